This is an optimization exercise on Yosys and OpenROAD, whose aim is small area, a short achievable clock period and few clock cycles, not a production implementation.
The RTL was checked by simulation tests, not by an equivalence proof against the original design.
The runs stand in the order in which they began. Some may have run side by side, so a run need not build on the results above it, and the first need not be the original design.
Not every run is shown, and edits may drop behaviour that the tests do not exercise.
Power and IR drop assume default switching activity.

### config.mk
export PLATFORM = sky130hd
export DESIGN_NAME = skt_nco
export DESIGN_NICKNAME = skt_nco
export VERILOG_FILES = /design/flow/design.v
export SDC_FILE = /design/flow/constraint.sdc
export NUM_CORES = 4
export LEC_CHECK = 0
export CAP_MARGIN = 20
export CORE_MARGIN = 2
export CORE_UTILIZATION = 40
export SLEW_MARGIN = 20
### constraint.sdc
create_clock -name core_clock -period 25.0 [get_ports {clk}]
set_input_delay 5.0000 -clock core_clock [delete_from_list [all_inputs] [get_ports {clk}]]
set_output_delay 5.0000 -clock core_clock [all_outputs]
set_load 0.01 [all_outputs]
### design.v
module skt_fp_round (
    input  wire               sign,
    input  wire signed [11:0] e,
    input  wire        [47:0] m,
    input  wire               sticky,
    output reg         [31:0] r
);
    reg        [11:0] sh;
    reg        [48:0] ms;     
    reg               lost;
    reg        [24:0] mant;
    reg               g, s, inc;
    reg signed [11:0] ee;
    always @* begin
        ee   = e;
        sh   = 12'd0;
        ms   = {m, sticky};
        lost = 1'b0;
        if (e < 1) begin
            sh = 12'sd1 - e;
            if (sh > 12'd49) begin
                lost = |ms;
                ms   = 49'd0;
            end else begin
                lost = |(ms & ((49'd1 << sh) - 49'd1));
                ms   = ms >> sh;
            end
            ms[0] = ms[0] | lost;
            ee    = 12'sd1;
        end
        mant = {1'b0, ms[48:25]};
        g    = ms[24];
        s    = |ms[23:0];
        inc  = g & (s | mant[0]);
        mant = mant + {24'd0, inc};
        if (mant[24]) begin
            mant = mant >> 1;
            ee   = ee + 12'sd1;
        end
        if (m == 48'd0 && !sticky)
            r = {sign, 31'd0};
        else if (ee >= 12'sd255)
            r = {sign, 8'hFF, 23'd0};
        else if (!mant[23])
            r = {sign, 8'd0, mant[22:0]};
        else
            r = {sign, ee[7:0], mant[22:0]};
    end
endmodule
module skt_clz51 (
    input  wire [50:0] x,
    output reg  [5:0]  n
);
    integer i;
    always @* begin
        n = 6'd51;
        for (i = 0; i < 51; i = i + 1)
            if (x[i]) n = 6'd50 - i[5:0];
    end
endmodule
module skt_fp_add (
    input  wire [31:0] a,
    input  wire [31:0] b,
    output reg  [31:0] r
);
    wire a_nan = (a[30:23] == 8'hFF) && (a[22:0] != 0);
    wire b_nan = (b[30:23] == 8'hFF) && (b[22:0] != 0);
    wire a_inf = (a[30:23] == 8'hFF) && (a[22:0] == 0);
    wire b_inf = (b[30:23] == 8'hFF) && (b[22:0] == 0);
    wire        swap  = b[30:0] > a[30:0];
    wire [31:0] bg   = swap ? b : a;
    wire [31:0] lit = swap ? a : b;
    wire [7:0]  eb = (bg[30:23] == 0) ? 8'd1 : bg[30:23];
    wire [7:0]  es = (lit[30:23] == 0) ? 8'd1 : lit[30:23];
    wire [23:0] mb = {bg[30:23] != 0, bg[22:0]};
    wire [23:0] ms = {lit[30:23] != 0, lit[22:0]};
    wire [7:0]  d  = eb - es;
    wire        sub = bg[31] ^ lit[31];
    reg  [49:0] sm;
    reg         st;
    reg  [50:0] sum;
    always @* begin
        sm = {ms, 26'd0};
        st = 1'b0;
        if (d > 8'd50) begin
            st = |sm;
            sm = 50'd0;
        end else begin
            st = |(sm & ((50'd1 << d) - 50'd1));
            sm = sm >> d;
        end
        sm[0] = sm[0] | st;
        if (sub) sum = {1'b0, mb, 26'd0} - {1'b0, sm};
        else     sum = {1'b0, mb, 26'd0} + {1'b0, sm};
    end
    wire [5:0]  lz;
    skt_clz51 u_clz (.x(sum), .n(lz));
    wire [50:0] norm = sum << lz;
    wire signed [11:0] e_n = $signed({4'd0, eb}) + 12'sd1 - $signed({6'd0, lz});
    wire [31:0] rounded;
    skt_fp_round u_rnd (
        .sign  (bg[31]),
        .e     (e_n),
        .m     (norm[50:3]),
        .sticky(|norm[2:0]),
        .r     (rounded)
    );
    always @* begin
        if (a_nan || b_nan || (a_inf && b_inf && (a[31] != b[31])))
            r = 32'h7FC00000;
        else if (a_inf)
            r = a;
        else if (b_inf)
            r = b;
        else if (sum == 51'd0)
            r = {bg[31] & lit[31], 31'd0};
        else
            r = rounded;
    end
endmodule
module skt_fp_mul (
    input  wire [31:0] a,
    input  wire [31:0] b,
    output reg  [31:0] r
);
    wire a_nan  = (a[30:23] == 8'hFF) && (a[22:0] != 0);
    wire b_nan  = (b[30:23] == 8'hFF) && (b[22:0] != 0);
    wire a_inf  = (a[30:23] == 8'hFF) && (a[22:0] == 0);
    wire b_inf  = (b[30:23] == 8'hFF) && (b[22:0] == 0);
    wire a_zero = a[30:0] == 0;
    wire b_zero = b[30:0] == 0;
    wire sign   = a[31] ^ b[31];
    wire [7:0]  ea = (a[30:23] == 0) ? 8'd1 : a[30:23];
    wire [7:0]  eb = (b[30:23] == 0) ? 8'd1 : b[30:23];
    wire [23:0] ma = {a[30:23] != 0, a[22:0]};
    wire [23:0] mb = {b[30:23] != 0, b[22:0]};
    wire [47:0] p  = ma * mb;
    wire [5:0]  lz;
    skt_clz51 u_clz (.x({p, 3'd0}), .n(lz));
    wire [47:0] norm = p << lz;
    wire signed [11:0] e_n = $signed({4'd0, ea}) + $signed({4'd0, eb}) - 12'sd126
                             - $signed({6'd0, lz});
    wire [31:0] rounded;
    skt_fp_round u_rnd (
        .sign  (sign),
        .e     (e_n),
        .m     (norm),
        .sticky(1'b0),
        .r     (rounded)
    );
    always @* begin
        if (a_nan || b_nan || (a_inf && b_zero) || (b_inf && a_zero))
            r = 32'h7FC00000;
        else if (a_inf || b_inf)
            r = {sign, 8'hFF, 23'd0};
        else if (a_zero || b_zero)
            r = {sign, 31'd0};
        else
            r = rounded;
    end
endmodule
module skt_fp_div (
    input  wire        clk,
    input  wire        rst,
    input  wire        start,
    input  wire [31:0] a,
    input  wire [31:0] b,
    output reg         done,
    output reg  [31:0] r
);
    localparam IDLE = 2'd0, RUN = 2'd1, FIN = 2'd2;
    wire a_nan  = (a[30:23] == 8'hFF) && (a[22:0] != 0);
    wire b_nan  = (b[30:23] == 8'hFF) && (b[22:0] != 0);
    wire a_inf  = (a[30:23] == 8'hFF) && (a[22:0] == 0);
    wire b_inf  = (b[30:23] == 8'hFF) && (b[22:0] == 0);
    wire a_zero = a[30:0] == 0;
    wire b_zero = b[30:0] == 0;
    wire sign   = a[31] ^ b[31];
    wire [5:0] lza, lzb;
    skt_clz51 u_clza (.x({3'd0, a[30:23] != 0, a[22:0], 24'd0}), .n(lza));
    skt_clz51 u_clzb (.x({3'd0, b[30:23] != 0, b[22:0], 24'd0}), .n(lzb));
    wire [23:0] na = {a[30:23] != 0, a[22:0]} << (lza - 6'd3);
    wire [23:0] nb = {b[30:23] != 0, b[22:0]} << (lzb - 6'd3);
    wire signed [11:0] ea = $signed({4'd0, (a[30:23] == 0) ? 8'd1 : a[30:23]})
                            - $signed({6'd0, lza - 6'd3});
    wire signed [11:0] eb = $signed({4'd0, (b[30:23] == 0) ? 8'd1 : b[30:23]})
                            - $signed({6'd0, lzb - 6'd3});
    reg  [1:0]         state;
    reg  [4:0]         count;
    reg  [25:0]        rem;
    reg  [23:0]        dvs;
    reg  [26:0]        q;
    reg                rsign;
    reg  signed [11:0] rexp;
    wire [25:0] diff = rem - {2'd0, dvs};
    wire        ge   = rem >= {2'd0, dvs};
    wire [47:0] m_n = q[26] ? {q, 21'd0} : {q[25:0], 22'd0};
    wire signed [11:0] e_n = q[26] ? rexp : rexp - 12'sd1;
    wire [31:0] rounded;
    skt_fp_round u_rnd (
        .sign  (rsign),
        .e     (e_n),
        .m     (m_n),
        .sticky(rem != 0),
        .r     (rounded)
    );
    always @(posedge clk) begin
        if (rst) begin
            state <= IDLE;
            done  <= 1'b0;
        end else begin
            done <= 1'b0;
            case (state)
                IDLE: if (start) begin
                    if (a_nan || b_nan || (a_inf && b_inf) || (a_zero && b_zero)) begin
                        r    <= 32'h7FC00000;
                        done <= 1'b1;
                    end else if (a_inf || b_zero) begin
                        r    <= {sign, 8'hFF, 23'd0};
                        done <= 1'b1;
                    end else if (a_zero || b_inf) begin
                        r    <= {sign, 31'd0};
                        done <= 1'b1;
                    end else begin
                        rem   <= {2'd0, na};
                        dvs   <= nb;
                        q     <= 27'd0;
                        count <= 5'd0;
                        rsign <= sign;
                        rexp  <= ea - eb + 12'sd127;
                        state <= RUN;
                    end
                end
                RUN: begin
                    q   <= {q[25:0], ge};
                    rem <= (ge ? diff : rem) << 1;
                    count <= count + 5'd1;
                    if (count == 5'd26) state <= FIN;
                end
                FIN: begin
                    r     <= rounded;
                    done  <= 1'b1;
                    state <= IDLE;
                end
                default: state <= IDLE;
            endcase
        end
    end
endmodule
module skt_nco (
    input  wire        clk,
    input  wire        rst,
    input  wire        cp_valid,
    input  wire [39:0] cp_cmd,
    output reg         cp_rsp_valid,
    output reg  [32:0] cp_rsp,
    input  wire        sp_valid,
    input  wire [39:0] sp_cmd,
    output reg         sp_rsp_valid,
    output reg  [32:0] sp_rsp
);
    localparam [31:0] F_ZERO    = 32'h00000000;
    localparam [31:0] F_HALF    = 32'h3F000000;
    localparam [31:0] F_ONE     = 32'h3F800000;
    localparam [31:0] F_MONE    = 32'hBF800000;
    localparam [31:0] F_FOUR    = 32'h40800000;
    localparam [31:0] F_TWO_PI  = 32'h40C90FDB;
    localparam [31:0] F_PI      = 32'h40490FDB;
    localparam [31:0] F_HALF_PI = 32'h3FC90FDB;
    localparam [31:0] F_S3      = 32'hBE2AAAAB;    
    localparam [31:0] F_S5      = 32'h3C088889;    
    localparam [31:0] F_S7      = 32'hB9500D01;    
    localparam [31:0] F_S9      = 32'h3638EF1D;    
    localparam [3:0] OP_SETSR = 4'h1, OP_SETF  = 4'h2, OP_RST   = 4'h3,
                     OP_START = 4'h4, OP_SPEED = 4'h5, OP_DEPTH = 4'h6,
                     OP_GAIN  = 4'h7, OP_SEL   = 4'h8, OP_RD    = 4'h9,
                     OP_NEXT  = 4'hA, OP_SKIP  = 4'hB, OP_TICK  = 4'hC;
    function f_nan(input [31:0] x);
        f_nan = (x[30:23] == 8'hFF) && (x[22:0] != 0);
    endfunction
    function f_zero(input [31:0] x);
        f_zero = (x[30:0] == 0);
    endfunction
    function f_lt(input [31:0] x, input [31:0] y);
        if (f_nan(x) || f_nan(y) || (f_zero(x) && f_zero(y)))
            f_lt = 1'b0;
        else if (x[31] != y[31])
            f_lt = x[31];
        else if (!x[31])
            f_lt = x[30:0] < y[30:0];
        else
            f_lt = x[30:0] > y[30:0];
    endfunction
    function f_ge(input [31:0] x, input [31:0] y);
        f_ge = !f_nan(x) && !f_nan(y) && !f_lt(x, y);
    endfunction
    function [1:0] decode(input [39:0] w, input is_sp);
        reg [3:0]  op;
        reg [1:0]  u;
        reg [31:0] d;
        reg        ok;
        begin
            op = w[39:36];
            u  = w[35:34];
            d  = w[31:0];
            case (op)
                OP_SETSR, OP_SETF:            ok = (u != 2'd3);
                OP_RST, OP_NEXT, OP_SKIP:     ok = (u != 2'd3) && (d == 0);
                OP_START, OP_SPEED,
                OP_DEPTH, OP_GAIN:            ok = (u == 2'd0);
                OP_SEL:                       ok = (u == 2'd0) && (d[31:2] == 0) && (d[1:0] != 2'd3);
                OP_RD:                        ok = (u == 2'd0) && (d[31:4] == 0);
                OP_TICK:                      ok = (u == 2'd0) && (d == 0);
                default:                      ok = 1'b0;
            endcase
            if (!ok || w[33:32] != 2'd0)
                decode = 2'd1;
            else if (is_sp != (op >= OP_NEXT))
                decode = 2'd2;
            else
                decode = 2'd0;
        end
    endfunction
    reg [31:0] sr    [0:2];
    reg [31:0] freq  [0:2];
    reg [31:0] inc   [0:2];
    reg [31:0] phase [0:2];
    reg [31:0] speed, depth, gain;
    reg [1:0]  oscsel;
    reg        cp_pend, sp_pend;
    reg [39:0] cp_word, sp_word;
    localparam [5:0]
        S_IDLE   = 6'd0,  S_DEC    = 6'd1,
        S_I0     = 6'd2,  S_I1     = 6'd3,  S_I2     = 6'd4,  S_IRET   = 6'd5,
        S_U0     = 6'd6,  S_ADV0   = 6'd7,  S_ADV1   = 6'd8,  S_UEND   = 6'd9,
        S_TRI0   = 6'd10, S_TRI1   = 6'd11, S_TRI2   = 6'd12,
        S_SIN0   = 6'd13, S_SIN1   = 6'd14, S_SIN2   = 6'd15, S_SIN3   = 6'd16,
        S_SIN4   = 6'd17, S_SIN5   = 6'd18, S_SIN6   = 6'd19, S_SIN7   = 6'd20,
        S_SIN8   = 6'd21, S_SIN9   = 6'd22, S_SIN10  = 6'd23, S_SIN11  = 6'd24,
        S_SIN12  = 6'd25, S_SIN13  = 6'd26,
        S_C0     = 6'd27, S_C1     = 6'd28, S_C2     = 6'd29, S_C3     = 6'd30,
        S_C4     = 6'd31, S_C5     = 6'd32,
        S_RESP   = 6'd33;
    reg [5:0]  state;
    reg        cur_sp;       
    reg [39:0] word;
    reg [1:0]  unit;         
    reg [31:0] i_sr, i_f;    
    reg [31:0] p, i;         
    reg        want_val;     
    reg [31:0] val;          
    reg [31:0] t, y, z;      
    reg        neg;
    reg [1:0]  sel;          
    reg        rerr;
    reg [31:0] rdata;
    wire [3:0]  w_op   = word[39:36];
    wire [1:0]  w_u    = word[35:34];
    wire [31:0] w_data = word[31:0];
    reg  [31:0] add_a, add_b, mul_a, mul_b;
    wire [31:0] add_r, mul_r, div_r;
    reg         div_start;
    wire        div_done;
    skt_fp_add u_add (.a(add_a), .b(add_b), .r(add_r));
    skt_fp_mul u_mul (.a(mul_a), .b(mul_b), .r(mul_r));
    skt_fp_div u_div (.clk(clk), .rst(rst), .start(div_start),
                      .a(unit == 2'd0 ? t : i_f), .b(i_sr),
                      .done(div_done), .r(div_r));
    wire [31:0] lim = (unit == 2'd0) ? F_TWO_PI : F_ONE;
    always @* begin
        add_a = 32'd0; add_b = 32'd0;
        mul_a = 32'd0; mul_b = 32'd0;
        case (state)
            S_I0:    begin mul_a = F_TWO_PI; mul_b = i_f; end
            S_ADV0:  begin add_a = p; add_b = i; end
            S_ADV1:  begin add_a = t; add_b = {~lim[31], lim[30:0]}; end
            S_TRI0:  begin mul_a = F_FOUR; mul_b = p; add_a = F_ONE; add_b = {~p[31], p[30:0]}; end
            S_TRI1:  begin mul_a = F_FOUR; mul_b = t; end
            S_TRI2:  begin add_a = t; add_b = F_MONE; end
            S_SIN0:  begin add_a = p; add_b = {~F_PI[31], F_PI[30:0]}; end
            S_SIN1:  begin add_a = F_PI; add_b = {~y[31], y[30:0]}; end
            S_SIN2:  begin mul_a = y; mul_b = y; end
            S_SIN3:  begin mul_a = z; mul_b = F_S9; end
            S_SIN4:  begin add_a = t; add_b = F_S7; end
            S_SIN5:  begin mul_a = t; mul_b = z; end
            S_SIN6:  begin add_a = t; add_b = F_S5; end
            S_SIN7:  begin mul_a = t; mul_b = z; end
            S_SIN8:  begin add_a = t; add_b = F_S3; end
            S_SIN9:  begin mul_a = t; mul_b = z; end
            S_SIN10: begin mul_a = t; mul_b = y; end
            S_SIN11: begin add_a = y; add_b = t; end
            S_C0:    begin add_a = val; add_b = F_ONE; end
            S_C1:    begin mul_a = t; mul_b = F_HALF; end
            S_C2:    begin mul_a = t; mul_b = depth; add_a = F_ONE; add_b = {~depth[31], depth[30:0]}; end
            S_C3:    begin add_a = t; add_b = y; end
            S_C4:    begin mul_a = t; mul_b = gain; end
            default: ;
        endcase
    end
    integer k;
    always @(posedge clk) begin
        if (rst) begin
            for (k = 0; k < 3; k = k + 1) begin
                sr[k]    <= F_ZERO;
                freq[k]  <= F_ZERO;
                inc[k]   <= F_ZERO;
                phase[k] <= F_ZERO;
            end
            speed        <= 32'h40000000;
            depth        <= F_ONE;
            gain         <= F_ONE;
            oscsel       <= 2'd0;
            cp_pend      <= 1'b0;
            sp_pend      <= 1'b0;
            cp_rsp_valid <= 1'b0;
            sp_rsp_valid <= 1'b0;
            div_start    <= 1'b0;
            state        <= S_IDLE;
        end else begin
            cp_rsp_valid <= 1'b0;
            sp_rsp_valid <= 1'b0;
            div_start    <= 1'b0;
            if (cp_valid) begin
                cp_pend <= 1'b1;
                cp_word <= cp_cmd;
            end
            if (sp_valid) begin
                sp_pend <= 1'b1;
                sp_word <= sp_cmd;
            end
            case (state)
                S_IDLE: begin
                    if (cp_pend) begin
                        word    <= cp_word;
                        cur_sp  <= 1'b0;
                        cp_pend <= 1'b0;
                        state   <= S_DEC;
                    end else if (sp_pend) begin
                        word    <= sp_word;
                        cur_sp  <= 1'b1;
                        sp_pend <= 1'b0;
                        state   <= S_DEC;
                    end
                end
                S_DEC: begin
                    rdata <= F_ZERO;
                    rerr  <= decode(word, cur_sp) != 2'd0;
                    state <= S_RESP;
                    case (decode(word, cur_sp))
                        2'd1: rdata <= 32'd1;
                        2'd2: rdata <= 32'd2;
                        default: case (w_op)
                            OP_SETSR: begin
                                sr[w_u] <= w_data;
                                unit    <= w_u;
                                i_sr    <= w_data;
                                i_f     <= freq[w_u];
                                state   <= S_I0;
                            end
                            OP_SETF: begin
                                freq[w_u] <= w_data;
                                unit      <= w_u;
                                i_sr      <= sr[w_u];
                                i_f       <= w_data;
                                state     <= S_I0;
                            end
                            OP_RST:   phase[w_u] <= F_ZERO;
                            OP_START: begin
                                unit  <= 2'd0;
                                y     <= speed;       
                                i_sr  <= w_data;
                                i_f   <= speed;
                                state <= S_I0;
                            end
                            OP_SPEED: begin
                                speed <= w_data;
                                unit  <= 2'd0;
                                i_sr  <= sr[0];
                                i_f   <= w_data;
                                state <= S_I0;
                            end
                            OP_DEPTH: depth  <= w_data;
                            OP_GAIN:  gain   <= w_data;
                            OP_SEL:   oscsel <= w_data[1:0];
                            OP_RD: case (w_data[3:0])
                                4'd12:   rdata <= speed;
                                4'd13:   rdata <= depth;
                                4'd14:   rdata <= gain;
                                4'd15:   rdata <= {30'd0, oscsel};
                                default: case (w_data[1:0])
                                    2'd0: rdata <= sr[w_data[3:2]];
                                    2'd1: rdata <= freq[w_data[3:2]];
                                    2'd2: rdata <= inc[w_data[3:2]];
                                    default: rdata <= phase[w_data[3:2]];
                                endcase
                            endcase
                            OP_NEXT, OP_SKIP: begin
                                unit     <= w_u;
                                want_val <= (w_op == OP_NEXT);
                                state    <= S_U0;
                            end
                            OP_TICK: begin
                                sel   <= oscsel;         
                                unit  <= 2'd0;
                                state <= S_U0;
                            end
                            default: ;
                        endcase
                    endcase
                end
                S_I0: begin
                    if (f_zero(i_sr) || f_zero(i_f)) begin
                        t     <= F_ZERO;
                        state <= S_IRET;
                    end else begin
                        if (unit == 2'd0) t <= mul_r;    
                        div_start <= 1'b1;
                        state     <= S_I1;
                    end
                end
                S_I1: state <= S_I2;
                S_I2: if (div_done) begin
                    t     <= div_r;
                    state <= S_IRET;
                end
                S_IRET: begin
                    inc[unit] <= t;
                    state     <= S_RESP;
                    if (w_op == OP_START) begin
                        sr[unit]    <= i_sr;
                        freq[unit]  <= i_f;
                        phase[unit] <= F_ZERO;
                        if (unit != 2'd2) begin
                            unit  <= unit + 2'd1;
                            state <= S_I0;
                        end
                    end else if (w_op == OP_SPEED) begin
                        freq[unit] <= i_f;
                        if (unit != 2'd2) begin
                            unit  <= unit + 2'd1;
                            i_sr  <= sr[unit + 2'd1];
                            state <= S_I0;
                        end
                    end
                end
                S_U0: begin
                    p <= phase[unit];
                    i <= inc[unit];
                    if (w_op == OP_TICK)
                        want_val <= (sel == unit);
                    state <= S_ADV0;
                    if (f_zero(inc[unit])) begin
                        if ((w_op == OP_TICK) ? (sel == unit) : (w_op == OP_NEXT))
                            val <= F_ZERO;
                        state <= S_UEND;
                    end else if ((w_op == OP_TICK) ? (sel == unit) : (w_op == OP_NEXT)) begin
                        case (unit)
                            2'd0:    state <= S_SIN0;
                            2'd1:    begin
                                val   <= f_lt(phase[1], F_HALF) ? F_ONE : F_MONE;
                                state <= S_ADV0;
                            end
                            default: state <= S_TRI0;
                        endcase
                    end
                end
                S_TRI0: begin
                    if (f_lt(p, F_HALF)) begin
                        t     <= mul_r;           
                        state <= S_TRI2;
                    end else begin
                        t     <= add_r;           
                        state <= S_TRI1;
                    end
                end
                S_TRI1: begin t <= mul_r; state <= S_TRI2; end
                S_TRI2: begin val <= add_r; state <= S_ADV0; end
                S_SIN0: begin
                    if (f_ge(p, F_PI)) begin
                        y   <= add_r;             
                        neg <= 1'b1;
                    end else begin
                        y   <= p;
                        neg <= 1'b0;
                    end
                    state <= S_SIN1;
                end
                S_SIN1: begin
                    if (f_lt(F_HALF_PI, y)) y <= add_r;    
                    state <= S_SIN2;
                end
                S_SIN2:  begin z <= mul_r; state <= S_SIN3;  end
                S_SIN3:  begin t <= mul_r; state <= S_SIN4;  end
                S_SIN4:  begin t <= add_r; state <= S_SIN5;  end
                S_SIN5:  begin t <= mul_r; state <= S_SIN6;  end
                S_SIN6:  begin t <= add_r; state <= S_SIN7;  end
                S_SIN7:  begin t <= mul_r; state <= S_SIN8;  end
                S_SIN8:  begin t <= add_r; state <= S_SIN9;  end
                S_SIN9:  begin t <= mul_r; state <= S_SIN10; end
                S_SIN10: begin t <= mul_r; state <= S_SIN11; end
                S_SIN11: begin t <= add_r; state <= S_SIN12; end
                S_SIN12: begin
                    if (f_lt(F_ONE, t)) t <= F_ONE;
                    state <= S_SIN13;
                end
                S_SIN13: begin
                    val   <= neg ? {~t[31], t[30:0]} : t;
                    state <= S_ADV0;
                end
                S_ADV0: begin t <= add_r; state <= S_ADV1; end
                S_ADV1: begin
                    phase[unit] <= f_ge(t, lim) ? add_r : t;
                    state       <= S_UEND;
                end
                S_UEND: begin
                    if (w_op == OP_TICK) begin
                        if (unit != 2'd2) begin
                            unit  <= unit + 2'd1;
                            state <= S_U0;
                        end else
                            state <= S_C0;
                    end else begin
                        rdata <= (w_op == OP_NEXT) ? val : F_ZERO;
                        state <= S_RESP;
                    end
                end
                S_C0: begin t <= add_r; state <= S_C1; end            
                S_C1: begin                                          
                    t     <= mul_r;
                    state <= f_lt(depth, F_ONE) ? S_C2 : S_C4;
                end
                S_C2: begin t <= mul_r; y <= add_r; state <= S_C3; end    
                S_C3: begin t <= add_r; state <= S_C4; end
                S_C4: begin t <= mul_r; state <= S_C5; end            
                S_C5: begin rdata <= t; state <= S_RESP; end
                S_RESP: begin
                    if (cur_sp) begin
                        sp_rsp_valid <= 1'b1;
                        sp_rsp       <= {rerr, rdata};
                    end else begin
                        cp_rsp_valid <= 1'b1;
                        cp_rsp       <= {rerr, rdata};
                    end
                    state <= S_IDLE;
                end
                default: state <= S_IDLE;
            endcase
        end
    end
endmodule
### run.sh
#!/bin/bash
# synth_recipe.tcl (not shown) runs the flow's synth.tcl, then flattens the netlist and writes it again
# the make line also repeats each setting of config.mk as NAME=value (left out here)
make -C /OpenROAD-flow-scripts/flow DESIGN_CONFIG=/design/flow/config.mk WORK_HOME=/design/flow/orfs CLKGATE_MAP_FILE= SYNTH_SCRIPT=/design/flow/synth_recipe.tcl finish
==> flow_summary.yaml, run 1 <==
setup_path:
  path_max_fanout: 38
  critPathArrivalTime_ps: 24260
  reg2reg_slack_ps: 1380
  crit_path_max_incr_delay_ps: 870
  cp_data_required_time_ps: 25640
  cp-start-kind: "register"
  regToRegStartpoint: "state[3]"
  cp_slowest_cell: "or4b_1"
  worstReg2RegEnd: "t[0]"
  r2r_cells: 69
  startpoint: "state[3]"
  end_kind: "register"
  crit_end: "t[0]"
  path_common_cell: "nor2_1"
  crit_type: "reg2reg"
cts:
  postCtsSetupBuffers: 0
  clock_sinks: 1238
  path_clk_slew_ps: 60
  cts_tree: "built"
  numCtsBuffers: 153
  htreeDepth: 4
  clk_path_buf_depth: 4
  clock-root-buffer: "clkbuf_16"
  post_cts_resized: 0
  postCtsHoldBufs: 0
  clk_latency_ps: 920
logic_synthesis:
  yosys_most_used_dff: "edfxtp_1"
  ys_ff_latch: 1238
  synthTopCellsByArea: "edfxtp_1, fa_1, mux4_2"
  syn_area_um2: 123000
  ys_warn_count: 6
  synthArstFlopShare_pct: 0
  synth_edf_count: 1120
  yosys.area.top_type: "edfxtp_1"
  avgSynthCellArea_um2: 8.84
  ys_types: 141
  yosysTopAreaCellShare_pct: 27.4
  netlist_instances: 13900
  seq_area_frac_synth_pct: 29.4
floorplan:
  coreArea_um2: 305000
  die_area_um2: 311000
  die_w_um: 557
  initial_core_util_pct: 40.1
  die_h_um: 557
  rows: 203
  io_pins: 152
global_route:
  antenna_found_initial: 110
  grt_pass1_vias: 119000
  grt_usage_pct: 45.6
  grt_pass1_wl_mm: 992
  grt_max_degree: 103
  overflow: 0
place:
  portBuffers: 151
  placedInstanceArea_um2: 131000
  place_congestion: 1.17
  dp.final_hpwl_mm: 542
  dp_slack_ps: 2110
route:
  avgRoutedWirePerCell_um: 39.9
  avgViaCountPerCell: 7.02
  first_iter_violations: 20100
  ant_nets: 0
  routed_wl_mm: 723
  num_vias: 127000
  firstDrtPassIters: 10
  drc: 0
pwr:
  ir_worst_vdd_v: 0.0000544
  p_leak_nw: 49.6
  power_density_nw_per_um2: 40.5
  finalPower_mw: 5.52
sta:
  setup_viol: 0
  fin_skew_ps: 79.1
  fmax_mhz: 42.3
  period_share_pct: 94.5
  slew_headroom_pct: 9.74
  worst_pin_slew_ps: 1350
  drv_slew: 0
  rsz0062_at_grt: "false"
  min_period_ps: 23620
  fin_ws_ps: 1380
  fin_tns_setup_ps: 0
  finalHoldViolCount: 0
cells_and_area:
  layout_common_cells: "nand2_1, nor2_1, edfxtp_1, a21oi_1, o21ai_0"
  layout.nets: 14800
  final_common_cell: "nand2_1"
  finish.utilization_pct: 44.6
  area_growth_pct: 11.1
  drive_gt1_share_pct: 12.1
  final_area_um2: 136000
worst_hold_path:
  hold_class: "reg2reg"
run:
  cap_violations: 0
outcome:
  status: "finished clean"
[cell families (layout without fill, tap and decap cells)]
logic type	count (synthesis)	in the layout	share of synthesized area, %
buf+inv	1674	1736	5.31
simple gates	5280	5280	20.3
other cells	0	98	0
mux	798	798	10.1
compound gates	3679	3679	20.7
xor+xnor	326	326	2.35
flops	1238	1238	29.4
fa+ha+maj	872	872	11.9
[state kept, by name, summed over array words and instances, names as in the netlist, 33 cells and up, named ones only]
name	cells
freq	128
inc	128
phase	128
sr	128
cp_word	40
sp_word	40
word	40
cp_rsp	33
sp_rsp	33
[critical path: cells and delay by family, from the launching register on]
kind | cells | cell delay [ps]
AND/OR/NAND/NOR | 25 | 9900
AO/OA/AOI/OAI | 23 | 6020
adder cells (fa/ha/maj) | 11 | 5000
buffers and inverters | 8 | 1320
XOR/XNOR | 2 | 700
flip-flops | 1 | 300
[synth_stat cells (all sizes together), types with 91 or more instances]
cell	count
a211oi	184
a21o	141
a21oi	766
a22o	91
a22oi	268
a31oi	146
and2	196
and3	200
buf	186
clkbuf	821
dfxtp	118
edfxtp	1120
fa	489
ha	381
inv	658
mux2	103
mux2i	355
mux4	340
nand2	1762
nand2b	107
nand3	424
nand4	167
nor2	1332
nor3	425
nor4	210
o211ai	174
o21ai	728
o22ai	156
xnor2	177
xor2	147
[power breakdown]
group          switching [mW]  internal (mW)
Combinational           0.549          0.265
Sequential             0.0858           2.32
Clock                    1.01           1.29
[final cells by class]
cell class	count	area, um2
fillers	30000	169000
multi-input cells	11000	80900
flip-flops and latches	1238	36000
repair buffers	798	6490
well taps	4100	5130
clock buffers	189	4080
inverters	667	2500
clock inverters	82	856
diodes	98	245
[per-stage QoR]
step	hold slack (ps)	instances
5_1_grt	469	18100
2_1_floorplan	421	13900
6_report	452	18100
3_3_place_gp	432	17700
4_1_cts	454	18000
3_5_place_dp	441	17700
[worst min-delay path by stage]
| stage | startpoint | endpoint | slack, ps | cells past startpoint |
|---|---|---|---|---|
| 6_report | rdata[10] | cp_rsp[10] | 450 | 0 |
| 5_1_grt | rdata[27] | sp_rsp[27] | 470 | 0 |
| 4_1_cts | rdata[10] | sp_rsp[10] | 450 | 0 |
| 3_5_place_dp | rdata[10] | sp_rsp[10] | 440 | 0 |
| 3_3_place_gp | rdata[10] | sp_rsp[10] | 430 | 0 |
| 2_1_floorplan | rdata[0] | cp_rsp[0] | 420 | 0 |
[per-layer routing]
metal  routed length, um  GRT usage, %  up-vias
met5                 300         0.247        -
met1              246000          51.5    62400
met3               82200          14.4     3036
met4               84200          43.3       44
met2              311000          68.0     9795
li1                    -             -    51900
Testbench counts, summed over its fixed seeds: cycles 116,869.
--- run 2: outline of the changes from run 1 ---
design.v: 650 -> 1799 lines; modules unchanged: 0
  skt_fp_round: edited, 49 -> 49 lines
  skt_lzc32: new, 30 lines
  skt_clz24: new, 8 lines
  skt_fp_add: edited, 60 -> 52 lines
  skt_fp_mul: edited, 41 -> 55 lines
  skt_fp_div: edited, 88 -> 99 lines
  skt_mul24: new, 1027 lines, shown in part
  skt_nco: edited, 401 -> 479 lines
  removed: skt_clz51
==> module skt_fp_round, changes in run 2 <==
@@ -8,3 +8,3 @@
     reg        [11:0] sh;
-    reg        [48:0] ms;     
+    reg        [48:0] ms;
     reg               lost;
==> module skt_lzc32 as of run 2 <==
module skt_lzc32 (
    input  wire [31:0] x,
    output wire [5:0]  n
);
    wire [15:0] v1;  wire [15:0] c1;
    wire [7:0]  v2;  wire [15:0] c2;
    wire [3:0]  v3;  wire [11:0] c3;
    wire [1:0]  v4;  wire [7:0]  c4;
    genvar i;
    generate
        for (i = 0; i < 16; i = i + 1) begin : l1
            assign v1[i] = x[2*i+1] | x[2*i];
            assign c1[i] = !x[2*i+1];
        end
        for (i = 0; i < 8; i = i + 1) begin : l2
            assign v2[i] = v1[2*i+1] | v1[2*i];
            assign c2[2*i+1:2*i] = v1[2*i+1] ? {1'b0, c1[2*i+1]} : {1'b1, c1[2*i]};
        end
        for (i = 0; i < 4; i = i + 1) begin : l3
            assign v3[i] = v2[2*i+1] | v2[2*i];
            assign c3[3*i+2:3*i] = v2[2*i+1] ? {1'b0, c2[4*i+3:4*i+2]} : {1'b1, c2[4*i+1:4*i]};
        end
        for (i = 0; i < 2; i = i + 1) begin : l4
            assign v4[i] = v3[2*i+1] | v3[2*i];
            assign c4[4*i+3:4*i] = v3[2*i+1] ? {1'b0, c3[6*i+5:6*i+3]} : {1'b1, c3[6*i+2:6*i]};
        end
    endgenerate
    assign n = !(v4[1] | v4[0]) ? 6'd32 :
               v4[1] ? {2'b00, c4[7:4]} : {2'b01, c4[3:0]};
endmodule
==> module skt_clz24 as of run 2 <==
module skt_clz24 (
    input  wire [23:0] x,
    output wire [4:0]  n
);
    wire [5:0] n32;
    skt_lzc32 u_lzc (.x({x, 8'hFF}), .n(n32));
    assign n = n32[4:0];
endmodule
==> module skt_fp_add as of run 2 <==
module skt_fp_add (
    input  wire [31:0] a,
    input  wire [31:0] b,
    output reg  [31:0] r
);
    wire a_nan = (a[30:23] == 8'hFF) && (a[22:0] != 0);
    wire b_nan = (b[30:23] == 8'hFF) && (b[22:0] != 0);
    wire a_inf = (a[30:23] == 8'hFF) && (a[22:0] == 0);
    wire b_inf = (b[30:23] == 8'hFF) && (b[22:0] == 0);
    wire        swap = b[30:0] > a[30:0];
    wire [7:0]  ea   = (a[30:23] == 0) ? 8'd1 : a[30:23];
    wire [7:0]  eb_  = (b[30:23] == 0) ? 8'd1 : b[30:23];
    wire [7:0]  dab  = ea - eb_;
    wire [7:0]  dba  = eb_ - ea;
    wire [31:0] bg   = swap ? b : a;
    wire [31:0] lit  = swap ? a : b;
    wire [7:0]  eb   = swap ? eb_ : ea;
    wire [7:0]  d    = swap ? dba : dab;
    wire [23:0] mb   = {bg[30:23] != 0, bg[22:0]};
    wire [23:0] ms   = {lit[30:23] != 0, lit[22:0]};
    wire        sub  = a[31] ^ b[31];
    wire        far  = d > 8'd26;
    wire [26:0] sm   = far ? 27'd0 : ({ms, 3'd0} >> d[4:0]);
    wire        st   = far ? (lit[30:0] != 0)
                           : |({ms, 3'd0} & ~({27{1'b1}} << d[4:0]));
    wire [26:0] sma  = {sm[26:1], sm[0] | st};
    wire [27:0] sum  = {1'b0, mb, 3'd0} + ({1'b0, sma} ^ {28{sub}}) + {27'd0, sub};
    wire [7:0]  emax = eb - 8'd1;
    wire [31:0] mark = (emax > 8'd26) ? 32'd0 : (32'h80000000 >> emax[4:0]);
    wire [5:0]  lz;
    skt_lzc32 u_lzc (.x({sum[26:0], 5'd0} | mark), .n(lz));
    wire [26:0] nl   = sum[26:0] << lz[4:0];
    wire [26:0] m    = sum[27] ? {sum[27:2], sum[1] | sum[0]} : nl;
    wire [8:0]  e    = sum[27] ? {1'b0, eb} + 9'd1 : {1'b0, eb} - {3'd0, lz};
    wire [7:0]  fld  = m[26] ? e[7:0] : 8'd0;
    wire        rinc = m[2] & (m[1] | m[0] | m[3]);
    wire [30:0] rnd  = {fld, m[25:3]} + {30'd0, rinc};
    always @* begin
        if (a_nan || b_nan || (a_inf && b_inf && (a[31] != b[31])))
            r = 32'h7FC00000;
        else if (a_inf)
            r = a;
        else if (b_inf)
            r = b;
        else if (sum == 28'd0)
            r = {a[31] & b[31], 31'd0};
        else if (e >= 9'd255)
            r = {bg[31], 8'hFF, 23'd0};
        else
            r = {bg[31], rnd};
    end
endmodule
==> module skt_fp_mul as of run 2 <==
module skt_fp_mul (
    input  wire [31:0] a,
    input  wire [31:0] b,
    input  wire        half,
    output reg  [31:0] r
);
    wire a_nan  = (a[30:23] == 8'hFF) && (a[22:0] != 0);
    wire b_nan  = (b[30:23] == 8'hFF) && (b[22:0] != 0);
    wire a_inf  = (a[30:23] == 8'hFF) && (a[22:0] == 0);
    wire b_inf  = (b[30:23] == 8'hFF) && (b[22:0] == 0);
    wire a_zero = a[30:0] == 0;
    wire b_zero = b[30:0] == 0;
    wire sign   = a[31] ^ b[31];
    wire [7:0]  ea = (a[30:23] == 0) ? 8'd1 : a[30:23];
    wire [7:0]  eb = (b[30:23] == 0) ? 8'd1 : b[30:23];
    wire [23:0] ma = {a[30:23] != 0, a[22:0]};
    wire [23:0] mb = {b[30:23] != 0, b[22:0]};
    wire [47:0] p;
    skt_mul24 u_arr (.a(ma), .b(mb), .p(p));
    wire [4:0] la, lb;
    skt_clz24 u_la (.x(ma), .n(la));
    skt_clz24 u_lb (.x(mb), .n(lb));
    wire [5:0] ll = {1'b0, la} + {1'b0, lb};
    wire signed [10:0] e0 = $signed({3'd0, ea}) + $signed({3'd0, eb}) - 11'sd126
                            - $signed({10'd0, half});
    wire signed [10:0] e0m1 = e0 - 11'sd1;
    wire [5:0]  s1 = (e0m1 < $signed({5'd0, ll})) ? e0m1[5:0] : ll;
    wire [47:0] pl = p << s1;
    wire signed [10:0] e1 = e0 - $signed({5'd0, s1});
    wire        f1 = !pl[47] && (e1 > 11'sd1);
    wire [47:0] pn = f1 ? {pl[46:0], 1'b0} : pl;
    wire signed [10:0] en = f1 ? e1 - 11'sd1 : e1;
    wire [10:0] rsh = 11'sd1 - e0;
    wire [47:0] pr  = (rsh > 11'd48) ? 48'd0 : (p >> rsh[5:0]);
    wire        rst_ = (rsh > 11'd48) ? 1'b1 : |(p & ~({48{1'b1}} << rsh[5:0]));
    wire        under = e0 < 11'sd1;
    wire [47:0] m   = under ? pr : pn;
    wire        stk = under ? rst_ : 1'b0;
    wire [7:0]  fld = (!under && m[47]) ? en[7:0] : 8'd0;
    wire        rinc = m[23] & (|m[22:0] | stk | m[24]);
    wire [30:0] rnd  = {fld, m[46:24]} + {30'd0, rinc};
    wire        ovf  = !under && (en > 11'sd254);
    always @* begin
        if (a_nan || b_nan || (a_inf && b_zero) || (b_inf && a_zero))
            r = 32'h7FC00000;
        else if (a_inf || b_inf)
            r = {sign, 8'hFF, 23'd0};
        else if (a_zero || b_zero)
            r = {sign, 31'd0};
        else if (ovf)
            r = {sign, 8'hFF, 23'd0};
        else
            r = {sign, rnd};
    end
endmodule
==> module skt_fp_div as of run 2 <==
module skt_fp_div #(parameter K = 3) (
    input  wire        clk,
    input  wire        rst,
    input  wire        start,
    input  wire [31:0] a,
    input  wire [31:0] b,
    output wire        done,
    output reg  [31:0] r
);
    localparam IDLE = 2'd0, RUN = 2'd1, FIN = 2'd2;
    wire a_nan  = (a[30:23] == 8'hFF) && (a[22:0] != 0);
    wire b_nan  = (b[30:23] == 8'hFF) && (b[22:0] != 0);
    wire a_inf  = (a[30:23] == 8'hFF) && (a[22:0] == 0);
    wire b_inf  = (b[30:23] == 8'hFF) && (b[22:0] == 0);
    wire a_zero = a[30:0] == 0;
    wire b_zero = b[30:0] == 0;
    wire sign   = a[31] ^ b[31];
    wire [4:0] lza, lzb;
    skt_clz24 u_clza (.x({a[30:23] != 0, a[22:0]}), .n(lza));
    skt_clz24 u_clzb (.x({b[30:23] != 0, b[22:0]}), .n(lzb));
    wire [23:0] na = {a[30:23] != 0, a[22:0]} << lza;
    wire [23:0] nb = {b[30:23] != 0, b[22:0]} << lzb;
    wire signed [11:0] ea = $signed({4'd0, (a[30:23] == 0) ? 8'd1 : a[30:23]})
                            - $signed({7'd0, lza});
    wire signed [11:0] eb = $signed({4'd0, (b[30:23] == 0) ? 8'd1 : b[30:23]})
                            - $signed({7'd0, lzb});
    reg  [1:0]         state;
    reg  [4:0]         count;
    reg  [25:0]        rem;
    reg  [23:0]        dvs;
    reg  [26:0]        q;
    reg                rsign;
    reg  signed [11:0] rexp;
    reg  [1:0]         spec;     
    reg  [25:0] rm [0:K];
    reg  [K-1:0] qb;
    integer k;
    always @* begin
        rm[0] = rem;
        for (k = 0; k < K; k = k + 1) begin
            qb[K-1-k] = rm[k] >= {2'd0, dvs};
            rm[k+1]   = (qb[K-1-k] ? rm[k] - {2'd0, dvs} : rm[k]) << 1;
        end
    end
    wire [47:0] m_n = q[26] ? {q, 21'd0} : {q[25:0], 22'd0};
    wire signed [11:0] e_n = q[26] ? rexp : rexp - 12'sd1;
    wire [31:0] rounded;
    skt_fp_round u_rnd (
        .sign  (rsign),
        .e     (e_n),
        .m     (m_n),
        .sticky(rem != 0),
        .r     (rounded)
    );
    assign done = (state == FIN);
    always @* begin
        case (spec)
            2'd1:    r = 32'h7FC00000;
            2'd2:    r = {rsign, 8'hFF, 23'd0};
            2'd3:    r = {rsign, 31'd0};
            default: r = rounded;
        endcase
    end
    always @(posedge clk) begin
        if (rst) begin
            state <= IDLE;
        end else begin
            case (state)
                IDLE, FIN: if (start) begin
                    rsign <= sign;
                    state <= FIN;
                    if (a_nan || b_nan || (a_inf && b_inf) || (a_zero && b_zero))
                        spec  <= 2'd1;
                    else if (a_inf || b_zero)
                        spec  <= 2'd2;
                    else if (a_zero || b_inf)
                        spec  <= 2'd3;
                    else begin
                        spec  <= 2'd0;
                        rem   <= {2'd0, na};
                        dvs   <= nb;
                        q     <= 27'd0;
                        count <= 5'd0;
                        rexp  <= ea - eb + 12'sd127;
                        state <= RUN;
                    end
                end else
                    state <= IDLE;
                RUN: begin
                    q     <= {q[26-K:0], qb};
                    rem   <= rm[K];
                    count <= count + K;
                    if (count == 5'd27 - K) state <= FIN;
                end
                default: state <= IDLE;
            endcase
        end
    end
endmodule
==> module skt_mul24 as of run 2, first 10 of 1027 lines <==
module skt_mul24 (
    input  wire [23:0] a,
    input  wire [23:0] b,
    output wire [47:0] p
);
    wire [23:0] pp [0:23];
    genvar gi;
    generate for (gi = 0; gi < 24; gi = gi + 1) begin : g_pp
        assign pp[gi] = a & {24{b[gi]}};
    end endgenerate
==> module skt_nco as of run 2 <==
module skt_nco (
    input  wire        clk,
    input  wire        rst,
    input  wire        cp_valid,
    input  wire [39:0] cp_cmd,
    output reg         cp_rsp_valid,
    output wire [32:0] cp_rsp,
    input  wire        sp_valid,
    input  wire [39:0] sp_cmd,
    output reg         sp_rsp_valid,
    output wire [32:0] sp_rsp
);
    localparam [31:0] F_ZERO    = 32'h00000000;
    localparam [31:0] F_HALF    = 32'h3F000000;
    localparam [31:0] F_ONE     = 32'h3F800000;
    localparam [31:0] F_MONE    = 32'hBF800000;
    localparam [31:0] F_TWO     = 32'h40000000;
    localparam [31:0] F_FOUR    = 32'h40800000;
    localparam [31:0] F_TWO_PI  = 32'h40C90FDB;
    localparam [31:0] F_PI      = 32'h40490FDB;
    localparam [31:0] F_HALF_PI = 32'h3FC90FDB;
    localparam [31:0] F_S3      = 32'hBE2AAAAB;    
    localparam [31:0] F_S5      = 32'h3C088889;    
    localparam [31:0] F_S7      = 32'hB9500D01;    
    localparam [31:0] F_S9      = 32'h3638EF1D;    
    localparam [3:0] OP_SETSR = 4'h1, OP_SETF  = 4'h2, OP_RST   = 4'h3,
                     OP_START = 4'h4, OP_SPEED = 4'h5, OP_DEPTH = 4'h6,
                     OP_GAIN  = 4'h7, OP_SEL   = 4'h8, OP_RD    = 4'h9,
                     OP_NEXT  = 4'hA, OP_SKIP  = 4'hB, OP_TICK  = 4'hC;
    function f_nan(input [31:0] x);
        f_nan = (x[30:23] == 8'hFF) && (x[22:0] != 0);
    endfunction
    function f_zero(input [31:0] x);
        f_zero = (x[30:0] == 0);
    endfunction
    function f_lt(input [31:0] x, input [31:0] y);
        if (f_nan(x) || f_nan(y) || (f_zero(x) && f_zero(y)))
            f_lt = 1'b0;
        else if (x[31] != y[31])
            f_lt = x[31];
        else if (!x[31])
            f_lt = x[30:0] < y[30:0];
        else
            f_lt = x[30:0] > y[30:0];
    endfunction
    function f_ge(input [31:0] x, input [31:0] y);
        f_ge = !f_nan(x) && !f_nan(y) && !f_lt(x, y);
    endfunction
    function [31:0] f_neg(input [31:0] x);
        f_neg = {~x[31], x[30:0]};
    endfunction
    function [1:0] decode(input [39:0] w, input is_sp);
        reg [3:0]  op;
        reg [1:0]  u;
        reg [31:0] d;
        reg        ok;
        begin
            op = w[39:36];
            u  = w[35:34];
            d  = w[31:0];
            case (op)
                OP_SETSR, OP_SETF:            ok = (u != 2'd3);
                OP_RST, OP_NEXT, OP_SKIP:     ok = (u != 2'd3) && (d == 0);
                OP_START, OP_SPEED,
                OP_DEPTH, OP_GAIN:            ok = (u == 2'd0);
                OP_SEL:                       ok = (u == 2'd0) && (d[31:2] == 0) && (d[1:0] != 2'd3);
                OP_RD:                        ok = (u == 2'd0) && (d[31:4] == 0);
                OP_TICK:                      ok = (u == 2'd0) && (d == 0);
                default:                      ok = 1'b0;
            endcase
            if (!ok || w[33:32] != 2'd0)
                decode = 2'd1;
            else if (is_sp != (op >= OP_NEXT))
                decode = 2'd2;
            else
                decode = 2'd0;
        end
    endfunction
    reg [31:0] sr    [0:2];
    reg [31:0] freq  [0:2];
    reg [31:0] inc   [0:2];
    reg [31:0] phase [0:2];
    reg [31:0] speed, depth, gain;
    reg [1:0]  oscsel;
    reg [31:0] omd;          
    reg        dlt1;         
    reg [2:0]  inc_z;        
    reg        cp_pend, sp_pend;
    reg [3:0]  cp_op;
    reg [1:0]  cp_u;
    reg [31:0] cp_data;
    reg [1:0]  cp_err;
    reg        cp_depth;     
    reg [1:0]  sp_u;
    reg [1:0]  sp_err;
    reg        sp_tick, sp_next, sp_skip;    
    reg [32:0] rsp;
    assign cp_rsp = rsp;
    assign sp_rsp = rsp;
    localparam [1:0] M_IDLE = 2'd0, M_UNIT = 2'd1, M_PFIN = 2'd2, M_INC = 2'd3;
    localparam [4:0]
        V_S1  = 5'd0,  V_S2  = 5'd1,  V_S3  = 5'd2,  V_S4  = 5'd3,
        V_S5  = 5'd4,  V_S6  = 5'd5,  V_S7  = 5'd6,  V_S8  = 5'd7,
        V_S9  = 5'd8,  V_S10 = 5'd9,  V_S11 = 5'd10, V_TM  = 5'd11,
        V_TA  = 5'd12, V_C0  = 5'd13, V_C1  = 5'd14, V_C2  = 5'd15,
        V_C3  = 5'd16, V_VAL = 5'd17;
    localparam [1:0] I_CHK = 2'd0, I_DIV = 2'd1, I_WAIT = 2'd2;
    reg [1:0]  mst;
    reg        cur_sp;       
    reg        tick;         
    reg [4:0]  vst;
    reg        vsine;        
    reg [31:0] t, y, z;
    reg        neg;
    reg [2:0]  padd;         
    reg [2:0]  pchk;         
    reg [1:0]  ist;
    reg [1:0]  iu;
    reg [2:0]  imask;        
    reg        ishare;       
    wire        p_busy_r = (padd != 3'd0) || (pchk != 3'd0);
    wire        go     = ((mst == M_IDLE) || (mst == M_PFIN && !p_busy_r)) && (cp_pend || sp_pend);
    wire        x_sp   = !cp_pend;
    wire [1:0]  x_err  = x_sp ? sp_err : cp_err;
    wire        d_cp   = go && cp_pend && (cp_err == 2'd0);
    wire        d_sp   = go && !cp_pend;
    wire        d_unit = d_sp && (sp_tick || sp_next || sp_skip);
    wire        d_val  = d_sp && (sp_tick || sp_next);
    wire [1:0]  vu     = sp_tick ? oscsel : sp_u;
    wire        vz     = inc_z[vu];
    wire        c_sq   = d_val && (vz || vu == 2'd1);
    wire        c_tri  = d_val && !vz && (vu == 2'd2);
    wire        c_sin  = d_val && !vz && (vu == 2'd0);
    wire        d_depth = go && cp_pend && cp_depth;
    wire [2:0]  padd_go = sp_tick ? ~inc_z : (~inc_z & (3'd1 << sp_u));
    wire        sq_lt  = f_lt(phase[1], F_HALF);
    wire [31:0] sq_r   = vz ? F_ONE : (sq_lt ? F_TWO : F_ZERO);      
    wire [31:0] sq_v   = vz ? F_ZERO : (sq_lt ? F_ONE : F_MONE);     
    wire [2:0] padd_eff = d_unit ? padd_go : ((mst == M_UNIT || mst == M_PFIN) ? padd : 3'd0);
    wire [2:0] pchk_eff = d_unit ? 3'd0    : ((mst == M_UNIT || mst == M_PFIN) ? pchk : 3'd0);
    wire       p_busy   = (padd_eff != 3'd0) || (pchk_eff != 3'd0);
    reg        p_sub;
    reg [1:0]  pu;
    always @* begin
        p_sub = 1'b1;
        if (pchk_eff[0])      pu = 2'd0;
        else if (pchk_eff[1]) pu = 2'd1;
        else if (pchk_eff[2]) pu = 2'd2;
        else begin
            p_sub = 1'b0;
            if (padd_eff[0])      pu = 2'd0;
            else if (padd_eff[1]) pu = 2'd1;
            else                  pu = 2'd2;
        end
    end
    wire u_on  = (mst == M_UNIT);
    wire v_add = c_sin || c_tri || d_depth ||
                 (u_on && (vst == V_S1 || vst == V_S4 || vst == V_S6 || vst == V_S8 ||
                           vst == V_S11 || vst == V_TA || vst == V_C0 || vst == V_C2));
    wire p_go  = p_busy && !v_add;
    reg  [31:0] add_a, add_b, mul_a, mul_b;
    reg         mul_h;
    wire [31:0] add_r, mul_r, div_r;
    reg         div_start;
    wire        div_done;
    skt_fp_add u_add (.a(add_a), .b(add_b), .r(add_r));
    skt_fp_mul u_mul (.a(mul_a), .b(mul_b), .half(mul_h), .r(mul_r));
    skt_fp_div u_div (.clk(clk), .rst(rst), .start(div_start),
                      .a((iu == 2'd0) ? t : freq[iu]), .b(sr[iu]),
                      .done(div_done), .r(div_r));
    wire [31:0] dg = dlt1 ? depth : gain;
    wire [31:0] ts = (vsine && neg) ? f_neg(t) : t;
    always @* begin
        if (p_go) begin
            add_a = phase[pu];
            add_b = p_sub ? ((pu == 2'd0) ? f_neg(F_TWO_PI) : F_MONE) : inc[pu];
        end else if (c_sin) begin
            add_a = phase[0]; add_b = f_neg(F_PI);
        end else if (c_tri) begin
            add_a = F_ONE;    add_b = f_neg(phase[2]);
        end else if (d_depth) begin
            add_a = F_ONE;    add_b = f_neg(cp_data);
        end else begin
            case (vst)
                V_S1:    begin add_a = F_PI; add_b = f_neg(y); end
                V_S4:    begin add_a = t;    add_b = F_S7;    end
                V_S6:    begin add_a = t;    add_b = F_S5;    end
                V_S8:    begin add_a = t;    add_b = F_S3;    end
                V_S11:   begin add_a = y;    add_b = t;       end
                V_TA:    begin add_a = t;    add_b = F_MONE;  end
                V_C0:    begin add_a = ts;   add_b = F_ONE;   end
                default: begin add_a = t;    add_b = omd;     end
            endcase
        end
        mul_h = 1'b0;
        if (c_sq) begin
            mul_a = sq_r;     mul_b = dg;   mul_h = 1'b1;
        end else if (c_tri) begin
            mul_a = F_FOUR;   mul_b = phase[2];
        end else if (c_sin) begin
            mul_a = phase[0]; mul_b = phase[0];
        end else if (mst == M_INC) begin
            mul_a = F_TWO_PI; mul_b = freq[0];
        end else begin
            case (vst)
                V_S1, V_S2: begin mul_a = y; mul_b = y; end
                V_S3:    begin mul_a = z;      mul_b = F_S9; end
                V_S10:   begin mul_a = t;      mul_b = y;    end
                V_TM:    begin mul_a = F_FOUR; mul_b = t;    end
                V_C1:    begin mul_a = t;      mul_b = dg;   mul_h = 1'b1; end
                V_C3:    begin mul_a = t;      mul_b = gain; end
                default: begin mul_a = t;      mul_b = z;    end
            endcase
        end
        div_start = 1'b0;
        if (mst == M_INC) begin
            if (ist == I_DIV)
                div_start = 1'b1;
            else if (ist == I_CHK && iu != 2'd0 && !f_zero(freq[iu]) && !f_zero(sr[iu]))
                div_start = 1'b1;
        end
    end
    function [2:0] inext(input [2:0] m, input [1:0] u);
        inext = m & ~((3'd2 << u) - 3'd1);
    endfunction
    wire [2:0] inx = inext(imask, iu);
    wire add_ge_l = (pu == 2'd0) ? f_ge(add_r, F_TWO_PI) : f_ge(add_r, F_ONE);
    integer k;
    always @(posedge clk) begin
        if (rst) begin
            for (k = 0; k < 3; k = k + 1) begin
                sr[k]    <= F_ZERO;
                freq[k]  <= F_ZERO;
                inc[k]   <= F_ZERO;
                phase[k] <= F_ZERO;
            end
            speed        <= 32'h40000000;
            depth        <= F_ONE;
            gain         <= F_ONE;
            oscsel       <= 2'd0;
            omd          <= F_ZERO;
            dlt1         <= 1'b0;
            inc_z        <= 3'b111;
            cp_pend      <= 1'b0;
            sp_pend      <= 1'b0;
            cp_rsp_valid <= 1'b0;
            sp_rsp_valid <= 1'b0;
            mst          <= M_IDLE;
            padd         <= 3'd0;
            pchk         <= 3'd0;
        end else begin
            cp_rsp_valid <= 1'b0;
            sp_rsp_valid <= 1'b0;
            if (mst == M_UNIT || mst == M_PFIN || d_unit) begin
                padd <= padd_eff;
                pchk <= pchk_eff;
                if (p_go) begin
                    phase[pu] <= add_r;
                    if (p_sub)
                        pchk[pu] <= 1'b0;
                    else begin
                        padd[pu] <= 1'b0;
                        pchk[pu] <= add_ge_l;
                    end
                end
            end
            if (mst == M_PFIN && !p_busy_r) mst <= M_IDLE;
            if (go) begin
                if (x_sp) sp_pend <= 1'b0;
                else      cp_pend <= 1'b0;
                cur_sp <= x_sp;
                rsp    <= {x_err != 2'd0, 30'd0, x_err};
                if (d_cp) case (cp_op)
                    OP_SETSR: begin
                        sr[cp_u] <= cp_data;
                        imask    <= 3'd1 << cp_u;  iu <= cp_u;  ishare <= 1'b0;
                        ist      <= I_CHK;         mst <= M_INC;
                    end
                    OP_SETF: begin
                        freq[cp_u] <= cp_data;
                        imask      <= 3'd1 << cp_u;  iu <= cp_u;  ishare <= 1'b0;
                        ist        <= I_CHK;         mst <= M_INC;
                    end
                    OP_RST:   phase[cp_u] <= F_ZERO;
                    OP_START: begin
                        for (k = 0; k < 3; k = k + 1) begin
                            sr[k]    <= cp_data;
                            freq[k]  <= speed;
                            phase[k] <= F_ZERO;
                        end
                        imask <= 3'b011;  iu <= 2'd0;  ishare <= 1'b1;
                        ist   <= I_CHK;   mst <= M_INC;
                    end
                    OP_SPEED: begin
                        speed <= cp_data;
                        for (k = 0; k < 3; k = k + 1)
                            freq[k] <= cp_data;
                        ishare <= (sr[1] == sr[2]);
                        imask  <= (sr[1] == sr[2]) ? 3'b011 : 3'b111;
                        iu     <= 2'd0;
                        ist    <= I_CHK;   mst <= M_INC;
                    end
                    OP_DEPTH: begin
                        depth <= cp_data;
                        omd   <= add_r;
                        dlt1  <= f_lt(cp_data, F_ONE);
                    end
                    OP_GAIN:  gain   <= cp_data;
                    OP_SEL:   oscsel <= cp_data[1:0];
                    OP_RD: case (cp_data[3:0])
                        4'd12:   rsp[31:0] <= speed;
                        4'd13:   rsp[31:0] <= depth;
                        4'd14:   rsp[31:0] <= gain;
                        4'd15:   rsp[31:0] <= {30'd0, oscsel};
                        default: case (cp_data[1:0])
                            2'd0: rsp[31:0] <= sr[cp_data[3:2]];
                            2'd1: rsp[31:0] <= freq[cp_data[3:2]];
                            2'd2: rsp[31:0] <= inc[cp_data[3:2]];
                            default: rsp[31:0] <= phase[cp_data[3:2]];
                        endcase
                    endcase
                    default: ;
                endcase
                if (d_unit) begin
                    tick  <= sp_tick;
                    vsine <= 1'b0;
                    neg   <= 1'b0;
                    mst   <= sp_skip ? M_PFIN : M_UNIT;
                end
                if (c_sq) begin
                    if (sp_tick) begin
                        t   <= mul_r;
                        vst <= V_C2;
                        if (!dlt1) begin
                            rsp[31:0] <= mul_r;
                            mst       <= M_PFIN;
                        end
                    end else begin
                        rsp[31:0] <= sq_v;
                        mst       <= M_PFIN;
                    end
                end
                if (c_tri) begin
                    if (f_lt(phase[2], F_HALF)) begin
                        t   <= mul_r;             
                        vst <= V_TA;
                    end else begin
                        t   <= add_r;             
                        vst <= V_TM;
                    end
                end
                if (c_sin) begin
                    vsine <= 1'b1;
                    if (f_ge(phase[0], F_PI)) begin
                        y   <= add_r;             
                        neg <= 1'b1;
                        vst <= V_S1;
                    end else if (f_lt(F_HALF_PI, phase[0])) begin
                        y   <= f_neg(add_r);      
                        vst <= V_S2;
                    end else begin
                        y   <= phase[0];
                        z   <= mul_r;             
                        vst <= V_S3;
                    end
                end
                if (!d_val || (c_sq && (!sp_tick || !dlt1))) begin
                    if (x_sp) sp_rsp_valid <= 1'b1;
                    else      cp_rsp_valid <= 1'b1;
                end
            end
            if (mst == M_UNIT) begin
                case (vst)
                    V_S1: begin
                        if (f_lt(F_HALF_PI, y)) begin
                            y   <= add_r;         
                            vst <= V_S2;
                        end else begin
                            z   <= mul_r;         
                            vst <= V_S3;
                        end
                    end
                    V_S2:  begin z <= mul_r; vst <= V_S3;  end
                    V_S3:  begin t <= mul_r; vst <= V_S4;  end
                    V_S4:  begin t <= add_r; vst <= V_S5;  end
                    V_S5:  begin t <= mul_r; vst <= V_S6;  end
                    V_S6:  begin t <= add_r; vst <= V_S7;  end
                    V_S7:  begin t <= mul_r; vst <= V_S8;  end
                    V_S8:  begin t <= add_r; vst <= V_S9;  end
                    V_S9:  begin t <= mul_r; vst <= V_S10; end
                    V_S10: begin t <= mul_r; vst <= V_S11; end
                    V_S11: begin t <= add_r; vst <= tick ? V_C0 : V_VAL; end
                    V_TM:  begin t <= mul_r; vst <= V_TA;  end
                    V_TA:  begin t <= add_r; vst <= tick ? V_C0 : V_VAL; end
                    V_C0: begin
                        if (vsine && f_lt(F_ONE, t)) t <= neg ? F_ZERO : F_TWO;
                        else                         t <= add_r;
                        vst <= V_C1;
                    end
                    V_C1: begin
                        t   <= mul_r;
                        vst <= V_C2;
                        if (!dlt1) begin
                            rsp <= {1'b0, mul_r};
                            mst <= M_PFIN;
                            if (cur_sp) sp_rsp_valid <= 1'b1;
                            else        cp_rsp_valid <= 1'b1;
                        end
                    end
                    V_C2:  begin t <= add_r; vst <= V_C3;  end
                    V_C3, V_VAL: begin
                        if (vst == V_C3)
                            rsp <= {1'b0, mul_r};
                        else if (vsine)
                            rsp <= {1'b0, neg ^ (f_lt(F_ONE, t) ? 1'b0 : t[31]),
                                    f_lt(F_ONE, t) ? F_ONE[30:0] : t[30:0]};
                        else
                            rsp <= {1'b0, t};
                        mst <= M_PFIN;
                        if (cur_sp) sp_rsp_valid <= 1'b1;
                        else        cp_rsp_valid <= 1'b1;
                    end
                    default: ;
                endcase
            end
            if (mst == M_INC) begin
                case (ist)
                    I_CHK: begin
                        if (f_zero(freq[iu]) || f_zero(sr[iu])) begin
                            inc[iu]   <= F_ZERO;
                            inc_z[iu] <= 1'b1;
                            if (ishare && iu == 2'd1) begin
                                inc[2]   <= F_ZERO;
                                inc_z[2] <= 1'b1;
                            end
                            imask <= inx;
                            if (inx == 3'd0) mst <= M_IDLE;
                            else iu <= inx[1] ? 2'd1 : 2'd2;
                        end else if (iu == 2'd0) begin
                            t   <= mul_r;
                            ist <= I_DIV;
                        end else
                            ist <= I_WAIT;
                    end
                    I_DIV: ist <= I_WAIT;
                    I_WAIT: if (div_done) begin
                        inc[iu]   <= div_r;
                        inc_z[iu] <= f_zero(div_r);
                        if (ishare && iu == 2'd1) begin
                            inc[2]   <= div_r;
                            inc_z[2] <= f_zero(div_r);
                        end
                        imask <= inx;
                        ist   <= I_CHK;
                        if (inx == 3'd0) mst <= M_IDLE;
                        else iu <= inx[1] ? 2'd1 : 2'd2;
                    end
                    default: ;
                endcase
            end
            if (cp_valid) begin
                cp_pend  <= 1'b1;
                cp_op    <= cp_cmd[39:36];
                cp_u     <= cp_cmd[35:34];
                cp_data  <= cp_cmd[31:0];
                cp_err   <= decode(cp_cmd, 1'b0);
                cp_depth <= (decode(cp_cmd, 1'b0) == 2'd0) && (cp_cmd[39:36] == OP_DEPTH);
            end
            if (sp_valid) begin
                sp_pend <= 1'b1;
                sp_u    <= sp_cmd[35:34];
                sp_err  <= decode(sp_cmd, 1'b1);
                sp_tick <= (decode(sp_cmd, 1'b1) == 2'd0) && (sp_cmd[39:36] == OP_TICK);
                sp_next <= (decode(sp_cmd, 1'b1) == 2'd0) && (sp_cmd[39:36] == OP_NEXT);
                sp_skip <= (decode(sp_cmd, 1'b1) == 2'd0) && (sp_cmd[39:36] == OP_SKIP);
            end
        end
    end
endmodule
==> run 2 against run 1 <==
Still clean. Die area fell by 13%. Routed wire length fell by 22%. Final area fell by 15%. Clock-buffer cell count fell by 53. Flip-flop and latch count fell by 284. Clock skew rose by 25 ps. Non-clock buffer count fell by 224. Sequential share of layout area fell by 3.0 points. Hold slack improved by 13 ps. Critical path depth did not move. Register-to-register slack improved by 2100 ps. Critical endpoint is now pchk[2]. Largest cell class unchanged.
==> flow_summary.yaml, run 2 <==
outcome:
  status: "finished clean"
route:
  num_vias: 108000
  first_iter_violations: 15800
  routed_wl_mm: 565
  firstDrtPassIters: 9
  drc: 0
  avgViaCountPerCell: 6.69
  avgRoutedWirePerCell_um: 35.0
  ant_nets: 0
setup_path:
  cp_data_required_time_ps: 25660
  critical-path-top-delay-family: "compound AO/OA/AOI/OAI gates"
  r2r_cells: 69
  worstReg2RegEnd: "pchk[2]"
  cp_slowest_cell: "edfxtp_1"
  crit_path_max_incr_delay_ps: 1000
  end_kind: "register"
  path_max_fanout: 81
  reg2reg_slack_ps: 3520
  crit_type: "reg2reg"
  regToRegStartpoint: "sp_tick"
  cp-start-kind: "register"
  critPathArrivalTime_ps: 22140
  path_buf_inv: 7
floorplan:
  initial_core_util_pct: 40.1
  coreArea_um2: 265000
  die_h_um: 519
  die_w_um: 519
  die_area_um2: 269000
  rows: 189
  io_pins: 152
worst_hold_path:
  hold_class: "reg2reg"
  hold_end: "omd[25]"
  hold_depth: 2
  holdCritStartpoint: "omd[25]"
place:
  place_congestion: 1.09
  portBuffers: 151
  dp_slack_ps: 4440
  dp.final_hpwl_mm: 430
cts:
  postCtsSetupBuffers: 0
  cts_tree: "built"
  clk_path_buf_depth: 3
  postCtsHoldBufs: 0
  numCtsBuffers: 105
  path_clk_slew_ps: 60
  htreeDepth: 3
  clock-root-buffer: "clkbuf_16"
  post_cts_resized: 0
  clk_latency_ps: 840
  clock_sinks: 954
logic_synthesis:
  synthArstFlopShare_pct: 0
  synth.top_cells.by_count: "nand2_1, nor2_1, inv_1"
  synth.most_common_cell: "nand2_1"
  yosys_most_used_dff: "edfxtp_1"
  yosys.area.top_type: "edfxtp_1"
  synth_edf_count: 802
  avgSynthCellArea_um2: 8.30
  ys_warn_count: 7
  seq_area_frac_synth_pct: 25.6
  netlist_instances: 12800
  syn_area_um2: 106000
  yosysTopAreaCellShare_pct: 22.7
  ys_types: 141
  synthTopCellsByArea: "edfxtp_1, fa_1, nand2_1"
  ys_ff_latch: 954
sta:
  setup_viol: 0
  drv_slew: 0
  fin_ws_ps: 3520
  worst_pin_slew_ps: 1370
  period_share_pct: 85.9
  min_period_ps: 21480
  slew_headroom_pct: 7.83
  rsz0062_at_grt: "false"
  fin_tns_setup_ps: 0
  fmax_mhz: 46.6
  finalHoldViolCount: 0
  fin_skew_ps: 104
global_route:
  grt_max_degree: 83
  grt_pass1_wl_mm: 786
  grt_usage_pct: 40.6
  antenna_found_initial: 59
  overflow: 0
  grt_pass1_vias: 100000
cells_and_area:
  final_common_cell: "nand2_1"
  layout_common_cells: "nand2_1, nor2_1, inv_1, a21oi_1, edfxtp_1"
  layout.nets: 13400
  drive_gt1_share_pct: 9.49
  area_growth_pct: 9.05
run:
  cap_violations: 0
==> run 2: how the worst max path moves through the flow <==
stage | from | end | depth (start not counted)
2_1_floorplan | sp_tick | t[29] | 72
3_3_place_gp | sp_tick | pchk[2] | 69
3_5_place_dp | sp_tick | pchk[2] | 69
4_1_cts | sp_tick | pchk[2] | 71
5_1_grt | sp_tick | pchk[2] | 69
6_report | sp_tick | pchk[2] | 69
==> run 2: cells by family after synthesis <==
group	Yosys count	synth area share [%]
DFF	954	25.6
and+or+nand+nor	4778	20.8
AOI/OAI and AO/OA	3401	21.4
adders and majority gates	817	13.1
muxes	716	9.83
buffers and inverters	1801	6.64
xor gates and xnor gates	311	2.58
==> run 2: metal layers <==
layer / track usage (%) / wire, um / vias up
met5: 0.0178 / 431 / -
met4: 31.3 / 53900 / 60
met3: 10.6 / 62800 / 2032
met2: 61.2 / 242000 / 7403
met1: 49.5 / 206000 / 52800
li1: - / - / 45900
==> run 2: final cells by class <==
class,instances,area (um2)
Clock buffer,136,2860
Antenna cell,27,67.6
Multi-Input combinational cell,10000,72700
Clock inverter,61,627
Timing Repair Buffer,574,4710
Tap cell,3533,4420
Fill cell,26300,149000
Inverter,860,3230
Sequential cell,954,27100
==> run 2: stage by stage <==
stage               util [%]  std cells  hold slack (ps)  cell area, um2
floorplan                  -      12800              433          106000
global placement        42.4      15900              454          112000
detailed placement      42.4      15900              457          112000
CTS                     43.7      16100              465          116000
global route            43.7      16100              491          116000
finish                  43.7      16200              465          116000
==> run 2: tightest hold or removal path, stage by stage (launching register included) <==
cell	delay, ps
dfxtp_1	310
nand2_1	50
a21oi_1	50
Testbench counts for the RTL of run 2, summed over its fixed seeds: cycles 35,393.
Power of run 2 is not shown: default switching activity piles up to over one toggle a cycle in this logic, so the estimate is an artifact.
==> run 3: changes to the inputs <==
--- a/design.v
+++ b/design.v
@@ -1,50 +1 @@
-module skt_fp_round (
-    input  wire               sign,
-    input  wire signed [11:0] e,
-    input  wire        [47:0] m,
-    input  wire               sticky,
-    output reg         [31:0] r
-);
-    reg        [11:0] sh;
-    reg        [48:0] ms;
-    reg               lost;
-    reg        [24:0] mant;
-    reg               g, s, inc;
-    reg signed [11:0] ee;
-    always @* begin
-        ee   = e;
-        sh   = 12'd0;
-        ms   = {m, sticky};
-        lost = 1'b0;
-        if (e < 1) begin
-            sh = 12'sd1 - e;
-            if (sh > 12'd49) begin
-                lost = |ms;
-                ms   = 49'd0;
-            end else begin
-                lost = |(ms & ((49'd1 << sh) - 49'd1));
-                ms   = ms >> sh;
-            end
-            ms[0] = ms[0] | lost;
-            ee    = 12'sd1;
-        end
-        mant = {1'b0, ms[48:25]};
-        g    = ms[24];
-        s    = |ms[23:0];
-        inc  = g & (s | mant[0]);
-        mant = mant + {24'd0, inc};
-        if (mant[24]) begin
-            mant = mant >> 1;
-            ee   = ee + 12'sd1;
-        end
-        if (m == 48'd0 && !sticky)
-            r = {sign, 31'd0};
-        else if (ee >= 12'sd255)
-            r = {sign, 8'hFF, 23'd0};
-        else if (!mant[23])
-            r = {sign, 8'd0, mant[22:0]};
-        else
-            r = {sign, ee[7:0], mant[22:0]};
-    end
-endmodule
 module skt_lzc32 (
@@ -90,3 +41,5 @@
     input  wire [31:0] b,
-    output reg  [31:0] r
+    output reg  [31:0] r,
+    output reg         ge_tp,
+    output reg         ge_one
 );
@@ -123,16 +76,22 @@
     wire        rinc = m[2] & (m[1] | m[0] | m[3]);
-    wire [30:0] rnd  = {fld, m[25:3]} + {30'd0, rinc};
+    wire [30:0] pre  = {fld, m[25:3]};
+    wire [30:0] rnd  = pre + {30'd0, rinc};
+    wire        n_tp  = (pre > 31'h40C90FDA) || (pre == 31'h40C90FDA && rinc);
+    wire        n_one = (pre > 31'h3F7FFFFF) || (pre == 31'h3F7FFFFF && rinc);
     always @* begin
+        ge_tp  = 1'b0;
+        ge_one = 1'b0;
         if (a_nan || b_nan || (a_inf && b_inf && (a[31] != b[31])))
             r = 32'h7FC00000;
-        else if (a_inf)
-            r = a;
-        else if (b_inf)
-            r = b;
-        else if (sum == 28'd0)
+        else if (a_inf) begin
+            r = a;  ge_tp = !a[31];  ge_one = !a[31];
+        end else if (b_inf) begin
+            r = b;  ge_tp = !b[31];  ge_one = !b[31];
+        end else if (sum == 28'd0)
             r = {a[31] & b[31], 31'd0};
-        else if (e >= 9'd255)
-            r = {bg[31], 8'hFF, 23'd0};
-        else
-            r = {bg[31], rnd};
+        else if (e >= 9'd255) begin
+            r = {bg[31], 8'hFF, 23'd0};  ge_tp = !bg[31];  ge_one = !bg[31];
+        end else begin
+            r = {bg[31], rnd};  ge_tp = !bg[31] && n_tp;  ge_one = !bg[31] && n_one;
+        end
     end
@@ -194,3 +153,3 @@
 endmodule
-module skt_fp_div #(parameter K = 3) (
+module skt_fp_div #(parameter K = 4) (
     input  wire        clk,
@@ -203,3 +162,4 @@
 );
-    localparam IDLE = 2'd0, RUN = 2'd1, FIN = 2'd2;
+    localparam [2:0] IDLE = 3'd0, NORM = 3'd1, RUN = 3'd2, DEN0 = 3'd3,
+                     DEN  = 3'd4, FIN  = 3'd5;
     wire a_nan  = (a[30:23] == 8'hFF) && (a[22:0] != 0);
@@ -211,12 +171,6 @@
     wire sign   = a[31] ^ b[31];
-    wire [4:0] lza, lzb;
-    skt_clz24 u_clza (.x({a[30:23] != 0, a[22:0]}), .n(lza));
-    skt_clz24 u_clzb (.x({b[30:23] != 0, b[22:0]}), .n(lzb));
-    wire [23:0] na = {a[30:23] != 0, a[22:0]} << lza;
-    wire [23:0] nb = {b[30:23] != 0, b[22:0]} << lzb;
-    wire signed [11:0] ea = $signed({4'd0, (a[30:23] == 0) ? 8'd1 : a[30:23]})
-                            - $signed({7'd0, lza});
-    wire signed [11:0] eb = $signed({4'd0, (b[30:23] == 0) ? 8'd1 : b[30:23]})
-                            - $signed({7'd0, lzb});
-    reg  [1:0]         state;
+    wire [7:0] ea = (a[30:23] == 0) ? 8'd1 : a[30:23];
+    wire [7:0] eb = (b[30:23] == 0) ? 8'd1 : b[30:23];
+    localparam integer NI = ((27 + K - 1) / K) * K;
+    reg  [2:0]         state;
     reg  [4:0]         count;
@@ -224,3 +178,3 @@
     reg  [23:0]        dvs;
-    reg  [26:0]        q;
+    reg  [NI-1:0]      q;
     reg                rsign;
@@ -228,2 +182,4 @@
     reg  [1:0]         spec;     
+    reg                dn;       
+    reg                stk;
     reg  [25:0] rm [0:K];
@@ -238,14 +194,22 @@
     end
-    wire [47:0] m_n = q[26] ? {q, 21'd0} : {q[25:0], 22'd0};
-    wire signed [11:0] e_n = q[26] ? rexp : rexp - 12'sd1;
-    wire [31:0] rounded;
-    skt_fp_round u_rnd (
-        .sign  (rsign),
-        .e     (e_n),
-        .m     (m_n),
-        .sticky(rem != 0),
-        .r     (rounded)
-    );
-    assign done = (state == FIN);
+    wire [NI-1:0] q_run = {q[NI-1-K:0], qb};
+    wire signed [11:0] e_run = q_run[NI-1] ? rexp : rexp - 12'sd1;
+    wire [26:0] qo  = q[NI-1 -: 27];
+    wire        qx  = (NI > 27) ? (q[NI-27-1:0] != 0) : 1'b0;
+    wire        rst_any = (rem != 0) || qx;
+    reg  [23:0]        mt;
+    reg                g, s;
+    reg  signed [11:0] ee;
+    reg  [24:0]        m2;
+    reg  signed [11:0] ef;
     always @* begin
+        if (dn) begin
+            mt = qo[26:3]; g = qo[2]; s = (qo[1:0] != 0) || stk;     ee = 12'sd1;
+        end else if (qo[26]) begin
+            mt = qo[26:3]; g = qo[2]; s = (qo[1:0] != 0) || rst_any; ee = rexp;
+        end else begin
+            mt = qo[25:2]; g = qo[1]; s = qo[0] || rst_any;          ee = rexp - 12'sd1;
+        end
+        m2 = {1'b0, mt} + {24'd0, g & (s | mt[0])};
+        ef = m2[24] ? ee + 12'sd1 : ee;
         case (spec)
@@ -254,5 +218,15 @@
             2'd3:    r = {rsign, 31'd0};
-            default: r = rounded;
+            default: begin
+                if (ef >= 12'sd255)
+                    r = {rsign, 8'hFF, 23'd0};
+                else if (m2[24])
+                    r = {rsign, ef[7:0], m2[23:1]};
+                else if (!m2[23])
+                    r = {rsign, 8'd0, m2[22:0]};
+                else
+                    r = {rsign, ef[7:0], m2[22:0]};
+            end
         endcase
     end
+    assign done = (state == FIN);
     always @(posedge clk) begin
@@ -264,2 +238,3 @@
                     rsign <= sign;
+                    dn    <= 1'b0;
                     state <= FIN;
@@ -273,8 +248,8 @@
                         spec  <= 2'd0;
-                        rem   <= {2'd0, na};
-                        dvs   <= nb;
-                        q     <= 27'd0;
+                        rem   <= {2'd0, a[30:23] != 0, a[22:0]};
+                        dvs   <= {b[30:23] != 0, b[22:0]};
+                        q     <= {NI{1'b0}};
                         count <= 5'd0;
-                        rexp  <= ea - eb + 12'sd127;
-                        state <= RUN;
+                        rexp  <= $signed({4'd0, ea}) - $signed({4'd0, eb}) + 12'sd127;
+                        state <= (a[30:23] != 0 && b[30:23] != 0) ? RUN : NORM;
                     end
@@ -282,7 +257,32 @@
                     state <= IDLE;
+                NORM: begin
+                    if (!rem[23]) rem <= {rem[24:0], 1'b0};
+                    if (!dvs[23]) dvs <= {dvs[22:0], 1'b0};
+                    rexp <= rexp - {11'd0, !rem[23]} + {11'd0, !dvs[23]};
+                    if (rem[23] && dvs[23]) state <= RUN;
+                end
                 RUN: begin
-                    q     <= {q[26-K:0], qb};
+                    q     <= q_run;
                     rem   <= rm[K];
                     count <= count + K;
-                    if (count == 5'd27 - K) state <= FIN;
+                    if (count == NI - K) state <= (e_run < 12'sd1) ? DEN0 : FIN;
+                end
+                DEN0: begin
+                    q <= {NI{1'b0}};
+                    if (!qo[26]) begin
+                        q[NI-1 -: 27] <= {qo[25:0], 1'b0};
+                        rexp <= rexp - 12'sd1;
+                    end else
+                        q[NI-1 -: 27] <= qo;
+                    stk   <= rst_any;
+                    dn    <= 1'b1;
+                    state <= DEN;
+                end
+                DEN: begin
+                    if (rexp < 12'sd1 && qo != 27'd0) begin
+                        q[NI-1 -: 27] <= {1'b0, qo[26:1]};
+                        stk  <= stk | qo[0];
+                        rexp <= rexp + 12'sd1;
+                    end else
+                        state <= FIN;
                 end
@@ -1412,3 +1412,2 @@
     reg [1:0]  cp_err;
-    reg        cp_depth;     
     reg [1:0]  sp_u;
@@ -1427,2 +1426,12 @@
     localparam [1:0] I_CHK = 2'd0, I_DIV = 2'd1, I_WAIT = 2'd2;
+    localparam [2:0]
+        L_NONE = 3'd0,
+        L_SY1  = 3'd1,       
+        L_SY   = 3'd2,       
+        L_SZ   = 3'd3,       
+        L_TZ   = 3'd4,       
+        L_TZ4  = 3'd5,       
+        L_TV   = 3'd6;       
+    localparam [2:0]
+        L_ST   = 3'd7;       
     reg [1:0]  mst;
@@ -1440,4 +1449,11 @@
     reg        ishare;       
+    reg [2:0]  la;           
+    reg        la_tc;        
+    reg [7:0]  vaop;         
+    reg [7:0]  vmop;         
+    reg        pl_sin, pl_sy1, pl_sy, pl_sz, pl_st;
+    reg        pl_tri, pl_tz, pl_tz4, pl_tv, pl_tc;
+    reg        pl_sq, pl_dep;
     wire        p_busy_r = (padd != 3'd0) || (pchk != 3'd0);
-    wire        go     = ((mst == M_IDLE) || (mst == M_PFIN && !p_busy_r)) && (cp_pend || sp_pend);
+    reg         go;
     wire        x_sp   = !cp_pend;
@@ -1445,11 +1461,19 @@
     wire        d_cp   = go && cp_pend && (cp_err == 2'd0);
-    wire        d_sp   = go && !cp_pend;
-    wire        d_unit = d_sp && (sp_tick || sp_next || sp_skip);
-    wire        d_val  = d_sp && (sp_tick || sp_next);
+    wire        d_unit = go && !cp_pend && (sp_tick || sp_next || sp_skip);
+    wire        d_val  = go && !cp_pend && (sp_tick || sp_next);
     wire [1:0]  vu     = sp_tick ? oscsel : sp_u;
     wire        vz     = inc_z[vu];
-    wire        c_sq   = d_val && (vz || vu == 2'd1);
-    wire        c_tri  = d_val && !vz && (vu == 2'd2);
-    wire        c_sin  = d_val && !vz && (vu == 2'd0);
-    wire        d_depth = go && cp_pend && cp_depth;
+    wire        c_sq   = pl_sq;
+    wire        c_tri  = pl_tri;
+    wire        c_tz   = pl_tz;
+    wire        c_tz4  = pl_tz4;
+    wire        c_tv   = pl_tv;
+    wire        c_sin  = pl_sin;
+    wire        c_sy1  = pl_sy1;
+    wire        c_sy   = pl_sy;
+    wire        c_sz   = pl_sz;
+    wire        c_st   = pl_st;
+    wire        c_tc   = pl_tc;
+    wire        c_anys = c_sin || c_sy1 || c_sy || c_sz || c_st;
+    wire        d_depth = pl_dep;
     wire [2:0]  padd_go = sp_tick ? ~inc_z : (~inc_z & (3'd1 << sp_u));
@@ -1458,24 +1482,38 @@
     wire [31:0] sq_v   = vz ? F_ZERO : (sq_lt ? F_ONE : F_MONE);     
-    wire [2:0] padd_eff = d_unit ? padd_go : ((mst == M_UNIT || mst == M_PFIN) ? padd : 3'd0);
-    wire [2:0] pchk_eff = d_unit ? 3'd0    : ((mst == M_UNIT || mst == M_PFIN) ? pchk : 3'd0);
-    wire       p_busy   = (padd_eff != 3'd0) || (pchk_eff != 3'd0);
-    reg        p_sub;
-    reg [1:0]  pu;
-    always @* begin
-        p_sub = 1'b1;
-        if (pchk_eff[0])      pu = 2'd0;
-        else if (pchk_eff[1]) pu = 2'd1;
-        else if (pchk_eff[2]) pu = 2'd2;
-        else begin
-            p_sub = 1'b0;
-            if (padd_eff[0])      pu = 2'd0;
-            else if (padd_eff[1]) pu = 2'd1;
-            else                  pu = 2'd2;
+    function [3:0] pchoose(input [2:0] add, input [2:0] chk, input [1:0] sel);
+        begin
+            if (chk[sel])       pchoose = {2'b11, sel};
+            else if (add[sel])  pchoose = {2'b10, sel};
+            else if (chk[0])    pchoose = 4'b1100;
+            else if (chk[1])    pchoose = 4'b1101;
+            else if (chk[2])    pchoose = 4'b1110;
+            else if (add[0])    pchoose = 4'b1000;
+            else if (add[1])    pchoose = 4'b1001;
+            else if (add[2])    pchoose = 4'b1010;
+            else                pchoose = 4'b0000;
         end
-    end
-    wire u_on  = (mst == M_UNIT);
-    wire v_add = c_sin || c_tri || d_depth ||
-                 (u_on && (vst == V_S1 || vst == V_S4 || vst == V_S6 || vst == V_S8 ||
-                           vst == V_S11 || vst == V_TA || vst == V_C0 || vst == V_C2));
+    endfunction
+    reg  [3:0] pq;           
+    reg        v_add;        
+    wire [2:0] padd_eff = padd | (d_unit ? padd_go : 3'd0);
+    wire       p_busy   = pq[3];
+    wire       p_sub    = pq[2];
+    wire [1:0] pu       = pq[1:0];
     wire p_go  = p_busy && !v_add;
+    wire la_win = !go && (oscsel == 2'd0 || oscsel == 2'd2) && !inc_z[oscsel] &&
+                  !padd[oscsel] && !pchk[oscsel] &&
+                  (mst == M_IDLE || mst == M_PFIN ||
+                   (mst == M_UNIT && tick && (vst == V_C1 || vst == V_C2 || vst == V_C3)));
+    wire la_a  = la_win && !v_add && !p_busy;      
+    wire la_m  = la_win && (vmop == 8'd0);         
+    wire ls_a0 = la_a && (la == L_NONE) && (oscsel == 2'd0);    
+    wire ls_a1 = la_a && (la == L_SY1);                          
+    wire ls_m  = la_m && (la == L_SY);                           
+    wire lt_a0 = la_a && (la == L_NONE) && (oscsel == 2'd2);    
+    wire lt_m0 = la_m && (la == L_NONE) && (oscsel == 2'd2);    
+    wire lt_m1 = la_m && (la == L_TZ);                           
+    wire lt_a1 = la_a && (la == L_TZ4);                          
+    wire la_t  = (mst == M_IDLE || mst == M_PFIN);
+    wire ls_m1 = la_m && la_t && (la == L_SZ);                   
+    wire lt_a2 = la_a && la_t && (la == L_TV) && !la_tc;         
     reg  [31:0] add_a, add_b, mul_a, mul_b;
@@ -1483,5 +1521,6 @@
     wire [31:0] add_r, mul_r, div_r;
+    wire        add_ge_tp, add_ge_one;
     reg         div_start;
     wire        div_done;
-    skt_fp_add u_add (.a(add_a), .b(add_b), .r(add_r));
+    skt_fp_add u_add (.a(add_a), .b(add_b), .r(add_r), .ge_tp(add_ge_tp), .ge_one(add_ge_one));
     skt_fp_mul u_mul (.a(mul_a), .b(mul_b), .half(mul_h), .r(mul_r));
@@ -1492,44 +1531,42 @@
     wire [31:0] ts = (vsine && neg) ? f_neg(t) : t;
+    wire [31:0] pa = phase[pu];
+    wire [31:0] pb = p_sub ? ((pu == 2'd0) ? f_neg(F_TWO_PI) : F_MONE) : inc[pu];
     always @* begin
-        if (p_go) begin
-            add_a = phase[pu];
-            add_b = p_sub ? ((pu == 2'd0) ? f_neg(F_TWO_PI) : F_MONE) : inc[pu];
-        end else if (c_sin) begin
-            add_a = phase[0]; add_b = f_neg(F_PI);
-        end else if (c_tri) begin
-            add_a = F_ONE;    add_b = f_neg(phase[2]);
-        end else if (d_depth) begin
-            add_a = F_ONE;    add_b = f_neg(cp_data);
-        end else begin
-            case (vst)
-                V_S1:    begin add_a = F_PI; add_b = f_neg(y); end
-                V_S4:    begin add_a = t;    add_b = F_S7;    end
-                V_S6:    begin add_a = t;    add_b = F_S5;    end
-                V_S8:    begin add_a = t;    add_b = F_S3;    end
-                V_S11:   begin add_a = y;    add_b = t;       end
-                V_TA:    begin add_a = t;    add_b = F_MONE;  end
-                V_C0:    begin add_a = ts;   add_b = F_ONE;   end
-                default: begin add_a = t;    add_b = omd;     end
-            endcase
-        end
-        mul_h = 1'b0;
-        if (c_sq) begin
-            mul_a = sq_r;     mul_b = dg;   mul_h = 1'b1;
-        end else if (c_tri) begin
-            mul_a = F_FOUR;   mul_b = phase[2];
-        end else if (c_sin) begin
-            mul_a = phase[0]; mul_b = phase[0];
-        end else if (mst == M_INC) begin
-            mul_a = F_TWO_PI; mul_b = freq[0];
-        end else begin
-            case (vst)
-                V_S1, V_S2: begin mul_a = y; mul_b = y; end
-                V_S3:    begin mul_a = z;      mul_b = F_S9; end
-                V_S10:   begin mul_a = t;      mul_b = y;    end
-                V_TM:    begin mul_a = F_FOUR; mul_b = t;    end
-                V_C1:    begin mul_a = t;      mul_b = dg;   mul_h = 1'b1; end
-                V_C3:    begin mul_a = t;      mul_b = gain; end
-                default: begin mul_a = t;      mul_b = z;    end
-            endcase
-        end
+        add_a = ({32{p_go}}     & pa)
+              | ({32{c_sin || ls_a0}} & phase[0])
+              | ({32{c_tri || d_depth || lt_a0}} & F_ONE)
+              | ({32{vaop[0] || c_sy1 || ls_a1}} & F_PI)
+              | ({32{vaop[1] || vaop[2] || vaop[3] || vaop[5] || vaop[7] || c_st}} & t)
+              | ({32{vaop[4] || c_tv || lt_a2}} & y)
+              | ({32{c_tz4 || lt_a1}} & z)
+              | ({32{vaop[6]}}  & ts);
+        add_b = ({32{p_go}}     & pb)
+              | ({32{c_sin || ls_a0}} & f_neg(F_PI))
+              | ({32{c_tri || lt_a0}} & f_neg(phase[2]))
+              | ({32{d_depth}}  & f_neg(cp_data))
+              | ({32{vaop[0] || c_sy1 || ls_a1}} & f_neg(y))
+              | ({32{vaop[1] || c_st}} & F_S7)
+              | ({32{vaop[2]}}  & F_S5)
+              | ({32{vaop[3]}}  & F_S3)
+              | ({32{vaop[4]}}  & t)
+              | ({32{vaop[5] || c_tz4 || lt_a1}} & F_MONE)
+              | ({32{vaop[6] || c_tv || lt_a2}} & F_ONE)
+              | ({32{vaop[7]}}  & omd);
+        mul_a = ({32{c_sq}}     & sq_r)
+              | ({32{c_tri || vmop[4] || c_tz || lt_m0 || lt_m1}} & F_FOUR)
+              | ({32{c_sin}}    & phase[0])
+              | ({32{vmop[0] || c_sy1 || c_sy || ls_m}} & y)
+              | ({32{vmop[1] || c_sz || ls_m1}} & z)
+              | ({32{vmop[2] || vmop[3] || vmop[5] || vmop[6] || c_tc}} & t)
+              | ({32{vmop[7]}}  & F_TWO_PI);
+        mul_b = ({32{c_sq || vmop[5] || c_tc}} & dg)
+              | ({32{c_tri || lt_m0}} & phase[2])
+              | ({32{c_sin}}    & phase[0])
+              | ({32{vmop[0] || vmop[3] || c_sy1 || c_sy || ls_m}} & y)
+              | ({32{vmop[1] || c_sz || ls_m1}} & F_S9)
+              | ({32{vmop[2] || c_tz || lt_m1}} & z)
+              | ({32{vmop[4]}}  & t)
+              | ({32{vmop[6]}}  & gain)
+              | ({32{vmop[7]}}  & freq[0]);
+        mul_h = c_sq || vmop[5] || c_tc;
         div_start = 1'b0;
@@ -1546,3 +1583,194 @@
     wire [2:0] inx = inext(imask, iu);
-    wire add_ge_l = (pu == 2'd0) ? f_ge(add_r, F_TWO_PI) : f_ge(add_r, F_ONE);
+    wire add_ge_l = (pu == 2'd0) ? add_ge_tp : add_ge_one;
+    wire p0_ge_pi = f_ge(phase[0], F_PI);
+    wire p0_gt_hp = f_lt(F_HALF_PI, phase[0]);
+    wire y_gt_hp  = f_lt(F_HALF_PI, y);
+    wire p2_lt_h  = f_lt(phase[2], F_HALF);
+    reg [1:0] mst_n;
+    reg [4:0] vst_n;
+    reg [2:0] la_n;
+    always @* begin
+        mst_n = mst;
+        vst_n = vst;
+        if (mst == M_PFIN && !p_busy_r) mst_n = M_IDLE;
+        if (go) begin
+            if (d_cp && (cp_op == OP_SETSR || cp_op == OP_SETF ||
+                         cp_op == OP_START || cp_op == OP_SPEED))
+                mst_n = M_INC;
+            if (d_unit) mst_n = sp_skip ? M_PFIN : M_UNIT;
+            if (c_sq || c_tc) begin
+                vst_n = V_C2;
+                if (!sp_tick || !dlt1) mst_n = M_PFIN;
+            end
+            if (c_tri) vst_n = p2_lt_h ? V_TA : V_TM;
+            if (c_tz)  vst_n = V_TA;
+            if (c_tz4) vst_n = V_C0;
+            if (c_tv)  vst_n = V_C1;
+            if (c_sin) begin
+                if (p0_ge_pi)      vst_n = V_S1;
+                else if (p0_gt_hp) vst_n = V_S2;
+                else               vst_n = V_S3;
+            end
+            if (c_sy1) vst_n = y_gt_hp ? V_S2 : V_S3;
+            if (c_sy)  vst_n = V_S3;
+            if (c_sz)  vst_n = V_S4;
+            if (c_st)  vst_n = V_S5;
+        end
+        if (mst == M_UNIT) begin
+            case (vst)
+                V_S1:  vst_n = y_gt_hp ? V_S2 : V_S3;
+                V_S2:  vst_n = V_S3;
+                V_S3:  vst_n = V_S4;
+                V_S4:  vst_n = V_S5;
+                V_S5:  vst_n = V_S6;
+                V_S6:  vst_n = V_S7;
+                V_S7:  vst_n = V_S8;
+                V_S8:  vst_n = V_S9;
+                V_S9:  vst_n = V_S10;
+                V_S10: vst_n = V_S11;
+                V_S11: vst_n = tick ? V_C0 : V_VAL;
+                V_TM:  vst_n = V_TA;
+                V_TA:  vst_n = tick ? V_C0 : V_VAL;
+                V_C0:  vst_n = V_C1;
+                V_C1: begin
+                    vst_n = V_C2;
+                    if (!dlt1) mst_n = M_PFIN;
+                end
+                V_C2:  vst_n = V_C3;
+                default: mst_n = M_PFIN;      
+            endcase
+        end
+        if (mst == M_INC) begin
+            if (ist == I_CHK && (f_zero(freq[iu]) || f_zero(sr[iu])) && inx == 3'd0)
+                mst_n = M_IDLE;
+            if (ist == I_WAIT && div_done && inx == 3'd0)
+                mst_n = M_IDLE;
+        end
+        la_n = la;
+        if (ls_a0) la_n = p0_ge_pi ? L_SY1 : L_SY;
+        if (ls_a1) la_n = L_SY;
+        if (la_win && la == L_SY1 && !y_gt_hp) la_n = L_SY;
+        if (ls_m)  la_n = L_SZ;
+        if (lt_a0 && !p2_lt_h) la_n = L_TZ;
+        if (lt_m0 && p2_lt_h)  la_n = L_TZ4;
+        if (lt_m1) la_n = L_TZ4;
+        if (lt_a1) la_n = L_TV;
+        if (ls_m1) la_n = L_ST;
+        if (d_val ||                                              
+            (p_go && pu == oscsel) ||                             
+            (d_cp && (cp_op == OP_SEL || cp_op == OP_START || cp_op == OP_SETSR ||
+                      cp_op == OP_SETF || cp_op == OP_SPEED ||    
+                      (cp_op == OP_RST && cp_u == oscsel))))
+            la_n = L_NONE;
+    end
+    wire la_tc_n = (la_n == L_TV) && (lt_a2 || (la_tc && la == L_TV));
+    reg [2:0] padd_n, pchk_n;
+    always @* begin
+        padd_n = padd;
+        pchk_n = pchk;
+        if (mst == M_UNIT || mst == M_PFIN || d_unit) begin
+            padd_n = padd_eff;
+            if (p_go) begin
+                if (p_sub)
+                    pchk_n[pu] = 1'b0;
+                else begin
+                    padd_n[pu] = 1'b0;
+                    pchk_n[pu] = add_ge_l;
+                end
+            end
+        end
+    end
+    wire        cp_pend_n  = cp_valid || (cp_pend && !(go && !x_sp));
+    wire        sp_pend_n  = sp_valid || (sp_pend && !(go && x_sp));
+    wire [1:0]  cp_dec     = decode(cp_cmd, 1'b0);
+    wire [1:0]  sp_dec     = decode(sp_cmd, 1'b1);
+    wire        cp_dep_n   = cp_valid ? (cp_dec == 2'd0 && cp_cmd[39:36] == OP_DEPTH)
+                                      : (cp_err == 2'd0 && cp_op == OP_DEPTH);
+    wire        sp_tick_n  = sp_valid ? (sp_dec == 2'd0 && sp_cmd[39:36] == OP_TICK) : sp_tick;
+    wire        sp_next_n  = sp_valid ? (sp_dec == 2'd0 && sp_cmd[39:36] == OP_NEXT) : sp_next;
+    wire [1:0]  sp_u_n     = sp_valid ? sp_cmd[35:34] : sp_u;
+    wire [1:0]  oscsel_n   = (d_cp && cp_op == OP_SEL) ? cp_data[1:0] : oscsel;
+    reg  [2:0]  inc_z_n;
+    always @* begin
+        inc_z_n = inc_z;
+        if (mst == M_INC) begin
+            if (ist == I_CHK && (f_zero(freq[iu]) || f_zero(sr[iu]))) begin
+                inc_z_n[iu] = 1'b1;
+                if (ishare && iu == 2'd1) inc_z_n[2] = 1'b1;
+            end
+            if (ist == I_WAIT && div_done) begin
+                inc_z_n[iu] = f_zero(div_r);
+                if (ishare && iu == 2'd1) inc_z_n[2] = f_zero(div_r);
+            end
+        end
+    end
+    wire [1:0]  vu_n   = sp_tick_n ? oscsel_n : sp_u_n;
+    wire [2:0]  padd_go_n = sp_tick_n ? ~inc_z_n : (~inc_z_n & (3'd1 << sp_u_n));
+    wire [3:0]  pgo_ch    = pchoose(padd_go_n, 3'd0, oscsel_n);
+    wire        spv_n  = !cp_pend_n && sp_pend_n && (sp_tick_n || sp_next_n);
+    wire        sp_skip_n = sp_valid ? (sp_dec == 2'd0 && sp_cmd[39:36] == OP_SKIP) : sp_skip;
+    wire        spu_n  = !cp_pend_n && sp_pend_n && (sp_tick_n || sp_next_n || sp_skip_n);
+    wire        usela  = sp_tick_n;        
+    wire        vs_n   = spv_n && !inc_z_n[vu_n] && (vu_n == 2'd0);
+    wire        vt_n   = spv_n && !inc_z_n[vu_n] && (vu_n == 2'd2);
+    wire go_n = ((mst_n == M_IDLE) || (mst_n == M_PFIN && padd_n == 3'd0 && pchk_n == 3'd0)) &&
+                (cp_pend_n || sp_pend_n);
+    wire pl_dep_n = go_n && cp_pend_n && cp_dep_n;
+    wire pl_sin_n = go_n && vs_n && !(usela && (la_n == L_SY1 || la_n == L_SY ||
+                                                la_n == L_SZ || la_n == L_ST));
+    wire pl_sy1_n = go_n && vs_n && usela && la_n == L_SY1;
+    wire pl_sy_n  = go_n && vs_n && usela && la_n == L_SY;
+    wire pl_sz_n  = go_n && vs_n && usela && la_n == L_SZ;
+    wire pl_st_n  = go_n && vs_n && usela && la_n == L_ST;
+    wire pl_tri_n = go_n && vt_n && !(usela && (la_n == L_TZ || la_n == L_TZ4 || la_n == L_TV));
+    wire pl_tz_n  = go_n && vt_n && usela && la_n == L_TZ;
+    wire pl_tz4_n = go_n && vt_n && usela && la_n == L_TZ4;
+    wire pl_tv_n  = go_n && vt_n && usela && la_n == L_TV && !la_tc_n;
+    wire pl_tc_n  = go_n && vt_n && usela && la_n == L_TV && la_tc_n;
+    wire pl_sq_n  = go_n && spv_n && (inc_z_n[vu_n] || (vu_n == 2'd1));
+    reg [7:0] vaop_n, vmop_n;
+    always @* begin
+        vaop_n = 8'd0;
+        vmop_n = 8'd0;
+        if (mst_n == M_UNIT) case (vst_n)
+            V_S1:  begin vaop_n = 8'b0000_0001; vmop_n = 8'b0000_0001; end
+            V_S2:  vmop_n = 8'b0000_0001;
+            V_S3:  vmop_n = 8'b0000_0010;
+            V_S4:  vaop_n = 8'b0000_0010;
+            V_S5, V_S7, V_S9: vmop_n = 8'b0000_0100;
+            V_S6:  vaop_n = 8'b0000_0100;
+            V_S8:  vaop_n = 8'b0000_1000;
+            V_S10: vmop_n = 8'b0000_1000;
+            V_S11: vaop_n = 8'b0001_0000;
+            V_TM:  vmop_n = 8'b0001_0000;
+            V_TA:  vaop_n = 8'b0010_0000;
+            V_C0:  vaop_n = 8'b0100_0000;
+            V_C1:  vmop_n = 8'b0010_0000;
+            V_C2:  vaop_n = 8'b1000_0000;
+            V_C3:  vmop_n = 8'b0100_0000;
+            default: ;
+        endcase
+        if (mst_n == M_INC) vmop_n = 8'b1000_0000;
+    end
+    wire u_on   = (mst == M_UNIT);
+    wire u_madd = u_on && (vst == V_S4 || vst == V_S6 || vst == V_S8 || vst == V_S11 ||
+                           vst == V_TA || vst == V_C2);
+    wire u_mmul = u_on && (vst == V_S3 || vst == V_S5 || vst == V_S7 || vst == V_S9 ||
+                           vst == V_S10 || vst == V_TM || vst == V_C1);
+    wire u_c0   = u_on && (vst == V_C0);
+    wire t_clamp = vsine && f_lt(F_ONE, t);      
+    wire t_wa = lt_a2 || (c_tri && !p2_lt_h) || c_tz4 || c_tv || c_st || u_madd ||
+                (u_c0 && !t_clamp);
+    wire t_wm = ls_m1 || ((c_sq || c_tc) && sp_tick) || (c_tri && p2_lt_h) || c_tz ||
+                c_sz || u_mmul ||
+                (mst == M_INC && ist == I_CHK && iu == 2'd0);
+    wire t_wc = u_c0 && t_clamp;
+    wire u_s1 = u_on && (vst == V_S1);
+    wire y_wa = ((ls_a0 || c_sin) && p0_ge_pi) || ((ls_a1 || c_sy1 || u_s1) && y_gt_hp) ||
+                lt_a1;
+    wire y_wn = (ls_a0 || c_sin) && !p0_ge_pi && p0_gt_hp;
+    wire y_wp = (ls_a0 || c_sin) && !p0_ge_pi && !p0_gt_hp;
+    wire z_wa = lt_a0 && !p2_lt_h;
+    wire z_wm = ls_m || (lt_m0 && p2_lt_h) || lt_m1 || (c_sin && !p0_ge_pi && !p0_gt_hp) ||
+                ((c_sy1 || u_s1) && !y_gt_hp) || c_sy || (u_on && vst == V_S2);
     integer k;
@@ -1568,4 +1796,23 @@
             mst          <= M_IDLE;
+            la           <= L_NONE;
+            la_tc        <= 1'b0;
+            pl_st        <= 1'b0;
+            pl_tc        <= 1'b0;
+            vaop         <= 8'd0;
+            vmop         <= 8'd0;
+            pl_sin       <= 1'b0;
+            pl_sy1       <= 1'b0;
+            pl_sy        <= 1'b0;
+            pl_sz        <= 1'b0;
+            pl_tri       <= 1'b0;
+            pl_tz        <= 1'b0;
+            pl_tz4       <= 1'b0;
+            pl_tv        <= 1'b0;
+            pl_sq        <= 1'b0;
+            pl_dep       <= 1'b0;
             padd         <= 3'd0;
             pchk         <= 3'd0;
+            pq           <= 4'd0;
+            v_add        <= 1'b0;
+            go           <= 1'b0;
         end else begin
@@ -1573,16 +1820,38 @@
             sp_rsp_valid <= 1'b0;
-            if (mst == M_UNIT || mst == M_PFIN || d_unit) begin
-                padd <= padd_eff;
-                pchk <= pchk_eff;
-                if (p_go) begin
-                    phase[pu] <= add_r;
-                    if (p_sub)
-                        pchk[pu] <= 1'b0;
-                    else begin
-                        padd[pu] <= 1'b0;
-                        pchk[pu] <= add_ge_l;
-                    end
-                end
-            end
-            if (mst == M_PFIN && !p_busy_r) mst <= M_IDLE;
+            mst   <= mst_n;
+            vst   <= vst_n;
+            la    <= la_n;
+            la_tc <= la_tc_n;
+            inc_z <= inc_z_n;
+            vaop   <= vaop_n;
+            vmop   <= vmop_n;
+            pl_dep <= pl_dep_n;
+            pl_sin <= pl_sin_n;
+            pl_sy1 <= pl_sy1_n;
+            pl_sy  <= pl_sy_n;
+            pl_sz  <= pl_sz_n;
+            pl_st  <= pl_st_n;
+            pl_tri <= pl_tri_n;
+            pl_tz  <= pl_tz_n;
+            pl_tz4 <= pl_tz4_n;
+            pl_tv  <= pl_tv_n;
+            pl_tc  <= pl_tc_n;
+            pl_sq  <= pl_sq_n;
+            v_add  <= (vaop_n != 8'd0) || pl_sin_n || pl_sy1_n || pl_st_n || pl_tri_n ||
+                      pl_tz4_n || pl_tv_n || pl_dep_n;
+            padd <= padd_n;
+            pchk <= pchk_n;
+            pq   <= go_n ? {spu_n && pgo_ch[3], 1'b0, pgo_ch[1:0]}
+                         : pchoose(padd_n, pchk_n, oscsel_n);
+            go   <= go_n;
+            if (p_go) phase[pu] <= add_r;
+            if (t_wa)      t <= add_r;
+            else if (t_wm) t <= mul_r;
+            else if (t_wc) t <= neg ? F_ZERO : F_TWO;    
+            if (y_wa)      y <= add_r;
+            else if (y_wn) y <= f_neg(add_r);
+            else if (y_wp) y <= phase[0];
+            if (z_wa)      z <= add_r;
+            else if (z_wm) z <= mul_r;
+            if (ls_a0 || c_sin) neg <= p0_ge_pi;
             if (go) begin
@@ -1596,3 +1865,3 @@
                         imask    <= 3'd1 << cp_u;  iu <= cp_u;  ishare <= 1'b0;
-                        ist      <= I_CHK;         mst <= M_INC;
+                        ist      <= I_CHK;
                     end
@@ -1601,3 +1870,3 @@
                         imask      <= 3'd1 << cp_u;  iu <= cp_u;  ishare <= 1'b0;
-                        ist        <= I_CHK;         mst <= M_INC;
+                        ist        <= I_CHK;
                     end
@@ -1611,3 +1880,3 @@
                         imask <= 3'b011;  iu <= 2'd0;  ishare <= 1'b1;
-                        ist   <= I_CHK;   mst <= M_INC;
+                        ist   <= I_CHK;
                     end
@@ -1620,3 +1889,3 @@
                         iu     <= 2'd0;
-                        ist    <= I_CHK;   mst <= M_INC;
+                        ist    <= I_CHK;
                     end
@@ -1645,44 +1914,11 @@
                     tick  <= sp_tick;
-                    vsine <= 1'b0;
-                    neg   <= 1'b0;
-                    mst   <= sp_skip ? M_PFIN : M_UNIT;
+                    vsine <= c_anys;
                 end
-                if (c_sq) begin
+                if (c_sq || c_tc) begin
                     if (sp_tick) begin
-                        t   <= mul_r;
-                        vst <= V_C2;
-                        if (!dlt1) begin
-                            rsp[31:0] <= mul_r;
-                            mst       <= M_PFIN;
-                        end
-                    end else begin
+                        if (!dlt1) rsp[31:0] <= mul_r;
+                    end else
                         rsp[31:0] <= sq_v;
-                        mst       <= M_PFIN;
-                    end
                 end
-                if (c_tri) begin
-                    if (f_lt(phase[2], F_HALF)) begin
-                        t   <= mul_r;             
-                        vst <= V_TA;
-                    end else begin
-                        t   <= add_r;             
-                        vst <= V_TM;
-                    end
-                end
-                if (c_sin) begin
-                    vsine <= 1'b1;
-                    if (f_ge(phase[0], F_PI)) begin
-                        y   <= add_r;             
-                        neg <= 1'b1;
-                        vst <= V_S1;
-                    end else if (f_lt(F_HALF_PI, phase[0])) begin
-                        y   <= f_neg(add_r);      
-                        vst <= V_S2;
-                    end else begin
-                        y   <= phase[0];
-                        z   <= mul_r;             
-                        vst <= V_S3;
-                    end
-                end
-                if (!d_val || (c_sq && (!sp_tick || !dlt1))) begin
+                if (!d_val || ((c_sq || c_tc) && (!sp_tick || !dlt1))) begin
                     if (x_sp) sp_rsp_valid <= 1'b1;
@@ -1692,44 +1928,5 @@
             if (mst == M_UNIT) begin
-                case (vst)
-                    V_S1: begin
-                        if (f_lt(F_HALF_PI, y)) begin
-                            y   <= add_r;         
-                            vst <= V_S2;
-                        end else begin
-                            z   <= mul_r;         
-                            vst <= V_S3;
-                        end
-                    end
-                    V_S2:  begin z <= mul_r; vst <= V_S3;  end
-                    V_S3:  begin t <= mul_r; vst <= V_S4;  end
-                    V_S4:  begin t <= add_r; vst <= V_S5;  end
-                    V_S5:  begin t <= mul_r; vst <= V_S6;  end
-                    V_S6:  begin t <= add_r; vst <= V_S7;  end
-                    V_S7:  begin t <= mul_r; vst <= V_S8;  end
-                    V_S8:  begin t <= add_r; vst <= V_S9;  end
-                    V_S9:  begin t <= mul_r; vst <= V_S10; end
-                    V_S10: begin t <= mul_r; vst <= V_S11; end
-                    V_S11: begin t <= add_r; vst <= tick ? V_C0 : V_VAL; end
-                    V_TM:  begin t <= mul_r; vst <= V_TA;  end
-                    V_TA:  begin t <= add_r; vst <= tick ? V_C0 : V_VAL; end
-                    V_C0: begin
-                        if (vsine && f_lt(F_ONE, t)) t <= neg ? F_ZERO : F_TWO;
-                        else                         t <= add_r;
-                        vst <= V_C1;
-                    end
-                    V_C1: begin
-                        t   <= mul_r;
-                        vst <= V_C2;
-                        if (!dlt1) begin
-                            rsp <= {1'b0, mul_r};
-                            mst <= M_PFIN;
-                            if (cur_sp) sp_rsp_valid <= 1'b1;
-                            else        cp_rsp_valid <= 1'b1;
-                        end
-                    end
-                    V_C2:  begin t <= add_r; vst <= V_C3;  end
-                    V_C3, V_VAL: begin
-                        if (vst == V_C3)
-                            rsp <= {1'b0, mul_r};
-                        else if (vsine)
+                if ((vst == V_C1 && !dlt1) || vst == V_C3 || vst == V_VAL) begin
+                    if (vst == V_VAL) begin
+                        if (vsine)
                             rsp <= {1'b0, neg ^ (f_lt(F_ONE, t) ? 1'b0 : t[31]),
@@ -1738,8 +1935,7 @@
                             rsp <= {1'b0, t};
-                        mst <= M_PFIN;
-                        if (cur_sp) sp_rsp_valid <= 1'b1;
-                        else        cp_rsp_valid <= 1'b1;
-                    end
-                    default: ;
-                endcase
+                    end else
+                        rsp <= {1'b0, mul_r};
+                    if (cur_sp) sp_rsp_valid <= 1'b1;
+                    else        cp_rsp_valid <= 1'b1;
+                end
             end
@@ -1749,15 +1945,9 @@
                         if (f_zero(freq[iu]) || f_zero(sr[iu])) begin
-                            inc[iu]   <= F_ZERO;
-                            inc_z[iu] <= 1'b1;
-                            if (ishare && iu == 2'd1) begin
-                                inc[2]   <= F_ZERO;
-                                inc_z[2] <= 1'b1;
-                            end
+                            inc[iu] <= F_ZERO;
+                            if (ishare && iu == 2'd1) inc[2] <= F_ZERO;
                             imask <= inx;
-                            if (inx == 3'd0) mst <= M_IDLE;
-                            else iu <= inx[1] ? 2'd1 : 2'd2;
-                        end else if (iu == 2'd0) begin
-                            t   <= mul_r;
-                            ist <= I_DIV;
-                        end else
+                            if (inx != 3'd0) iu <= inx[1] ? 2'd1 : 2'd2;
+                        end else if (iu == 2'd0)
+                            ist <= I_DIV;            
+                        else
                             ist <= I_WAIT;
@@ -1766,12 +1956,7 @@
                     I_WAIT: if (div_done) begin
-                        inc[iu]   <= div_r;
-                        inc_z[iu] <= f_zero(div_r);
-                        if (ishare && iu == 2'd1) begin
-                            inc[2]   <= div_r;
-                            inc_z[2] <= f_zero(div_r);
-                        end
+                        inc[iu] <= div_r;
+                        if (ishare && iu == 2'd1) inc[2] <= div_r;
                         imask <= inx;
                         ist   <= I_CHK;
-                        if (inx == 3'd0) mst <= M_IDLE;
-                        else iu <= inx[1] ? 2'd1 : 2'd2;
+                        if (inx != 3'd0) iu <= inx[1] ? 2'd1 : 2'd2;
                     end
@@ -1785,4 +1970,3 @@
                 cp_data  <= cp_cmd[31:0];
-                cp_err   <= decode(cp_cmd, 1'b0);
-                cp_depth <= (decode(cp_cmd, 1'b0) == 2'd0) && (cp_cmd[39:36] == OP_DEPTH);
+                cp_err   <= cp_dec;
             end
@@ -1791,6 +1975,6 @@
                 sp_u    <= sp_cmd[35:34];
-                sp_err  <= decode(sp_cmd, 1'b1);
-                sp_tick <= (decode(sp_cmd, 1'b1) == 2'd0) && (sp_cmd[39:36] == OP_TICK);
-                sp_next <= (decode(sp_cmd, 1'b1) == 2'd0) && (sp_cmd[39:36] == OP_NEXT);
-                sp_skip <= (decode(sp_cmd, 1'b1) == 2'd0) && (sp_cmd[39:36] == OP_SKIP);
+                sp_err  <= sp_dec;
+                sp_tick <= sp_tick_n;
+                sp_next <= sp_next_n;
+                sp_skip <= (sp_dec == 2'd0) && (sp_cmd[39:36] == OP_SKIP);
             end
==> flow/run.sh (new file) <==
#!/bin/bash
# The standard layout (standard.sh: standard synthesis, with ABC's
# area script from config.mk, ORFS floorplan to finish), with Yosys/ABC's
# buffers removed at floorplan and the repair steps aiming for extra setup
# slack.
set -euo pipefail
bash standard.sh REMOVE_ABC_BUFFERS=1 SETUP_SLACK_MARGIN=12 finish > standard_flow.log 2>&1
==> standard.sh (new file) <==
#!/bin/bash
# synth_recipe.tcl (not shown) runs the flow's synth.tcl, then flattens the netlist and writes it again
# the make line also repeats each setting of config.mk as NAME=value (left out here)
make -C /OpenROAD-flow-scripts/flow DESIGN_CONFIG=/design/flow/config.mk WORK_HOME=/design/flow/orfs CLKGATE_MAP_FILE= SYNTH_SCRIPT=/design/flow/synth_recipe.tcl "${@:-finish}"
--- a/config.mk
+++ b/config.mk
@@ -7,2 +7,3 @@
 export LEC_CHECK = 0
+export ABC_AREA = 1
 export CAP_MARGIN = 20
removed: run.sh
==> run 3 against run 2 <==
Still clean on timing, DRC and antenna. Clock-buffer cell count increased by 17. Hold slack improved by 2.3 ps. Non-clock buffer count increased by 253. Final area increased by 2.0%. Routed wire length decreased by 8.6%. Via count increased by 4.2%. Utilization increased by 2.8 points. Sequential share of layout area decreased by 0.86 points. Flip-flop and latch count increased by 39. Die area decreased by 4.2%. First-iteration DRC count increased by 6.8%. Critical path type unchanged. Highest routed layer unchanged.
==> flow_summary.yaml, run 3 <==
sta:
  period_share_pct: 51.5
  rsz0062_at_grt: "true"
  slew_headroom_pct: 12.3
  min_period_ps: 12870
  fin_skew_ps: 83.0
  drv_slew: 0
  fin_ws_ps: 12130
  finalHoldViolCount: 0
  fin_tns_setup_ps: 0
  fmax_mhz: 77.7
  worst_pin_slew_ps: 1300
  setup_viol: 0
global_route:
  grt_pass1_wl_mm: 720
  grt_usage_pct: 38.0
  grt_pass1_vias: 102000
  overflow: 0
  grt_max_degree: 114
  antenna_found_initial: 27
logic_synthesis:
  ys_warn_count: 6
  yosysTopAreaCellShare_pct: 19.9
  netlist_instances: 14700
  ys_ff_latch: 993
  seq_area_frac_synth_pct: 26.2
  ys_types: 89
  yosys_most_used_dff: "edfxtp_1"
  synthArstFlopShare_pct: 0
  avgSynthCellArea_um2: 6.90
  synth.top_cells.by_count: "nand2_1, inv_1, o21ai_0"
  synth_edf_count: 674
  synthTopCellsByArea: "edfxtp_1, nand2_1, fa_1"
  synth.most_common_cell: "nand2_1"
  syn_area_um2: 102000
  yosys.area.top_type: "edfxtp_1"
setup_path:
  path_max_fanout: 7
  path_common_cell: "inv_1"
  reg2reg_slack_ps: 12130
  regToRegStartpoint: "phase[1][18]"
  critPathArrivalTime_ps: 13510
  cp_data_required_time_ps: 25640
  crit_type: "reg2reg"
  end_kind: "register"
  worstReg2RegEnd: "rsp[29]"
  r2r_cells: 65
  crit_path_max_incr_delay_ps: 570
  cp-start-kind: "register"
  cp_slowest_cell: "fa_1"
floorplan:
  initial_core_util_pct: 40.1
  die_w_um: 508
  io_pins: 152
  coreArea_um2: 253000
  rows: 185
  die_h_um: 508
  die_area_um2: 258000
cells_and_area:
  layout.nets: 15800
  area_growth_pct: 16.1
  finish.utilization_pct: 46.6
  final_area_um2: 118000
  drive_gt1_share_pct: 11.2
  final_common_cell: "nand2_1"
  layout_common_cells: "nand2_1, inv_1, o21ai_0, nor2_1, a21oi_1"
  fillers: 25900
route:
  avgViaCountPerCell: 6.14
  drc: 0
  first_iter_violations: 16900
  avgRoutedWirePerCell_um: 28.1
  firstDrtPassIters: 10
  routed_wl_mm: 517
  num_vias: 113000
  ant_nets: 0
place:
  placedInstanceArea_um2: 107000
  place_congestion: 1.07
  portBuffers: 151
  dp.final_hpwl_mm: 379
  dp_slack_ps: 7860
outcome:
  status: "finished clean"
worst_hold_path:
  hold_class: "reg2reg"
  holdCritStartpoint: "phase[2][5]"
  hold_depth: 2
  hold_end: "phase[2][5]"
cts:
  path_clk_slew_ps: 60
  numCtsBuffers: 113
  clk_path_buf_depth: 3
  clock_sinks: 993
  postCtsHoldBufs: 0
  cts_tree: "built"
  htreeDepth: 3
  clk_latency_ps: 800
  clock-root-buffer: "clkbuf_16"
run:
  cap_violations: 0
-- run 3: cell count changes in the layout (fill, tap and decap cells not counted), moves of 130 or more --
| cell | before | now |
|---|---|---|
| a21oi_1 | 822 | 1048 |
| dfxtp_1 | 147 | 305 |
| o21ai_0 | 685 | 1575 |
| nor2b_1 | 147 | 0 |
| and2_1 | 265 | 7 |
| nand2_1 | 1747 | 2754 |
| nor2_1 | 1249 | 1553 |
| inv_1 | 846 | 1900 |
| nand3_1 | 299 | 640 |
| mux2i_1 | 387 | 16 |
| xnor2_1 | 226 | 96 |
| mux4_2 | 252 | 0 |
-- run 3: kinds of logic after synthesis --
family / synth area share, %
simple gates: 24.7
xor+xnor: 2.43
fa+ha+maj: 14.1
buf+inv: 10.9
flops: 26.2
mux: 0.167
compound gates: 21.5
-- run 3: how the worst max path moves through the flow --
stage | from | endpoint | cells after the start
after floorplan | dlt1 | rsp[26] | 59
after global placement | vmop[7] | rsp[26] | 69
after detailed placement | vmop[7] | rsp[26] | 69
after CTS | pq[0] | pq[1] | 80
after global routing | vst[4] | rsp[30] | 89
final | phase[1][18] | rsp[29] | 65
-- run 3: layer usage --
metal / up-vias / track usage, % / routed length (um)
li1: 49800 / - / -
met1: 53100 / 48.5 / 194000
met2: 7825 / 55.7 / 212000
met3: 1882 / 11.0 / 68400
met4: 12 / 24.8 / 42500
met5: - / 0 / 82
-- run 3: timing repair --
item | 4_1_cts | 5_1_grt
setup buffers | 133 | 196
setup endpoints to repair | 334 | 326
pin swaps | 51 | 165
resized for setup | 431 | 546
cloned | 13 | 19
hold endpoints to repair | 0 | 0
-- run 3: metrics by stage --
step,std cells,hold slack [ps]
after floorplan,13900,436
after global placement,17800,461
after detailed placement,17800,460
after CTS,18100,468
after global routing,18300,482
final,18400,467
-- run 3: layout make-up --
cell class,instances,area [um2],share of cell area (%)
Multi-Input combinational cell,10900,67000,56.8
Sequential cell,993,26700,22.6
Inverter,2060,8140,6.90
Timing Repair Buffer,827,8030,6.80
Tap cell,3366,4210,3.57
Clock buffer,153,3160,2.68
Clock inverter,60,668,0.566
Antenna cell,26,65.1,0.0551
Timing Repair inverter,4,32.5,0.0276
-- run 3: worst max-delay path, delay by kind of cell, from the launching register on --
kind	cells	cell delay, ps
fa+ha+maj	8	3630
buf+inv	13	1480
simple gates	26	4290
flops	1	440
compound gates	17	2690
xor+xnor	1	200
Testbench counts for the RTL of run 3, summed over its fixed seeds: cycles 31,504.
Power of run 3 is left out for the same reason.
==> run 4: changes to the inputs <==
--- a/config.mk
+++ b/config.mk
@@ -11,2 +11,3 @@
 export CORE_UTILIZATION = 40
+export PLACE_DENSITY = 0.7
 export SLEW_MARGIN = 20
==> run 4 against run 3 <==
Hold slack worse by 2.1 ps. Final area is 0.61% higher. Still clean. Clock-buffer cell count is 19 lower. Worst setup slack better by 77 ps. Register-to-register slack better by 80 ps. Synthesized area stayed put.
==> flow_summary.yaml, run 4 <==
setup_path:
  critPathArrivalTime_ps: 13470
  end_kind: "register"
  path_max_fanout: 7
  crit_path_max_incr_delay_ps: 570
  critical-path-top-delay-family: "simple AND/OR/NAND/NOR gates"
  cp-start-kind: "register"
  cp_slowest_cell: "fa_2"
  cp_data_required_time_ps: 25670
  path_buf_inv: 16
  path_common_cell: "nand2_4"
  crit_type: "reg2reg"
sta:
  finalHoldViolCount: 0
  rsz0062_at_grt: "true"
  min_period_ps: 12790
  fin_skew_ps: 90.3
  period_share_pct: 51.2
  fin_tns_setup_ps: 0
  drv_slew: 0
  worst_pin_slew_ps: 1410
  fmax_mhz: 78.2
  slew_headroom_pct: 5.32
  setup_viol: 0
floorplan:
  initial_core_util_pct: 40.1
  coreArea_um2: 253000
  io_pins: 152
  die_w_um: 508
  die_h_um: 508
  die_area_um2: 258000
  rows: 185
global_route:
  antenna_found_initial: 26
  grt_pass1_wl_mm: 717
  grt_usage_pct: 37.6
  grt_pass1_vias: 103000
  grt_max_degree: 143
  overflow: 0
cts:
  clk_latency_ps: 840
  clk_path_buf_depth: 3
  clock_sinks: 993
  postCtsHoldBufs: 0
  numCtsBuffers: 108
  path_clk_slew_ps: 70
  htreeDepth: 3
  cts_tree: "built"
  clock-root-buffer: "clkbuf_16"
cells_and_area:
  register_area_um2: 26700
  layout_common_cells: "nand2_1, inv_1, o21ai_0, nor2_1, a21oi_1"
  fillers: 25600
  final_common_cell: "nand2_1"
  drive_gt1_share_pct: 11.9
  multi_input_area_um2: 67400
  area_growth_pct: 16.9
  layout.nets: 15800
logic_synthesis:
  yosysTopAreaCellShare_pct: 19.9
  synthArstFlopShare_pct: 0
  synthTopCellsByArea: "edfxtp_1, nand2_1, fa_1"
  seq_area_frac_synth_pct: 26.2
  yosys.area.top_type: "edfxtp_1"
  synth.top_cells.by_count: "nand2_1, inv_1, o21ai_0"
  ys_warn_count: 6
  synth_edf_count: 674
  ys_types: 89
  syn_area_um2: 102000
  yosys_most_used_dff: "edfxtp_1"
  ys_ff_latch: 993
  netlist_instances: 14700
  avgSynthCellArea_um2: 6.90
  synth.most_common_cell: "nand2_1"
route:
  avgViaCountPerCell: 6.23
  ant_nets: 0
  firstDrtPassIters: 9
  routed_wl_mm: 515
  first_iter_violations: 17800
  drc: 0
  avgRoutedWirePerCell_um: 28.0
  num_vias: 114000
worst_hold_path:
  hold_class: "reg2reg"
outcome:
  status: "finished clean"
place:
  dp.final_hpwl_mm: 376
  portBuffers: 151
  place_congestion: 1.08
run:
  cap_violations: 0
-- run 4: changes by cell type in the layout (fill, tap and decap cells not counted), sizes merged --
cell,change
clkinvlp,+6
inv,+6
buf,+30
diode,-15
nand2,+3
bufbuf,-3
clkbuf,-13
clkinv,-4
bufinv,+4
-- run 4: cell families after synthesis --
logic type / Yosys count / synth area share, %
muxes: 17 / 0.167
and+or+nand+nor: 5906 / 24.7
buffers and inverters: 2867 / 10.9
xor gates and xnor gates: 279 / 2.43
AOI/OAI and AO/OA: 3812 / 21.5
adders and majority gates: 851 / 14.1
DFF: 993 / 26.2
-- run 4: layout make-up --
| type | count | share of cell area [%] |
|---|---|---|
| Multi-Input combinational cell | 10900 | 56.8 |
| Sequential cell | 993 | 22.5 |
| Timing Repair Buffer | 860 | 7.08 |
| Inverter | 2060 | 6.85 |
| Tap cell | 3366 | 3.55 |
| Clock buffer | 134 | 2.52 |
| Clock inverter | 71 | 0.716 |
| Timing Repair inverter | 5 | 0.0327 |
| Antenna cell | 11 | 0.0232 |
-- run 4: per-layer routing --
metal	GRT usage (%)	vias to the layer above	wire length, um
li1	-	49900	-
met1	47.3	53600	186000
met2	54.8	8850	211000
met3	11.0	2163	70500
met4	27.3	28	47600
met5	0	-	179
-- run 4: worst register-to-register path, delay by kind of cell, from the launching register on --
family / cells / cell delay (ps)
AO/OA/AOI/OAI: 20 / 3000
XOR/XNOR: 1 / 150
adder cells (fa/ha/maj): 8 / 3360
buffers and inverters: 16 / 1730
flip-flops: 1 / 490
AND/OR/NAND/NOR: 30 / 3900
-- run 4: per-stage QoR --
step / util, % / cell area (um2) / cells / worst slack [ps] / hold WS [ps]
5_1_grt: 46.8 / 119000 / 18400 / 11650 / 496
4_1_cts: 44.6 / 113000 / 18100 / 11970 / 468
3_3_place_gp: 42.1 / 107000 / 17700 / 7610 / 457
6_report: 46.8 / 119000 / 18400 / 12210 / 465
3_5_place_dp: 42.1 / 107000 / 17700 / 7710 / 458
2_1_floorplan: - / 98200 / 13900 / 7680 / 436
-- run 4: path summary, 6_finish.rpt --
path                     from          end  slack (ps)  depth (start not counted)
hold / removal    phase[2][5]  phase[2][5]         460                          2
setup / recovery       vst[2]      rsp[30]       12210                         75
hold reg to reg   phase[2][5]  phase[2][5]         460                          2
setup reg to reg       vst[2]      rsp[30]       12210                         75
-- run 4: what timing repair did --
| action | in CTS | in global routing |
|---|---|---|
| resized for setup | 381 | 712 |
| pin swaps | 52 | 187 |
| endpoints found under the setup margin | 332 | 326 |
| setup buffers | 96 | 271 |
| gates cloned | 11 | 32 |
Power of run 4 is left out for the same reason.

re-timing with driven ports:
How much do the figures lean on ideal ports? The routed layouts below were timed once more, with nothing changed but the port constraints.
Step 1: set_driving_cell puts a clkbuf_16 on clk and a buf_2 on each other input, an assumption about the parent block.
Step 2, shift: input delay + t, output delay - t, t = (earliest + latest rising clock arrival at the registers) / 2. This alone moves slack from input paths to output paths.
Three values: ideal, step 1, step 2; two values: the first two.
| run | shift t [ns] | slack for setup (ns) | hold slack, ns | cell pins on the clock port's net |
|---|---|---|---|---|
| run 1 | 1.004 | 1.382 / 1.382 / 1.382 | 0.452 / 0.452 / 0.452 | 1 |
| run 2 | 0.874 | 3.519 / 3.519 / 3.519 | 0.465 / 0.465 / 0.465 | 1 |
| run 3 | 0.838 | 12.132 / 12.132 / 12.132 | 0.467 / 0.467 / 0.467 | 1 |
| run 4 | 0.873 | 12.209 / 12.209 / 12.209 | 0.465 / 0.465 / 0.465 | 1 |
After both steps setup and hold are still met in every run listed.
